This is an optimization exercise on Yosys and OpenROAD, whose aim is small area, not a production implementation.
At most, simulation tests tie the RTL to the original design; equivalence was not proved.
The runs stand in the order in which they began. Some may have run side by side, so a run need not build on the results above it, and the first need not be the original design.
The series may have gaps, and a smaller design here may also do less where the tests do not look.
For run 9, only the layout was checked, not whether the RTL still works.
Power is estimated from default activity; no workload was simulated.

File: design/flow/design.v
module remi16_core (
    input  wire        clk,
    input  wire        rst,           
    input  wire        start,         
    input  wire        mode,          
    output wire        ready,
    output reg         done,
    output wire [1:0]  outcome,       
    output wire [2:0]  fault_code,    
    input  wire [3:0]  dbg_sel,
    output wire [15:0] dbg_rdata,
    input  wire [14:0] prog_n,        
    output wire [13:0] imem_addr,     
    input  wire [31:0] imem_rdata,
    output wire        dmem_req,
    output wire        dmem_we,
    output wire [17:0] dmem_addr,     
    output wire [7:0]  dmem_wdata,
    input  wire        dmem_gnt,
    input  wire [7:0]  dmem_rdata     
);
    localparam [2:0] S_IDLE  = 3'd0,
                     S_FETCH = 3'd1,    
                     S_DEC   = 3'd2,    
                     S_WAIT  = 3'd3,    
                     S_WR    = 3'd4,    
                     S_PCINC = 3'd5,    
                     S_MEM   = 3'd6,    
                     S_MEMD  = 3'd7;    
    reg  [2:0]  state;
    reg         second;      
    reg         run_mode;
    reg  [2:0]  res;         
    reg  [3:0]  ph;          
    reg         zr;          
    reg         cy;          
    reg  [7:0]  bbuf;        
    reg  [1:0]  mbl;         
    reg  [15:0] pc;
    assign ready    = (state == S_IDLE);
    assign outcome  = (res == 3'd0) ? 2'd0 : (res == 3'd7) ? 2'd1 : 2'd2;
    assign fault_code = res;
    assign imem_addr = pc[15:2];
    wire [31:0] w    = imem_rdata;
    wire [2:0]  o    = w[2:0];
    wire [3:0]  a0   = w[11:8];
    wire [3:0]  a1   = w[19:16];
    wire [3:0]  a2   = w[27:24];
    wire        a0hi = |w[15:12];
    wire        a1hi = |w[23:20];
    wire        a2hi = |w[31:28];
    wire is_nop = (o == 3'd0);
    wire is_hlt = (o == 3'd1);
    wire is_lit = (o == 3'd2);
    wire is_mov = (o == 3'd3);
    wire is_st  = (o == 3'd4);
    wire is_ld  = (o == 3'd5);
    wire is_add = (o == 3'd6);
    wire is_mem = is_st | is_ld;
    wire bad_op  = (|w[7:3]) | (&w[2:0]);
    wire bad_reg = ((is_lit | is_ld) & a2hi) | ((is_mov | is_add) & (a0hi | a1hi)) |
                   (is_st & a0hi);
    wire [3:0] dst  = is_mov ? a1 : is_add ? 4'd1 : a2;
    wire       dst0 = (dst == 4'd0);
    wire       a1_1 = (a1 == 4'd1);
    wire fetch_bad = (pc[1:0] != 2'b00) || ({1'b0, pc[15:2]} >= prog_n);
    reg  [3:0]  sel;
    always @(*) begin
        case (state)
            S_IDLE:  sel = dbg_sel;
            S_DEC:   sel = is_mem ? 4'd5 : is_mov ? a0 : 4'd0;
            S_PCINC: sel = 4'd0;
            default: sel = (second && is_add && !a1_1) ? a1 : a0;
        endcase
    end
    reg  [15:0] rf [1:15];
    reg  [15:0] rsel;
    integer r;
    always @(*) begin
        rsel = 16'd0;
        for (r = 1; r < 16; r = r + 1)
            if (sel == r[3:0] && !zr)
                rsel = rsel | rf[r];
    end
    wire [31:0] rdbl = {rsel, rsel} << ph;
    wire [15:0] rot  = rdbl[31:16];
    wire [15:0] rotp = (sel == 4'd0) ? pc : rot;
    assign dbg_rdata = rotp;
    wire usew = (is_st | is_lit | is_ld) && (state != S_PCINC);
    wire [15:0] pv = (state == S_MEMD) ? {dmem_rdata, bbuf} :
                     usew ? (is_st ? w[31:16] : w[23:8]) : rotp;
    wire        amt4 = (state == S_DEC) || (state == S_PCINC) || (state == S_MEMD);
    wire        amt1 = (state == S_MEM) && second;
    wire [15:0] inc  = pv + {13'd0, amt4, 1'b0, amt1};
    wire pbit = pv[ph];
    wire bbit = bbuf[ph[2:0]];
    wire xb   = rf[1][0];
    wire sum  = xb ^ pbit ^ cy;
    wire wd   = is_ld ? bbit : (is_add && second) ? sum : pbit;
    wire wact = (state == S_WR);
    genvar g;
    generate
        for (g = 1; g < 16; g = g + 1) begin : gr
            wire wr = wact && (dst == g);
            wire in = wr ? wd : (rf[g][0] & ~zr);
            always @(posedge clk)
                rf[g] <= {in, rf[g][15:1]};
        end
    endgenerate
    assign dmem_req   = (state == S_MEM) && !rst;
    assign dmem_we    = ~w[0];
    assign dmem_addr  = {inc[15] ? ({1'b0, mbl} + 3'd1) : 3'd0, inc[14:0]};
    assign dmem_wdata = second ? rotp[15:8] : rotp[7:0];
    wire bus_bad  = &pv;
    wire wr_start = (ph[2:0] == 3'd7) && (ph[3] ^ (is_ld && second));
    wire wr_end   = (ph[2:0] == 3'd7) && (is_ld || ph[3]);
    reg pc_we;
    always @(*) begin
        pc_we = 1'b0;
        case (state)
            S_DEC:   pc_we = !bad_op && !bad_reg && (is_nop || ((is_lit || is_mov) && dst0));
            S_PCINC: pc_we = 1'b1;
            S_MEMD:  pc_we = second && dst0;
            default: pc_we = 1'b0;
        endcase
    end
    always @(posedge clk) begin
        if (rst)
            pc <= 16'd0;
        else if (pc_we)
            pc <= inc;
    end
    always @(posedge clk) begin
        cy <= wact && is_add && second && ((xb & pbit) | (xb & cy) | (pbit & cy));
        if (state == S_DEC)
            mbl <= rotp[1:0];
        if (state == S_MEMD)
            bbuf <= dmem_rdata;
    end
    always @(posedge clk) begin
        if (rst) begin
            ph <= 4'd0;
            zr <= 1'b1;
        end else begin
            ph <= ph + 4'd1;
            if (ph == 4'd15)
                zr <= 1'b0;
        end
    end
    always @(posedge clk) begin
        if (rst) begin
            state <= S_IDLE;
            done  <= 1'b0;
        end else begin
            done <= 1'b0;
            case (state)
                S_IDLE: begin
                    if (start) begin
                        run_mode <= mode;
                        state    <= S_FETCH;
                    end
                end
                S_FETCH: begin
                    if (fetch_bad)
                        finish(3'd4);
                    else
                        state <= S_DEC;
                end
                S_DEC: begin
                    second <= is_add && a1_1;
                    if (bad_op)
                        finish(3'd2);
                    else if (bad_reg)
                        finish(3'd3);
                    else if (is_hlt)
                        finish(3'd7);
                    else if (is_mem && bus_bad)
                        finish(3'd1);
                    else if (is_mem)
                        state <= S_MEM;
                    else if (is_nop || dst0)
                        retire();
                    else
                        state <= S_WAIT;
                end
                S_WAIT: begin
                    if (wr_start)
                        state <= S_WR;
                end
                S_WR: begin
                    if (wr_end) begin
                        if (is_add && !second)
                            second <= 1'b1;
                        else if (is_ld && !second) begin
                            second <= 1'b1;
                            state  <= S_MEM;
                        end else
                            state <= S_PCINC;
                    end
                end
                S_PCINC: retire();
                S_MEM: begin
                    if (dmem_gnt) begin
                        if (is_ld)
                            state <= S_MEMD;
                        else if (!second)
                            second <= 1'b1;
                        else
                            state <= S_PCINC;
                    end
                end
                S_MEMD: begin
                    if (!dst0)
                        state <= S_WAIT;
                    else if (!second) begin
                        second <= 1'b1;
                        state  <= S_MEM;
                    end else
                        retire();
                end
            endcase
        end
    end
    task finish(input [2:0] code);
        begin
            state <= S_IDLE;
            done  <= 1'b1;
            res   <= code;
        end
    endtask
    task retire;
        begin
            if (run_mode) begin
                state <= S_FETCH;
            end else begin
                state <= S_IDLE;
                done  <= 1'b1;
                res   <= 3'd0;
            end
        end
    endtask
endmodule
File: design/flow/run.sh
#!/bin/bash
# synth_recipe.tcl (not shown) runs the flow's synth.tcl, then flattens the netlist and writes it again
# the make line also repeats each setting of config.mk as NAME=value (left out here)
make -C /OpenROAD-flow-scripts/flow DESIGN_CONFIG=/design/flow/config.mk WORK_HOME=/design/flow/orfs CLKGATE_MAP_FILE= SYNTH_SCRIPT=/design/flow/synth_recipe.tcl finish
File: design/flow/config.mk
export PLATFORM = sky130hd
export DESIGN_NAME = remi16_core
export DESIGN_NICKNAME = remi16_core
export VERILOG_FILES = /design/flow/design.v
export SDC_FILE = /design/flow/constraint.sdc
export NUM_CORES = 4
export LEC_CHECK = 0
export CAP_MARGIN = 20
export CORE_MARGIN = 2
export CORE_UTILIZATION = 40
export PLACE_DENSITY = 0.6
export SLEW_MARGIN = 20
File: design/flow/constraint.sdc
create_clock -name core_clock -period 6.0 [get_ports {clk}]
set_input_delay 1.2000 -clock core_clock [delete_from_list [all_inputs] [get_ports {clk}]]
set_output_delay 1.2000 -clock core_clock [all_outputs]
set_load 0.01 [all_outputs]
==> summary.txt, run 1 <==
status=complete, but fails checks; Failed Checks=setup timing; Die H=191.4 µm; synthesized flop and latch total=281; I/O pin cnt=129; DP HPWL=48.85 mm; FP Rows=68; final hold vios=0; r2r startpoint=state[1]; drt drc=0; largest net degree at the start of global routing=42; CTS tree=done; max-slew violations=0; Comb pwr share=33.0%; syn avg cell area=9.168 µm²; sequential standard cell area=0.005776 mm²; WP depth=27; root buffer cell=clkbuf_16; Die Span X=191.4 µm; Final Skew=0.01623 ns; WHS Endpoint=rf[10][0]; Crit path largest cell delay=0.39 ns; Core ar.=0.03454 mm²; share of the synthesized area in the top cell type=37.91%; setup TNS=-17.48 ns; Area Overhead vs Synth=64.44%; nature of the critical path startpoint=input port; CP Capture Type=output pin; via/cell ratio=5.915; R2R Path End=rf[1][15]; Clock power frac=33.0%; Syn Nets=1617; DRT Pass-1 Iters=6; worst setup path class=input port to output pin; Port-buffer cells=128; Top Family by Delay on Critical Path=buffers and inverters; Max H-tree Level=1; switching share of power=30.92%; DRT iter0 DRCs=1670; routed len/inst=25.11 µm; Tightest Pin Transition=0.8603 ns; PwrDens=241.0 mW/mm²; r2r setup slk=-0.15 ns; Final Worst Setup Slack=-1.039 ns; Max Cap Violations=0; worst skew pair latency=0.58 ns; Sw Pwr=1.722 mW; Flop pwr share=34.0%; hold slack=0.3462 ns; hold buffers post-CTS=0; hold crit path type=flip-flop to flip-flop; Overflow after GRT=0; unrepaired setup endpoints after global routing=true; fillers=2771; Clock transition at path regs=0.06 ns; vias in the first global route=15300; DRT Wirelength=65.70 mm; GRT Resource Usage Total=35.00%; cell taking the most area after synthesis=dfxtp_1; CTS Buf Count=29; final setup fails=39; Post-Syn Area=0.01405 mm²; via count=15480; first-pass GRT wire length=95.98 mm; Die Footprint=0.03663 mm²; Cells after Synth=1532; # clock sinks=281; Crit Path Max Fanout=7; sequential share of the synthesized area=41.12%; internal power=3.846 mW; share of post-route cells with drive strength above 1=46.02%; synth warn=2; Synth area leaders=dfxtp_1, mux2i_1, nand2_1, nand3_1, edfxtp_1; ys async rst share=0%; min cycle time layout=7.039 ns; Post-synth EDFFs=15; Max stage delay cell, worst path=a311oi_2; Relative slew margins=42.44%; Final period util=117.3%; clk buf depth=3; hold path cells=0; count of cell types in the netlist=118; Pwr Total=5.568 mW; area of the multi-input gates=0.009414 mm²; Leak=9.341 nW; initial antenna violation count=2; WP buf/inv=12; Reg2Reg Depth=32; CP required=4.80 ns; Arr. time, crit path=5.84 ns; min-delay src=rf[10][1]; ANT nets after route=0; FMAX=0.1421 GHz; GP Congestion=1.006; top_reg_cell synth=dfxtp_1; Max IR drop VDD=0.2702 mV; initial core utilization=40.66%; # nets final=2225; antenna cell count=0
## cells in the final DEF (no fill, tap or decap), types with 22 or more instances in the layout
cell	netlist	final
a21oi_1	66	50
buf_4	42	464
buf_6	11	110
clkbuf_16	0	30
clkdlybuf4s50_1	0	73
dfxtp_1	266	266
inv_1	53	52
mux2i_1	74	54
nand2_1	159	144
nand3_1	111	92
nand4_1	31	31
nor2_1	101	83
nor3_1	46	27
o21ai_0	36	23
o22ai_2	1	22
## power by group through the flow
| stage | logic, mW | registers (mW) | clock network [mW] |
|---|---|---|---|
| 4_1_cts | 1.68 | 1.89 | 1.85 |
| 3_5_place_dp | 1.31 | 1.93 | 0 |
| 3_3_place_gp | 1.32 | 1.93 | 0 |
| 2_1_floorplan | 0.628 | 1.93 | 0 |
| 6_report | 1.84 | 1.89 | 1.84 |
| 5_1_grt | 1.91 | 1.89 | 1.93 |
## sequential cells by signal, indices dropped and copies added, names as in the netlist
| register | count |
|---|---|
| state | 3 |
| res | 3 |
| zr | 1 |
| bbuf | 8 |
| ph | 4 |
| pc | 16 |
| second | 1 |
| run_mode | 1 |
| rf | 240 |
| done | 1 |
| mbl | 2 |
| cy | 1 |
## synth_stat cells (13+ instances only)
master and count:
dfxtp_1 266, nand2_1 159, nand3_1 111, nor2_1 101, mux2i_1 74, a21oi_1 66, inv_1 53, nor3_1 46
buf_4 42, o22ai_1 37, o21ai_0 36, clkbuf_1 34, nand4_1 31, a211oi_1 28, and3_1 22, buf_2 21
ha_1 20, a22oi_1 15, edfxtp_1 15, nor4_1 15, a31oi_1 14, o221ai_1 14, nor2b_1 13
## final cells by class
class / count / area share [%]
Multi-Input combinational cell: 1076 / 40.76
Timing Repair Buffer: 695 / 26.64
Sequential cell: 281 / 25.01
Clock buffer: 39 / 3.613
Tap cell: 455 / 2.465
Inverter: 57 / 0.9480
Clock inverter: 14 / 0.5688
## worst max-delay path by stage
stage                         from            end  slack [ns]
detailed placement   imem_rdata[2]  dmem_addr[15]       -2.11
floorplan            imem_rdata[1]   dmem_addr[9]       -0.36
CTS                 imem_rdata[19]  dmem_addr[15]       -0.91
global placement     imem_rdata[2]  dmem_addr[15]       -2.10
global route         imem_rdata[1]  dmem_addr[15]       -1.12
finish               imem_rdata[0]   dmem_addr[3]       -1.04
## through the flow
stage                     cell area [µm²]  util (%)  std cells  setup slack (ns)
after global routing                23100     66.86       2617            -1.116
after global placement              18610     53.88       2432            -2.095
after detailed placement            18610     53.88       2432            -2.110
final                               23100     66.86       2617            -1.039
after CTS                           22120     64.04       2583           -0.9056
after floorplan                     14140         -       1532           -0.3569
## kinds of logic (layout without fill, tap and decap cells)
logic type	Yosys count	after routing	synth area share [%]
flip-flops	281	281	41.12
multiplexers	88	88	6.663
buffers and inverters	175	805	6.921
XOR/XNOR	15	15	0.9353
AO/OA/AOI/OAI	385	385	22.04
AND/OR/NAND/NOR	567	567	20.40
adder cells (fa/ha/maj)	21	21	1.924
## metal layers
metal,wire [µm],vias to the layer above,track usage [%]
met4,1768,2,8.669
met1,28970,7545,50.97
met5,13,-,0
met3,6568,140,7.490
met2,28380,840,52.32
li1,-,6952,-
## timing repair
item / 4_1_cts / 5_1_grt
setup endpoints to repair: 71 / 67
pin swaps: 130 / 108
setup buffers: 117 / 56
resized for setup: 521 / 186
gates cloned: 7 / 0
==> inputs of run 2 (changes only) <==
--- a/design/flow/design.v
+++ b/design/flow/design.v
@@ -31,2 +31,3 @@
     reg         second;      
+    reg         use_a1;      
     reg         run_mode;
@@ -70,5 +71,5 @@
             S_IDLE:  sel = dbg_sel;
-            S_DEC:   sel = is_mem ? 4'd5 : is_mov ? a0 : 4'd0;
+            S_FETCH: sel = 4'd5;
             S_PCINC: sel = 4'd0;
-            default: sel = (second && is_add && !a1_1) ? a1 : a0;
+            default: sel = use_a1 ? a1 : a0;
         endcase
@@ -79,3 +80,3 @@
     always @(*) begin
-        rsel = 16'd0;
+        rsel = (sel == 4'd0) ? pc : 16'd0;
         for (r = 1; r < 16; r = r + 1)
@@ -84,13 +85,14 @@
     end
-    wire [31:0] rdbl = {rsel, rsel} << ph;
-    wire [15:0] rot  = rdbl[31:16];
-    wire [15:0] rotp = (sel == 4'd0) ? pc : rot;
+    wire        swap = second && (state == S_MEM);
+    wire [3:0]  amt  = ((sel == 4'd0) ? 4'd0 : ph) ^ {swap, 3'b000};
+    wire [31:0] rdbl = {rsel, rsel} << amt;
+    wire [15:0] rotp = rdbl[31:16];
     assign dbg_rdata = rotp;
-    wire usew = (is_st | is_lit | is_ld) && (state != S_PCINC);
-    wire [15:0] pv = (state == S_MEMD) ? {dmem_rdata, bbuf} :
-                     usew ? (is_st ? w[31:16] : w[23:8]) : rotp;
-    wire        amt4 = (state == S_DEC) || (state == S_PCINC) || (state == S_MEMD);
-    wire        amt1 = (state == S_MEM) && second;
-    wire [15:0] inc  = pv + {13'd0, amt4, 1'b0, amt1};
-    wire pbit = pv[ph];
+    wire        uselit = is_lit && (state != S_PCINC);
+    wire [15:0] pv  = (state == S_MEMD) ? {dmem_rdata, bbuf} :
+                      uselit ? w[23:8] : rotp;
+    wire [15:0] inc = {pv[15:2] + 14'd1, pv[1:0]};
+    wire [15:0] mea = w[0] ? w[23:8] : w[31:16];
+    wire [15:0] acc = mea + {15'd0, second};
+    wire pbit = uselit ? w[8 + ph] : (sel == 4'd0) ? pc[ph] : rsel[0];
     wire bbit = bbuf[ph[2:0]];
@@ -111,5 +113,5 @@
     assign dmem_we    = ~w[0];
-    assign dmem_addr  = {inc[15] ? ({1'b0, mbl} + 3'd1) : 3'd0, inc[14:0]};
-    assign dmem_wdata = second ? rotp[15:8] : rotp[7:0];
-    wire bus_bad  = &pv;
+    assign dmem_addr  = {acc[15] ? ({1'b0, mbl} + 3'd1) : 3'd0, acc[14:0]};
+    assign dmem_wdata = rotp[7:0];
+    wire bus_bad  = &mea;
     wire wr_start = (ph[2:0] == 3'd7) && (ph[3] ^ (is_ld && second));
@@ -120,3 +122,3 @@
         case (state)
-            S_DEC:   pc_we = !bad_op && !bad_reg && (is_nop || ((is_lit || is_mov) && dst0));
+            S_DEC:   pc_we = !bad_op && !bad_reg && (is_lit || is_mov) && dst0;
             S_PCINC: pc_we = 1'b1;
@@ -134,3 +136,3 @@
         cy <= wact && is_add && second && ((xb & pbit) | (xb & cy) | (pbit & cy));
-        if (state == S_DEC)
+        if (state == S_FETCH)
             mbl <= rotp[1:0];
@@ -151,4 +153,5 @@
         if (rst) begin
-            state <= S_IDLE;
-            done  <= 1'b0;
+            state  <= S_IDLE;
+            done   <= 1'b0;
+            use_a1 <= 1'b0;
         end else begin
@@ -180,3 +183,5 @@
                         state <= S_MEM;
-                    else if (is_nop || dst0)
+                    else if (is_nop)
+                        state <= S_PCINC;
+                    else if (dst0)
                         retire();
@@ -191,4 +196,6 @@
                     if (wr_end) begin
-                        if (is_add && !second)
+                        if (is_add && !second) begin
                             second <= 1'b1;
+                            use_a1 <= 1'b1;
+                        end
                         else if (is_ld && !second) begin
@@ -196,4 +203,6 @@
                             state  <= S_MEM;
-                        end else
-                            state <= S_PCINC;
+                        end else begin
+                            use_a1 <= 1'b0;
+                            state  <= S_PCINC;
+                        end
                     end
--- a/design/flow/config.mk
+++ b/design/flow/config.mk
@@ -7,2 +7,3 @@
 export LEC_CHECK = 0
+export ABC_AREA = 1
 export CAP_MARGIN = 20
==> run 2 against run 1 <==
Compared with the run above:
- critical endpoint is now dbg_rdata[1]
- now clean on timing, DRC and antenna
- critical path depth decreased by 9
- via count shrank 22%
- sequential power is essentially flat
- wire length shrank 33%
- non-clock buffer count shrank 524
- cell count fell by 13%
- largest cell class unchanged
- register-to-register slack gained 1.9 ns
- worst hold slack lost 0.0052 ns
- first-iteration DRC count fell by 34%
- count of clock-buffer cells in the layout up 2
- highest routed layer is now met4
- total power decreased by 16%
==> summary.txt, run 2 <==
R2R Path End=pc[10]; DRT Pass-1 Iters=7; sequential share of the synthesized area=44.68%; nature of the critical path startpoint=input port; Max H-tree Level=1; top cells by count, synth=nand2_1, dfxtp_1, nand3_1, nor2_1, inv_1; Reg with most FFs=rf; antenna cell count=0; min cycle time layout=5.766 ns; setup TNS=0 ns; Relative slew margins=35.50%; status=timing/DRC/antenna clean; DRT Wirelength=43.76 mm; first-pass GRT wire length=66.75 mm; CTS tree=done; Core ar.=0.03172 mm²; DRT iter0 DRCs=1104; Cells after Synth=1746; ANT nets after route=0; Pwr Total=4.651 mW; Post-synth EDFFs=15; Largest regs=rf: 240 flops, pc: 16 flops, bbuf: 8 flops; initial core utilization=40.90%; Max Cap Violations=0; GRT Resource Usage Total=25.78%; worst skew pair latency=0.57 ns; count of cell types in the netlist=55; synthesized flop and latch total=282; Sw Pwr=1.345 mW; Area Overhead vs Synth=20.31%; cell taking the most area after synthesis=dfxtp_1; root buffer cell=clkbuf_16; synth warn=2; GP Congestion=0.9395; switching share of power=28.93%; Final period util=96.11%; Die Span X=184.1 µm; r2r startpoint=state[2]; worst setup path class=input port to output pin; Tightest Pin Transition=0.9652 ns; final setup fails=0; Synth area leaders=dfxtp_1, nand2_1, nand3_1, nor2_1, inv_1; Overflow after GRT=0; number of flip-flops in the largest register=240; commonest non-fill, non-tap cells in the layout=nand2_1, dfxtp_1, nand3_1; Final Skew=0.02055 ns; r2r setup slk=1.78 ns; crit path cell chain=clkdlybuf4s50_1, nor2_1, nor2_1, nand2_1, nand2_4, nor2_8, buf_4, nand3_1, nand2_1, nor2_1, nand2_1, nor2_1, nand2_1, nand3_1, nand3_1, nand3_1, nand2_1, clkdlybuf4s50_1; # nets final=1944; FMAX=0.1734 GHz; Max IR drop VDD=0.2178 mV; cell mode on critical path=nand2_1; clk buf depth=3; syn avg cell area=7.429 µm²; share of the synthesized area in the top cell type=41.21%; CP Capture Type=output pin; Crit path largest cell delay=0.55 ns; drt drc=0; via count=12010; via/cell ratio=5.259; top_reg_cell synth=dfxtp_1; hold crit path type=flip-flop to flip-flop; Syn Nets=1831; Crit Path Max Fanout=19; unrepaired setup endpoints after global routing=false; Flop pwr share=41.4%; final hold vios=0; Arr. time, crit path=4.57 ns; vias in the first global route=11490; PwrDens=298.0 mW/mm²; Post-Syn Area=0.01297 mm²; CTS Buf Count=29; Die Footprint=0.03388 mm²; share of post-route cells with drive strength above 1=8.240%; Max stage delay cell, worst path=clkdlybuf4s50_1; largest net degree at the start of global routing=41; leading cell type by number of instances after synthesis=nand2_1; ys async rst share=0%; hold path cells=0; I/O pin cnt=129; initial antenna violation count=0; FP Rows=65; Cell Count, Final, Fillers Out=2283; Clock power frac=40.9%; internal power=3.305 mW; Port-buffer cells=128; most common cell after layout, fill and taps aside=nand2_1; WHS Endpoint=rf[11][14]; Inst Count DP=2229; min-delay src=rf[11][15]; CP required=4.80 ns; Reg2Reg Depth=26; Die H=184.1 µm; max-slew violations=0; DP HPWL=33.39 mm; Top Family by Delay on Critical Path=simple AND/OR/NAND/NOR gates; Comb pwr share=17.8%; Clock transition at path regs=0.06 ns; # clock sinks=282; WP buf/inv=3; routed len/inst=19.17 µm; Leak=7.145 nW
[run 2: per-stage QoR]
| stage | hold WS [ns] | cell area [µm²] | utilization [%] | setup WS [ns] |
|---|---|---|---|---|
| final | 0.3410 | 15610 | 49.20 | 0.2337 |
| after global routing | 0.3409 | 15610 | 49.20 | 0.01613 |
| after CTS | 0.3313 | 15590 | 49.16 | 0.2682 |
| after detailed placement | 0.3349 | 14570 | 45.94 | 0.2798 |
| after global placement | 0.3333 | 14570 | 45.94 | 0.2721 |
| after floorplan | 0.3308 | 12970 | - | 0.9975 |
[run 2: worst max-delay path by stage]
| stage | start | end | slack, ns | cells past startpoint |
|---|---|---|---|---|
| after floorplan | imem_rdata[0] | dmem_addr[15] | 1.0 | 15 |
| after global placement | imem_rdata[18] | dmem_wdata[1] | 0.27 | 19 |
| after detailed placement | imem_rdata[18] | dbg_rdata[1] | 0.28 | 19 |
| after CTS | imem_rdata[18] | dmem_wdata[0] | 0.27 | 19 |
| after global routing | imem_rdata[8] | dmem_wdata[3] | 0.02 | 19 |
| final | imem_rdata[8] | dbg_rdata[1] | 0.23 | 18 |
[run 2: cell families (layout without fill, tap and decap cells)]
kind of cell    Yosys count  count (layout)  share of synthesized area [%]
buf+inv                 233             368                          8.566
simple gates           1015            1015                          35.09
fa+ha+maj                21              21                          2.084
compound gates          175             175                          8.170
flops                   282             282                          44.68
xor+xnor                 20              20                          1.408
[run 2: what timing repair did]
item	4_1_cts	5_1_grt
hold buffers	0	0
endpoints found under the setup margin	0	10
resized for setup	0	3
setup buffers	0	1
[run 2: area by class of cell]
type | count | area, µm²
repair buffers | 171 | 1669
well taps | 402 | 503.0
multi-input cells | 1231 | 6070
clock buffers | 41 | 872.1
fillers | 3141 | 16110
clock inverters | 12 | 148.9
flip-flops and latches | 282 | 5796
inverters | 144 | 548.0
[run 2: power by group through the flow]
| stage | Clock (mW) | Combinational, mW | Sequential (mW) |
|---|---|---|---|
| floorplan | 0 | 0.502 | 1.96 |
| global placement | 0 | 0.810 | 1.96 |
| detailed placement | 0 | 0.811 | 1.96 |
| CTS | 1.93 | 0.815 | 1.92 |
| global route | 1.99 | 0.894 | 1.92 |
| finish | 1.90 | 0.827 | 1.92 |
[run 2: per-layer routing]
layer | track usage [%] | up-vias | wire (µm)
met2 | 42.40 | 419 | 20270
met1 | 35.31 | 5580 | 19410
met3 | 2.833 | 78 | 2588
li1 | - | 5929 | -
met5 | 0 | - | 0
met4 | 8.448 | 0 | 1498
==> inputs of run 3 (changes only) <==
==> design/flow/flow/run.sh (new file) <==
#!/bin/bash
# Own layout flow: the standard synthesis, then the combinational logic
# is re-mapped for area with Yosys/ABC (registers untouched), then the
# standard ORFS steps from floorplan to finish.
set -euo pipefail
R=orfs/results/${FLOW_PLATFORM}/remi16_core/base
LIB=${FLOW_HOME}/platforms/${FLOW_PLATFORM}/lib/sky130_fd_sc_hd__tt_025C_1v80.lib

bash standard.sh synth > run_synth.log 2>&1

cp $R/1_2_yosys.v $R/1_2_yosys_std.v
sed "s#LIBFILE#${LIB}#g" flow/remap.ys > remap_run.ys
yosys -s remap_run.ys > run_remap.log 2>&1
# the netlist changed: rebuild the synthesis database from it
rm -f $R/1_synth.odb $R/1_synth.sdc
touch $R/1_2_yosys.v $R/1_2_yosys.sdc

bash standard.sh finish > run_finish.log 2>&1
test -f out/final.def
==> design/flow/flow/remap.abc (new file) <==
strash
&get -n
&dch -f
&nf -R 1000
&put
topo
stime -c
buffer -c
upsize -c
dnsize -c
==> design/flow/flow/remap.ys (new file) <==
# Re-map the combinational logic of the standard synthesis for area.
# The flip-flops (and their instance names) are kept as they are.
read_liberty -ignore_miss_func LIBFILE
read_verilog orfs/results/sky130hd/remi16_core/base/1_2_yosys_std.v
hierarchy -top remi16_core
setattr -mod -set keep_hierarchy 1 sky130_fd_sc_hd__df* sky130_fd_sc_hd__edf* sky130_fd_sc_hd__sdf* sky130_fd_sc_hd__dl*
flatten
opt_clean -purge
opt -full
opt_clean -purge
abc -script flow/remap.abc -D 6000 -liberty LIBFILE -dont_use sky130_fd_sc_hd__lpflow* -dont_use sky130_fd_sc_hd__probe*
opt_clean -purge
hilomap -singleton -hicell sky130_fd_sc_hd__conb_1 HI -locell sky130_fd_sc_hd__conb_1 LO
opt_clean -purge
splitnets
opt_clean -purge
select remi16_core
tee -o remap_stat.txt stat -liberty LIBFILE
write_verilog -noattr -noexpr -nohex -nodec -selected orfs/results/sky130hd/remi16_core/base/1_2_yosys.v
==> design/flow/standard.sh (new file) <==
#!/bin/bash
# synth_recipe.tcl (not shown) runs the flow's synth.tcl, then flattens the netlist and writes it again
# the make line also repeats each setting of config.mk as NAME=value (left out here)
make -C /OpenROAD-flow-scripts/flow DESIGN_CONFIG=/design/flow/config.mk WORK_HOME=/design/flow/orfs CLKGATE_MAP_FILE= SYNTH_SCRIPT=/design/flow/synth_recipe.tcl "${@:-finish}"
removed: design/flow/run.sh
==> run 3 against run 2 <==
Compared with the run above:
- flip-flop and latch count stayed put
- non-clock buffer count is 100 higher
- total power is 12% higher
- still clean
- sequential power is 5% higher
- die area is 13% lower
- maximum frequency is 2.2% lower
- synthesized cell count is 35% lower
- worst hold slack better by 0.0063 ns
- first-iteration DRC count is 5.1% lower
==> summary.txt, run 3 <==
number of flip-flops in the largest register=240; min cycle time layout=5.895 ns; Largest regs=rf: 240 flops, pc: 16 flops, bbuf: 8 flops; clk buf depth=3; worst skew pair latency=0.57 ns; hold buffers post-CTS=0; Reg with most FFs=rf; first-pass GRT wire length=58.35 mm; Final Skew=0.01061 ns; share of post-route cells with drive strength above 1=21.79%; FMAX=0.1696 GHz; nature of the critical path startpoint=input port; DRT Pass-1 Iters=7; Clock power frac=35.7%; commonest non-fill, non-tap cells in the layout=dfxtp_1, nor2_1, buf_4; synth warn=2; root buffer cell=clkbuf_16; GRT Resource Usage Total=26.10%; worst setup path class=input port to output pin; DRT Wirelength=39.23 mm; post-placement setup slack=-0.3620 ns; hold crit path type=flip-flop to flip-flop; vias in the first global route=9740; Arr. time, crit path=4.69 ns; Final Core Density=55.09%; Die H=171.3 µm; internal power=3.623 mW; Syn Nets=1195; CTS tree=done; Sw Pwr=1.607 mW; placed instance area=0.01374 mm²; PwrDens=342.7 mW/mm²; Max Cap Violations=0; Max H-tree Level=1; Clock transition at path regs=0.06 ns; DRT iter0 DRCs=1048; status=timing/DRC/antenna clean; initial antenna violation count=0; Area Overhead vs Synth=36.35%; Tightest Pin Transition=0.9041 ns; Final Worst Setup Slack=0.1051 ns; Leak=5.930 nW; fillers=2396; Crit Path Max Fanout=6; final setup fails=0; initial core utilization=40.40%; antenna cell count=0; syn avg cell area=9.897 µm²; Inst Count DP=1719; Port-buffer cells=128; Cell Count, Final, Fillers Out=1796; final hold vios=0; largest net degree at the start of global routing=30; Comb pwr share=25.8%; Core ar.=0.02771 mm²; Die Span X=171.3 µm; drt drc=0; I/O pin cnt=129; max-slew violations=0; ANT nets after route=0; CP Capture Type=output pin; switching share of power=30.73%; GP Congestion=0.9795; min-delay src=rf[5][12]; via/cell ratio=5.646; r2r startpoint=state[0]; DP HPWL=29.30 mm; Max IR drop VDD=0.2157 mV; Cells after Synth=1131; CTS Buf Count=29; fin area=0.01526 mm²; CP startpoint=imem_rdata[19]; CP required=4.80 ns; # clock sinks=282; Die Footprint=0.02934 mm²; Post-Syn Area=0.01119 mm²; routed len/inst=21.84 µm; # nets final=1459; FP Rows=61; Overflow after GRT=0; Final period util=98.25%; Flop pwr share=38.5%; most common cell after layout, fill and taps aside=dfxtp_1; via count=10140; Relative slew margins=39.60%
run 3: repair_timing:
action | CTS | global route
cloned | 1 | 1
gates resized for setup | 57 | 86
endpoints found under the setup margin | 24 | 27
pin swaps | 8 | 21
setup buffers | 8 | 14
run 3: layer usage:
layer,vias to the layer above,part of all wire [%],track usage (%)
met1,4836,45,37.29
li1,4764,-,-
met2,474,45,41.46
met4,0,2.1,5.822
met3,66,7.6,4.234
met5,-,0,0
run 3: final cells by class:
type	instances	area, µm²	area share [%]
multi-input cells	787	5425	35.55
inverters	24	90.09	0.5903
well taps	378	473.0	3.099
clock buffers	42	865.8	5.673
repair buffers	271	2474	16.21
clock inverters	12	138.9	0.9100
flip-flops and latches	282	5796	37.97
run 3: final timing paths:
path                        end  slack (ns)  depth (start not counted)
hold / removal        rf[5][11]        0.35                          0
setup reg to reg         pc[15]        0.95                         26
hold reg to reg       rf[5][11]        0.35                          0
setup / recovery  dbg_rdata[14]        0.11                         20
run 3: power groups by stage:
stage | sequential (mW) | combinational, mW | clock, mW
after detailed placement | 2.05 | 1.18 | 0
after CTS | 2.01 | 1.24 | 1.88
after global placement | 2.05 | 1.17 | 0
after global routing | 2.02 | 1.44 | 1.97
final | 2.01 | 1.35 | 1.87
after floorplan | 2.05 | 0.629 | 0
run 3: through the flow:
step                      power [mW]  setup TNS, ns  hold slack [ns]
after detailed placement       3.234         -7.949           0.3361
after global placement         3.227         -8.349           0.3329
after global routing           5.422       -0.01766           0.3497
after floorplan                2.677              0           0.3298
final                          5.230              0           0.3473
after CTS                      5.139        -0.6415           0.3463
run 3: worst max-delay path: stages:
cell and delay, ns:
clkdlybuf4s50_1 0.45, mux2i_2 0.21, nor2_2 0.07, a21oi_4 0.22, buf_6 0.14, nor3_1 0.05
buf_4 0.18, buf_4 0.15, nand3_1 0.09, o221ai_2 0.11, a221oi_2 0.17, o21ai_1 0.11
nand4b_1 0.24, buf_4 0.19, mux2i_4 0.16, mux2i_2 0.11, buf_4 0.15, mux2_4 0.27
mux2_2 0.30, buf_6 0.13
==> inputs of run 4 (changes only) <==
--- a/design/flow/flow/run.sh
+++ b/design/flow/flow/run.sh
@@ -17,3 +17,3 @@
 
-bash standard.sh finish > run_finish.log 2>&1
+bash standard.sh BUFFER_PORTS_ARGS="-buffer_cell sky130_fd_sc_hd__buf_1" finish > run_finish.log 2>&1
 test -f out/final.def
--- a/design/flow/config.mk
+++ b/design/flow/config.mk
@@ -11,2 +11,3 @@
 export CORE_UTILIZATION = 40
+export CTS_BUF_LIST = sky130_fd_sc_hd__clkbuf_4 sky130_fd_sc_hd__clkbuf_8
 export PLACE_DENSITY = 0.6
==> run 4 against run 3 <==
Compared with the run above:
- worst setup slack improved by 0.11 ns
- combinational power decreased by 26%
- clock power decreased by 7%
- sequential power about the same
- design area decreased by 13%
- area after synthesis unchanged
- wire length decreased by 6.0%
- clock skew increased by 0.038 ns
- worst hold slack got worse by 0.020 ns
- sequential share of layout area increased by 5.9 points
- first-iteration DRC count increased by 9.5%
- non-clock buffer count decreased by 104
==> summary.txt, run 4 <==
status=timing/DRC/antenna clean; Top Family by Delay on Critical Path=compound AO/OA/AOI/OAI gates; busiest grt layer=met2; largest net degree at the start of global routing=26; GRT Resource Usage Total=24.69%; WP buf/inv=2; CP endpoint=dmem_wdata[1]; CTS Buf Count=45; DRT Wirelength=36.89 mm; min cycle time layout=5.788 ns; commonest non-fill, non-tap cells in the layout=dfxtp_1, nor2_1, buf_1; Die H=171.3 µm; crit path cell chain=buf_1, o21ai_0, o21a_1, nand2_2, nor2_4, a22oi_1, and3_1, nand3_1, mux2i_1, nor2_1, a21oi_1, nor2_1, a21oi_1, o21ai_0, buf_1; DRT iter0 DRCs=1148; final hold vios=0; Tightest Pin Transition=0.9148 ns; initial core utilization=40.40%; hold slack=0.3275 ns; # nets final=1371; Comb pwr share=20.9%; clk buf depth=3; nature of the critical path startpoint=input port; Max Cap Violations=0; Final period util=96.46%; r2r startpoint=state[0]; DP HPWL=27.27 mm; Largest regs=rf: 240 flops, pc: 16 flops, bbuf: 8 flops; hold buffers post-CTS=0; Max stage delay cell, worst path=o21ai_0; I/O pin cnt=129; internal power=3.226 mW; Final Skew=0.04832 ns; Die Footprint=0.02934 mm²; CP startpoint=dbg_sel[2]; Port-buffer cells=128; Inst Count DP=1638; worst setup path class=input port to output pin; switching share of power=32.18%; # clock sinks=282; Crit Path Max Fanout=15; Cells after Synth=1131; Syn Nets=1195; via/cell ratio=5.720; GP Congestion=0.9304; CP required=4.80 ns; Clock power frac=36.6%; antenna cell count=0; Clock transition at path regs=0.06 ns; max-slew violations=0; Flop pwr share=42.4%; CP Capture Type=output pin; R2R Path End=pc[15]; first-pass GRT wire length=54.72 mm; r2r setup slk=0.86 ns; Leak=4.872 nW; GR Layer Usage met2=37.54%; Relative slew margins=38.64%; Core ar.=0.02771 mm²; Area Overhead vs Synth=18.02%; unrepaired setup endpoints after global routing=false; Reg with most FFs=rf; Sw Pwr=1.531 mW; FMAX=0.1728 GHz; syn avg cell area=9.897 µm²; initial antenna violation count=1; root buffer cell=clkbuf_8; grt met3 use=5.292%; CTS tree=done; FP Rows=61; Die Span X=171.3 µm; hold crit path type=flip-flop to flip-flop; Reg2Reg Depth=23; number of flip-flops in the largest register=240; worst skew pair latency=0.60 ns; Pwr Total=4.757 mW; WP depth=15; most common cell after layout, fill and taps aside=dfxtp_1; routed len/inst=21.47 µm; ANT nets after route=0; final setup fails=0; met1 Use GR=34.88%; Cell Count, Final, Fillers Out=1718; Crit path largest cell delay=0.56 ns; Max IR drop VDD=0.2184 mV; share of post-route cells with drive strength above 1=12.99%; PwrDens=360.1 mW/mm²; Max H-tree Level=2; DRT Pass-1 Iters=6; vias in the first global route=9261; drt drc=0; via count=9827; Arr. time, crit path=4.59 ns; Post-Syn Area=0.01119 mm²; Overflow after GRT=0; setup TNS=0 ns; synth warn=2
==> run 4: cell types whose count changed in the layout (fill, tap and decap cells not counted), moves of 17 or more <==
cell / delta
mux2i_1: +17
clkbuf_16: -30
buf_1: +128
clkbuf_8: +46
clkdlybuf4s50_1: -102
buf_4: -87
==> run 4: power by group through the flow <==
stage | Clock [mW] | Sequential (mW) | Combinational, mW
CTS | 1.75 | 2.02 | 0.974
finish | 1.74 | 2.02 | 0.996
global placement | 0 | 2.06 | 0.962
floorplan | 0 | 2.05 | 0.629
global route | 1.84 | 2.02 | 1.08
detailed placement | 0 | 2.06 | 0.966
==> run 4: worst min path at each step <==
stage | startpoint | end | slack, ns | cells past startpoint
after detailed placement | rf[14][14] | rf[14][13] | 0.34 | 0
after global routing | rf[6][13] | rf[6][12] | 0.32 | 0
after CTS | rf[6][13] | rf[6][12] | 0.33 | 0
final | rf[4][12] | rf[4][11] | 0.33 | 0
after global placement | rf[1][1] | rf[1][0] | 0.33 | 0
after floorplan | rf[10][12] | rf[10][11] | 0.33 | 0
==> run 4: worst reg2reg max path: stages, from the launching register on <==
cell and delay (ns):
dfxtp_1 0.44, nor3_4 0.42, nand2_1 0.22, o21a_1 0.21
nand2_1 0.28, nor2_2 0.09, buf_4 0.22, a22o_1 0.24
a221oi_1 0.29, nand4b_1 0.30, mux2i_1 0.30, mux2_2 0.23
a21oi_2 0.06, mux2_1 0.36, nor2_1 0.13, a2bb2oi_2 0.21
nand2b_4 0.18, nand2b_4 0.12, and4bb_4 0.20, nand2_2 0.08
nor4_1 0.06, nor2_1 0.11, nor2_1 0.05, a221oi_1 0.27
==> run 4: cell type report <==
type / count / area (µm²)
multi-input combinational: 787 / 5114
sequential: 282 / 5797
tap: 378 / 473.0
clock inverter: 11 / 113.9
inverter: 24 / 90.09
fill: 2657 / 14500
timing repair buffer: 167 / 773.2
clock buffer: 69 / 849.6
==> run 4: per-stage QoR <==
stage / worst slack, ns / utilization, % / instance area, µm²
after global placement: 0.2980 / 44.16 / 12240
after detailed placement: 0.2405 / 44.16 / 12240
after floorplan: 0.9969 / - / 11190
after CTS: 0.2163 / 47.64 / 13200
after global routing: 0.01585 / 47.68 / 13210
final: 0.2124 / 47.68 / 13210
==> run 4: per-layer routing <==
metal	vias to the layer above	routed length, µm
met5	-	10
met4	2	793
met3	62	3158
met2	489	16340
met1	4694	16580
li1	4580	-
==> run 4: repair_timing <==
action / CTS / global route
endpoints found under the setup margin: 0 / 12
gates resized for setup: 0 / 4
hold endpoints to repair: 0 / 0
setup buffers: 0 / 0
==> inputs of run 5 (changes only) <==
--- a/design/flow/config.mk
+++ b/design/flow/config.mk
@@ -11,3 +11,2 @@
 export CORE_UTILIZATION = 40
-export CTS_BUF_LIST = sky130_fd_sc_hd__clkbuf_4 sky130_fd_sc_hd__clkbuf_8
 export PLACE_DENSITY = 0.6
==> run 5 against run 4 <==
Compared with the run above:
- global-route usage down 0.35 points
- still clean on timing, DRC and antenna
- wire length down 1.2%
- critical path depth unchanged
- utilization down 0.26 points
- non-clock buffer count unchanged
- area after synthesis unchanged
- flip-flop and latch count unchanged
- count of clock-buffer cells in the layout down 32
- via count down 1.4%
- combinational power about the same
- synthesized cell count unchanged
- register-to-register slack better by 0.05 ns
==> summary.txt, run 5 <==
status=timing/DRC/antenna clean; final setup fails=0; FP Rows=61; Port-buffer cells=128; synth warn=2; Flop pwr share=42.8%; Crit Path Max Fanout=15; CTS Buf Count=28; Overflow after GRT=0; Reg2Reg Depth=24; Die H=171.3 µm; routed len/inst=21.60 µm; Die Footprint=0.02934 mm²; GRT Resource Usage Total=24.34%; hold slack=0.3280 ns; Post-Syn Area=0.01119 mm²; initial core utilization=40.40%; Max H-tree Level=1; worst setup path class=input port to output pin; CP required=4.80 ns; Max Cap Violations=0; Final Core Density=47.42%; Max IR drop VDD=0.2326 mV; Leak=4.794 nW; drt drc=0; Relative slew margins=38.71%; commonest non-fill, non-tap cells in the layout=dfxtp_1, nor2_1, buf_1; unrepaired setup endpoints after global routing=false; final hold vios=0; syn avg cell area=9.897 µm²; via count=9694; Cells after Synth=1131; post-placement setup slack=0.2405 ns; r2r startpoint=state[0]; # clock sinks=282; Clock power frac=36.0%; clk buf depth=3; Cell Count, Final, Fillers Out=1688; Arr. time, crit path=4.62 ns; Core ar.=0.02771 mm²; fin area=0.01314 mm²; setup TNS=0 ns; Final period util=96.97%; initial antenna violation count=0; root buffer cell=clkbuf_16; min-delay src=rf[4][12]; DRT Pass-1 Iters=8; number of flip-flops in the largest register=240; CP startpoint=dbg_sel[2]; Tightest Pin Transition=0.9137 ns; worst skew pair latency=0.57 ns; Comb pwr share=21.2%; Die Span X=171.3 µm; vias in the first global route=9078; antenna cell count=0; hold crit path type=flip-flop to flip-flop; Inst Count DP=1638; max-slew violations=0; GP Congestion=0.9304; share of post-route cells with drive strength above 1=10.46%; ANT nets after route=0; Pwr Total=4.707 mW; first-pass GRT wire length=54.14 mm; most common cell after layout, fill and taps aside=dfxtp_1; # nets final=1354; Sw Pwr=1.500 mW; via/cell ratio=5.743; DP HPWL=27.27 mm; I/O pin cnt=129; Area Overhead vs Synth=17.37%; hold path cells=0; nature of the critical path startpoint=input port; FMAX=0.1719 GHz; Syn Nets=1195; CP Capture Type=output pin; Largest regs=rf: 240 flops, pc: 16 flops, bbuf: 8 flops; Reg with most FFs=rf; placed instance area=0.01224 mm²; min cycle time layout=5.818 ns; hold buffers post-CTS=0; DRT iter0 DRCs=1048; largest net degree at the start of global routing=26; CTS tree=done; Final Skew=0.02890 ns; Final Worst Setup Slack=0.1818 ns; Clock transition at path regs=0.06 ns; DRT Wirelength=36.46 mm; internal power=3.207 mW; switching share of power=31.87%; PwrDens=358.3 mW/mm²
[run 5: timing repair]
item                                    in CTS  in global routing
gates resized for setup                      0                  4
endpoints found under the setup margin       0                 10
setup buffers                                0                  0
[run 5: area by class of cell]
class / instances / area [µm²]
sequential: 282 / 5797
inverter: 24 / 90.09
fill: 2646 / 14570
clock inverter: 13 / 136.4
timing repair buffer: 167 / 773.2
multi-input combinational: 787 / 5114
clock buffer: 37 / 754.5
tap: 378 / 473.0
[run 5: critical path, cell delays in order]
cell     delay, ns
buf_1         0.07
o21ai_0       0.33
o21a_1        0.32
nand2_2       0.25
nor2_4        0.52
a22oi_1       0.18
and3_1        0.24
nand3_1       0.16
mux2i_1       0.13
nor2_1        0.14
a21oi_1       0.08
nor2_1        0.12
a21oi_1       0.07
o21ai_0       0.58
buf_1         0.22
[run 5: worst paths after layout]
kind,end,slack (ns)
worst min-delay path,rf[4][11],0.33
worst max-delay path,dmem_wdata[1],0.18
worst min register to register,rf[4][11],0.33
worst max register to register,pc[15],0.91
[run 5: metal layers]
layer	part of all wire [%]	wire (µm)	global-route usage, %	vias to the layer above
li1	-	-	-	4537
met4	2.4	858	7.406	0
met2	44	16210	36.97	435
met5	0	0	0.5217	-
met1	46	16610	34.96	4660
met3	7.6	2778	4.602	62
[run 5: power by group through the flow]
stage	sequential, mW	combinational (mW)	clock, mW
floorplan	2.05	0.629	0
global placement	2.06	0.962	0
detailed placement	2.06	0.966	0
CTS	2.02	0.971	1.71
global route	2.02	1.08	1.78
finish	2.02	0.997	1.69
==> inputs of run 6 (changes only) <==
--- a/design/flow/design.v
+++ b/design/flow/design.v
@@ -31,3 +31,2 @@
     reg         second;      
-    reg         use_a1;      
     reg         run_mode;
@@ -65,3 +64,2 @@
     wire       dst0 = (dst == 4'd0);
-    wire       a1_1 = (a1 == 4'd1);
     wire fetch_bad = (pc[1:0] != 2'b00) || ({1'b0, pc[15:2]} >= prog_n);
@@ -73,3 +71,3 @@
             S_PCINC: sel = 4'd0;
-            default: sel = use_a1 ? a1 : a0;
+            default: sel = a0;
         endcase
@@ -96,7 +94,15 @@
     wire [15:0] acc = mea + {15'd0, second};
-    wire pbit = uselit ? w[8 + ph] : (sel == 4'd0) ? pc[ph] : rsel[0];
+    wire pcbit = pc[ph];
+    wire pbit = uselit ? w[8 + ph] : (sel == 4'd0) ? pcbit : rsel[0];
+    reg  qbit;
+    integer q;
+    always @(*) begin
+        qbit = (a1 == 4'd0) & pcbit;
+        for (q = 1; q < 16; q = q + 1)
+            if (a1 == q[3:0])
+                qbit = qbit | rf[q][0];
+    end
     wire bbit = bbuf[ph[2:0]];
-    wire xb   = rf[1][0];
-    wire sum  = xb ^ pbit ^ cy;
-    wire wd   = is_ld ? bbit : (is_add && second) ? sum : pbit;
+    wire sum  = qbit ^ pbit ^ cy;
+    wire wd   = is_ld ? bbit : is_add ? sum : pbit;
     wire wact = (state == S_WR);
@@ -135,3 +141,3 @@
     always @(posedge clk) begin
-        cy <= wact && is_add && second && ((xb & pbit) | (xb & cy) | (pbit & cy));
+        cy <= wact && is_add && ((qbit & pbit) | (qbit & cy) | (pbit & cy));
         if (state == S_FETCH)
@@ -155,3 +161,2 @@
             done   <= 1'b0;
-            use_a1 <= 1'b0;
         end else begin
@@ -172,3 +177,3 @@
                 S_DEC: begin
-                    second <= is_add && a1_1;
+                    second <= 1'b0;
                     if (bad_op)
@@ -196,13 +201,7 @@
                     if (wr_end) begin
-                        if (is_add && !second) begin
-                            second <= 1'b1;
-                            use_a1 <= 1'b1;
-                        end
-                        else if (is_ld && !second) begin
+                        if (is_ld && !second) begin
                             second <= 1'b1;
                             state  <= S_MEM;
-                        end else begin
-                            use_a1 <= 1'b0;
-                            state  <= S_PCINC;
-                        end
+                        end else
+                            state <= S_PCINC;
                     end
--- a/design/flow/config.mk
+++ b/design/flow/config.mk
@@ -10,4 +10,8 @@
 export CORE_MARGIN = 2
-export CORE_UTILIZATION = 40
-export PLACE_DENSITY = 0.6
+export CORE_UTILIZATION = 50
+export CTS_CLUSTER_DIAMETER = 100
+export CTS_CLUSTER_SIZE = 25
+export GPL_TIMING_DRIVEN = 0
+export PLACE_DENSITY = 0.7
+export SETUP_SLACK_MARGIN = 0.1
 export SLEW_MARGIN = 20
==> run 6 against run 5 <==
Compared with the run above:
- largest power group unchanged
- design area is 5.4% lower
- synthesized cell count is 5.0% lower
- die area is 21% lower
- worst setup slack better by 0.035 ns
- count of clock-buffer cells in the layout is 20 lower
- combinational power is 35% lower
- sequential share of layout area is 2.4 points higher
- still clean on timing, DRC and antenna
- global-route usage is 6.2 points higher
==> summary.txt, run 6 <==
crit path cell chain=buf_1, a22oi_4, or3_4, nor2_4, clkbuf_4, a22oi_1, and3_1, nand4_1, mux2i_1, mux2i_1, mux2i_1, mux2i_1, buf_1; PwrDens=302.5 mW/mm²; share of post-route cells with drive strength above 1=8.611%; Post-Syn Area=0.01103 mm²; met3 routed WL=3.222 mm; initial antenna violation count=0; Syn Nets=1139; via count=9519; DRT Pass-1 Iters=5; Crit Path Max Fanout=10; min cycle time layout=5.783 ns; Pwr Total=3.759 mW; GP Congestion=0.9790; CP Capture Type=output pin; hold slack=0.3483 ns; max-slew violations=0; CP required=4.80 ns; drt drc=0; # clock sinks=281; status=timing/DRC/antenna clean; FMAX=0.1729 GHz; Arr. time, crit path=4.58 ns; Top Family by Delay on Critical Path=simple AND/OR/NAND/NOR gates; routed len/inst=24.27 µm; hold buffers post-CTS=0; DRT Wirelength=36.68 mm; Reg with most FFs=rf; Area Overhead vs Synth=12.70%; final hold vios=0; WL met1=14.93 mm; Clock transition at path regs=0.10 ns; worst skew pair latency=0.50 ns; Final Core Density=57.12%; number of flip-flops in the largest register=240; r2r startpoint=state[0]; nature of the critical path startpoint=input port; Reg2Reg Depth=21; CTS Buf Count=15; DP HPWL=27.06 mm; Largest regs=rf: 240 flops, pc: 16 flops, bbuf: 8 flops; syn avg cell area=10.26 µm²; vias in the first global route=9103; Overflow after GRT=0; DRT iter0 DRCs=929; via/cell ratio=6.300; largest net degree at the start of global routing=29; Die H=152.5 µm; Core ar.=0.02176 mm²; Cells after Synth=1075; initial core utilization=50.68%; antenna cell count=0; r2r setup slk=0.50 ns; GRT Resource Usage Total=30.50%; min-delay src=rf[14][14]; WHS Endpoint=rf[14][13]; R2R Path End=pc[12]; first-pass GRT wire length=54.79 mm; CTS tree=done; Final period util=96.39%; ANT nets after route=0; # nets final=1292; final setup fails=0; Final Skew=0.01447 ns; Max stage delay cell, worst path=mux2i_1; hold crit path type=flip-flop to flip-flop; Max Cap Violations=0; Crit path largest cell delay=0.54 ns; Die Span X=152.5 µm; Leak=4.467 nW; Tightest Pin Transition=1.072 ns; FP Rows=54; commonest non-fill, non-tap cells in the layout=dfxtp_1, buf_1, a22oi_1; I/O pin cnt=129; unrepaired setup endpoints after global routing=false; synth warn=2; worst setup path class=input port to output pin; root buffer cell=clkbuf_16; Relative slew margins=27.96%; metal2 WL=16.98 mm; Max IR drop VDD=0.2144 mV; Port-buffer cells=128; clk buf depth=3; WP buf/inv=3; Max H-tree Level=1; Die Footprint=0.02326 mm²; cell mode on critical path=mux2i_1; uppermost layer routed=met4; hold path cells=0; most common cell after layout, fill and taps aside=dfxtp_1
==> run 6: layout make-up <==
class	count	area (µm²)
plain buffers	33	175.2
clock inverters	3	31.28
well taps	280	350.3
flip-flops and latches	281	5779
inverters	15	56.30
fillers	1940	9329
multi-input cells	746	5099
repair buffers	136	543.0
clock buffers	17	392.9
==> run 6: repair_timing <==
| action | in CTS | in global routing |
|---|---|---|
| setup buffers | 0 | 8 |
| resized for setup | 7 | 14 |
| pin swaps | 0 | 4 |
| endpoints found under the setup margin | 8 | 24 |
==> run 6: how the worst max path moves through the flow <==
| stage | startpoint | end | cells past startpoint |
|---|---|---|---|
| 2_1_floorplan | dbg_sel[2] | pc[14] | 18 |
| 5_1_grt | imem_rdata[11] | pc[12] | 20 |
| 6_report | imem_rdata[11] | dbg_rdata[1] | 13 |
| 3_3_place_gp | imem_rdata[9] | pc[13] | 20 |
| 3_5_place_dp | imem_rdata[9] | pc[15] | 20 |
| 4_1_cts | state[0] | dmem_wdata[0] | 15 |
==> run 6: where the power goes <==
group          switching (mW)  internal (mW)
clock                   0.597          0.478
combinational           0.421          0.224
sequential              0.103           1.94
total                    1.12           2.64
==> run 6: stage by stage <==
step / cell area, µm² / worst slack [ns] / TNS (ns) / cells
2_1_floorplan: 11030 / 0.7674 / 0 / 1075
4_1_cts: 12310 / 0.1012 / 0 / 1503
3_5_place_dp: 11860 / -0.4067 / -2.411 / 1483
6_report: 12430 / 0.2165 / 0 / 1511
5_1_grt: 12430 / 0.1022 / 0 / 1511
3_3_place_gp: 11860 / -0.4298 / -2.604 / 1483
==> run 6: per-layer routing <==
layer	vias up	global-route usage, %
li1	4321	-
met1	4568	40.37
met2	527	50.02
met3	103	4.863
met4	0	12.74
met5	-	0
==> inputs of run 7 (changes only) <==
--- a/design/flow/design.v
+++ b/design/flow/design.v
@@ -88,6 +88,6 @@
     assign dbg_rdata = rotp;
-    wire        uselit = is_lit && (state != S_PCINC);
+    wire        uselit = is_lit;
     wire [15:0] pv  = (state == S_MEMD) ? {dmem_rdata, bbuf} :
                       uselit ? w[23:8] : rotp;
-    wire [15:0] inc = {pv[15:2] + 14'd1, pv[1:0]};
+    wire [13:0] inc = pc[15:2] + 14'd1;
     wire [15:0] mea = w[0] ? w[23:8] : w[31:16];
@@ -124,10 +124,8 @@
     wire wr_end   = (ph[2:0] == 3'd7) && (is_ld || ph[3]);
-    reg pc_we;
-    always @(*) begin
-        pc_we = 1'b0;
+    reg pc_ld;
+    always @(*) begin
         case (state)
-            S_DEC:   pc_we = !bad_op && !bad_reg && (is_lit || is_mov) && dst0;
-            S_PCINC: pc_we = 1'b1;
-            S_MEMD:  pc_we = second && dst0;
-            default: pc_we = 1'b0;
+            S_DEC:   pc_ld = !bad_op && !bad_reg && (is_lit || is_mov) && dst0;
+            S_MEMD:  pc_ld = second && dst0;
+            default: pc_ld = 1'b0;
         endcase
@@ -137,4 +135,6 @@
             pc <= 16'd0;
-        else if (pc_we)
-            pc <= inc;
+        else if (state == S_PCINC)
+            pc <= {inc, pc[1:0]};
+        else if (pc_ld)
+            pc <= pv;
     end
@@ -188,6 +188,4 @@
                         state <= S_MEM;
-                    else if (is_nop)
+                    else if (is_nop || dst0)
                         state <= S_PCINC;
-                    else if (dst0)
-                        retire();
                     else
@@ -226,3 +224,3 @@
                     end else
-                        retire();
+                        state <= S_PCINC;
                 end
==> design/flow/flow/remap.abc (replaced) <==
strash
&get -n
&dch -f
&nf -R 1000
&put
--- a/design/flow/flow/remap.ys
+++ b/design/flow/flow/remap.ys
@@ -10,3 +10,3 @@
 opt_clean -purge
-abc -script flow/remap.abc -D 6000 -liberty LIBFILE -dont_use sky130_fd_sc_hd__lpflow* -dont_use sky130_fd_sc_hd__probe*
+abc -script flow/remap.abc -liberty LIBFILE -dont_use sky130_fd_sc_hd__lpflow* -dont_use sky130_fd_sc_hd__probe*
 opt_clean -purge
==> run 7 against run 6 <==
Compared with the run above:
- count of clock-buffer cells in the layout fell by 1
- via count fell by 4.1%
- still clean
- critical path type unchanged
- non-clock buffer count fell by 26
- die area fell by 4.1%
- sequential share of layout area rose by 1.2 points
- worst hold slack improved by 0.0011 ns
- worst setup slack improved by 0.11 ns
- critical path depth rose by 2
==> summary.txt, run 7 <==
status=timing/DRC/antenna clean; Die Footprint=0.02231 mm²; PwrDens=306.1 mW/mm²; number of flip-flops in the largest register=240; DRT Pass-1 Iters=9; hold path cells=0; Cell Count, Final, Fillers Out=1462; Max IR drop VDD=0.2559 mV; drt drc=0; CP required=4.80 ns; crit path cell chain=buf_1, a22oi_1, nand2_1, nor3_2, buf_4, buf_6, a22o_1, a221oi_1, nand4_1, nand4b_1, mux2i_1, mux2i_1, mux2i_1, mux2i_1, buf_1; area of the multi-input gates=0.004897 mm²; Tightest Pin Transition=0.8832 ns; final hold vios=0; Die Span X=149.4 µm; first-pass GRT wire length=48.54 mm; worst setup path class=input port to output pin; R2R Path End=rf[14][15]; ANT nets after route=0; WHS Endpoint=rf[15][12]; synth warn=2; Top Family by Delay on Critical Path=simple AND/OR/NAND/NOR gates; # clock sinks=281; Arr. time, crit path=4.48 ns; hold slack=0.3495 ns; Final Skew=0.01960 ns; CTS Buf Count=15; Crit path largest cell delay=0.36 ns; initial antenna violation count=1; Largest regs=rf: 240 flops, pc: 16 flops, bbuf: 8 flops; FMAX=0.1762 GHz; Reg2Reg Depth=18; vias in the first global route=8456; Die H=149.4 µm; unrepaired setup endpoints after global routing=false; Relative slew margins=41.09%; FP Rows=53; Max stage delay cell, worst path=nand2_1; commonest non-fill, non-tap cells in the layout=dfxtp_1, buf_1, nand2_1; clk buf depth=3; Max Cap Violations=0; post-placement setup slack=-0.06171 ns; final setup fails=0; Area Overhead vs Synth=14.67%; DP HPWL=24.39 mm; sequential standard cell area=0.005779 mm²; largest net degree at the start of global routing=29; Crit Path Max Fanout=7; I/O pin cnt=129; syn avg cell area=10.31 µm²; WP buf/inv=4; Clock transition at path regs=0.09 ns; Final Worst Setup Slack=0.3239 ns; routed len/inst=22.32 µm; hold buffers post-CTS=0; hold crit path type=flip-flop to flip-flop; Post-Syn Area=0.01057 mm²; antenna cell count=0; CP Capture Type=output pin; Port-buffer cells=128; # nets final=1249; r2r startpoint=state[1]; nature of the critical path startpoint=input port; fillers=1832; Core ar.=0.02089 mm²; via count=9131; min cycle time layout=5.676 ns; GP Congestion=0.9595; root buffer cell=clkbuf_16; Cells after Synth=1025; initial core utilization=50.59%; Leak=4.315 nW; cell mode on critical path=mux2i_1; Inst Count DP=1440; max-slew violations=0; DRT Wirelength=32.63 mm; Final period util=94.60%; r2r setup slk=1.34 ns; Reg with most FFs=rf; share of post-route cells with drive strength above 1=5.392%; most common cell after layout, fill and taps aside=dfxtp_1; Syn Nets=1089; DRT iter0 DRCs=857; Overflow after GRT=0; GRT Resource Usage Total=28.52%; Max H-tree Level=1; CTS tree=done; via/cell ratio=6.246; worst skew pair latency=0.50 ns; min-delay src=rf[15][13]
-- run 7: power breakdown --
part	leakage, nW	internal [mW]	switching, mW
combinational	1.83	0.193	0.473
sequential	2.28	1.93	0.0597
clock	0.205	0.467	0.586
-- run 7: area by class of cell --
class                      instances  area share [%]
sequential                       281           47.69
inverter                          15          0.4646
multi-input combinational        729           40.41
timing repair buffer             143           5.204
tap                              275           2.839
clock buffer                      16           3.139
clock inverter                     3          0.2478
-- run 7: metal layers --
layer	share of wire, %	vias up	GRT usage [%]
met5	0.040	-	0
met4	3.4	2	8.810
met3	10	78	7.156
met2	44	456	44.38
met1	42	4341	39.19
li1	-	4254	-
-- run 7: repair_timing --
action | CTS | global route
gates cloned | 0 | 0
endpoints found under the setup margin | 24 | 27
setup buffers | 0 | 3
resized for setup | 8 | 19
pin swaps | 0 | 3
-- run 7: how the worst max path moves through the flow --
| stage | from | to | slack, ns | cells after the start |
|---|---|---|---|---|
| floorplan | dbg_sel[0] | dbg_rdata[0] | 0.65 | 7 |
| detailed placement | imem_rdata[9] | dmem_wdata[0] | -0.06 | 10 |
| global route | state[1] | dmem_wdata[1] | 0.11 | 17 |
| global placement | imem_rdata[11] | dbg_rdata[0] | -1.13 | 11 |
| finish | imem_rdata[9] | dbg_rdata[1] | 0.32 | 15 |
| CTS | state[0] | dmem_wdata[0] | 0.12 | 16 |
-- run 7: stage by stage --
step                      setup TNS [ns]  instance area [µm²]  total power, mW  utilization (%)
after global routing                   0                12120            3.831            58.01
after floorplan                        0                10570            2.406                -
after CTS                              0                12020            3.647            57.52
after detailed placement         -0.2508                11570            2.619            55.40
after global placement            -37.97                11390            2.593            54.54
final                                  0                12120            3.709            58.01
==> inputs of run 8 (changes only) <==
==> design/flow/flow/remap.abc (replaced) <==
strash
dc2
&get -n
&dch -f
&nf -R 1000
&put
strash
&get -n
&dch -f
&nf -R 1000
&put
==> run 8 against run 7 <==
Compared with the run above:
- combinational power fell by 17%
- highest routed layer is now met4
- clock skew barely moved
- maximum frequency rose by 0.62%
- critical endpoint unchanged
- still clean
- cell count fell by 1.4%
- flip-flop and latch count did not move
- die area fell by 1.9%
- critical path type unchanged
- first-iteration DRC count rose by 44%
- worst setup slack improved by 0.035 ns
- wire length rose by 3.2%
==> summary.txt, run 8 <==
# nets final=1234; syn avg cell area=10.36 µm²; Die Span X=148.0 µm; final hold vios=0; Leak=4.377 nW; min cycle time layout=5.641 ns; Tightest Pin Transition=1.072 ns; DRT Wirelength=33.69 mm; FMAX=0.1773 GHz; DRT iter0 DRCs=1231; Max IR drop VDD=0.2660 mV; commonest non-fill, non-tap cells in the layout=dfxtp_1, buf_1, nand2_1; ANT nets after route=0; vias in the first global route=8451; clk buf depth=3; # clock sinks=281; GP Congestion=0.9176; Core ar.=0.02030 mm²; Cell Count, Final, Fillers Out=1442; most common cell after layout, fill and taps aside=dfxtp_1; FP Rows=52; initial antenna violation count=0; Overflow after GRT=0; PwrDens=297.3 mW/mm²; Final Core Density=59.36%; number of flip-flops in the largest register=240; Port-buffer cells=128; DP HPWL=24.70 mm; GRT Resource Usage Total=29.88%; Largest regs=rf: 240 flops, pc: 16 flops, bbuf: 8 flops; Die H=148.0 µm; Syn Nets=1064; drt drc=0; DRT Pass-1 Iters=8; via/cell ratio=6.265; Area Overhead vs Synth=16.29%; setup TNS=0 ns; largest net degree at the start of global routing=38; hold crit path type=flip-flop to flip-flop; hold path cells=0; worst setup path class=input port to output pin; Inst Count DP=1412; Final Skew=0.01924 ns; via count=9034; CP Capture Type=output pin; Relative slew margins=28.27%; GR Layer Usage met2=45.26%; Crit Path Max Fanout=13; r2r startpoint=state[0]; Die Footprint=0.02189 mm²; Arr. time, crit path=4.44 ns; Post-Syn Area=0.01036 mm²; Max Cap Violations=0; initial core utilization=51.04%; r2r setup slk=1.46 ns; met1 Use GR=41.72%; CTS Buf Count=15; CP required=4.80 ns; hold buffers post-CTS=0; fillers=1792; Max H-tree Level=1; busiest grt layer=met2; synth warn=2; unrepaired setup endpoints after global routing=false; Final period util=94.02%; max-slew violations=0; I/O pin cnt=129; first-pass GRT wire length=50.16 mm; CTS tree=done; Clock transition at path regs=0.09 ns; root buffer cell=clkbuf_16; final setup fails=0; Reg2Reg Depth=21; min-delay src=rf[14][4]; antenna cell count=0; Cells after Synth=1000; share of post-route cells with drive strength above 1=6.911%; routed len/inst=23.36 µm; nature of the critical path startpoint=input port; worst skew pair latency=0.50 ns; WHS Endpoint=rf[14][3]; Reg with most FFs=rf; R2R Path End=pc[9]; grt met3 use=7.531%; status=timing/DRC/antenna clean
run 8: layout make-up:
class                      count  area, µm²  area share [%]
inverter                      16      60.06          0.4984
clock buffer                  16      389.1           3.229
multi-input combinational    703       4683           38.87
tap                          270      337.8           2.804
clock inverter                 3      30.03          0.2492
sequential                   281       5778           47.95
timing repair buffer         153      770.7           6.397
run 8: worst max-delay path: stages:
cell	delay, ns
buf_1	0.23
a22o_1	0.30
nor2b_1	0.28
nand3_2	0.25
nor2_2	0.37
buf_8	0.22
a222oi_1	0.13
nand4_1	0.12
a21oi_1	0.05
nand3_1	0.16
mux2i_1	0.15
mux2i_1	0.23
mux2i_1	0.17
mux2i_2	0.38
buf_1	0.20
run 8: power by group:
part | switching, mW | total (mW) | internal, mW
Sequential | 0.0495 | 1.97 | 1.92
Clock | 0.583 | 1.06 | 0.477
Combinational | 0.381 | 0.554 | 0.173
Total | 1.01 | 3.58 | 2.57
run 8: per-layer routing:
metal | part of all wire [%] | up-vias
met4 | 3.8 | 0
met1 | 42 | 4280
met2 | 44 | 503
li1 | - | 4176
met5 | 0 | -
met3 | 11 | 75
run 8: worst max-delay path by stage:
| stage | from | endpoint | cells after the start |
|---|---|---|---|
| floorplan | imem_rdata[0] | dmem_addr[16] | 14 |
| global placement | dbg_sel[0] | dbg_rdata[1] | 13 |
| detailed placement | imem_rdata[16] | dmem_addr[16] | 16 |
| CTS | imem_rdata[17] | dmem_addr[16] | 16 |
| global route | imem_rdata[19] | dmem_addr[16] | 15 |
| finish | imem_rdata[11] | dbg_rdata[1] | 15 |
run 8: stage by stage:
stage | total power [mW] | hold WS, ns | instance area [µm²] | setup slack (ns)
6_report | 3.582 | 0.3478 | 12050 | 0.3587
5_1_grt | 3.706 | 0.3563 | 12050 | 0.1460
4_1_cts | 3.547 | 0.3472 | 11850 | 0.08749
3_5_place_dp | 2.512 | 0.3363 | 11400 | -0.4316
3_3_place_gp | 2.486 | 0.3339 | 11180 | -1.409
2_1_floorplan | 2.311 | 0.3298 | 10360 | 0.7960
run 8: timing repair:
action                                  4_1_cts  5_1_grt
setup buffers                                 0       10
endpoints found under the setup margin       29       28
gates resized for setup                       9       23
pin swaps                                     0        4
==> inputs of run 9 (changes only) <==
--- a/design/flow/design.v
+++ b/design/flow/design.v
@@ -92,4 +92,11 @@
     wire [13:0] inc = pc[15:2] + 14'd1;
-    wire [15:0] mea = w[0] ? w[23:8] : w[31:16];
-    wire [15:0] acc = mea + {15'd0, second};
+    reg         mea_ld;      
+    reg         c15;         
+    wire [15:0] mea = mea_ld ? w[23:8] : w[31:16];
+    wire [14:0] acc = mea[14:0] + {14'd0, second};
+    wire        acc15 = mea[15] ^ (second & c15);
+    always @(posedge clk) begin
+        mea_ld <= w[0];
+        c15    <= &mea[14:0];
+    end
     wire pcbit = pc[ph];
@@ -119,5 +126,5 @@
     assign dmem_we    = ~w[0];
-    assign dmem_addr  = {acc[15] ? ({1'b0, mbl} + 3'd1) : 3'd0, acc[14:0]};
+    assign dmem_addr  = {acc15 ? ({1'b0, mbl} + 3'd1) : 3'd0, acc[14:0]};
     assign dmem_wdata = rotp[7:0];
-    wire bus_bad  = &mea;
+    wire bus_bad  = w[0] ? (&w[23:8]) : (&w[31:16]);
     wire wr_start = (ph[2:0] == 3'd7) && (ph[3] ^ (is_ld && second));
==> run 9 against run 8 <==
Compared with the run above:
- combinational power down 16%
- critical endpoint is now dbg_rdata[0]
- area after synthesis grew 0.53%
- sequential power barely moved
- worst hold slack worse by 0.0043 ns
- sequential share of layout area is essentially flat
- flip-flop and latch count up 2
- largest power group unchanged
- clock skew increased by 0.00095 ns
- design area grew 0.80%
- non-clock buffer count fell by 1
- maximum frequency is 2.7% lower
- worst setup slack worse by 0.15 ns
==> summary.txt, run 9 <==
Final Skew=0.02020 ns; Post-Syn Area=0.01042 mm²; Crit Path Max Fanout=12; synth warn=2; Syn Nets=1076; fin area=0.01215 mm²; initial antenna violation count=0; Die Span X=148.3 µm; syn avg cell area=10.29 µm²; drt drc=0; initial core utilization=51.15%; first-pass GRT wire length=49.96 mm; most common cell after layout, fill and taps aside=dfxtp_1; Leak=4.376 nW; unrepaired setup endpoints after global routing=false; ANT nets after route=0; DRT Pass-1 Iters=8; final setup fails=0; Max H-tree Level=1; # nets final=1245; FP Rows=52; DRT Wirelength=33.17 mm; via count=9138; CTS Buf Count=15; Inst Count DP=1423; Clock transition at path regs=0.09 ns; min cycle time layout=5.796 ns; Final period util=96.60%; largest net degree at the start of global routing=29; number of flip-flops in the largest register=240; worst skew pair latency=0.50 ns; DRT iter0 DRCs=917; Arr. time, crit path=4.60 ns; max-slew violations=0; vias in the first global route=8551; commonest non-fill, non-tap cells in the layout=dfxtp_1, buf_1, nand2_1; via/cell ratio=6.285; Relative slew margins=35.66%; Tightest Pin Transition=0.9626 ns; Largest regs=rf: 240 flops, pc: 16 flops, bbuf: 8 flops; PwrDens=291.8 mW/mm²; FMAX=0.1725 GHz; placed instance area=0.01143 mm²; Cells after Synth=1012; CP Capture Type=output pin; CTS tree=done; antenna cell count=0; Area Overhead vs Synth=16.60%; GP Congestion=0.9101; GRT Resource Usage Total=29.18%; Reg with most FFs=rf; hold crit path type=flip-flop to flip-flop; Cell Count, Final, Fillers Out=1454; DP HPWL=24.37 mm; CP required=4.80 ns; Core ar.=0.02036 mm²; Max Cap Violations=0; Port-buffer cells=128; share of post-route cells with drive strength above 1=6.419%; I/O pin cnt=129; Max IR drop VDD=0.1975 mV; final hold vios=0; worst setup path class=input port to output pin; Die Footprint=0.02200 mm²; routed len/inst=22.81 µm; root buffer cell=clkbuf_16; Overflow after GRT=0; status=timing/DRC/antenna clean; clk buf depth=3; Die H=148.3 µm; nature of the critical path startpoint=input port; # clock sinks=283
## run 9: per-layer routing
metal,wire [µm],track usage (%),part of all wire (%),vias up
met3,3253,5.521,9.8,89
met2,14590,45.74,44,538
li1,-,-,-,4213
met5,0,0,0,-
met4,1331,11.86,4.0,0
met1,13990,39.96,42,4298
## run 9: what timing repair did
action | in CTS | in global routing
hold buffers | 0 | 0
setup endpoints to repair | 24 | 24
pin swaps | 0 | 4
gates resized for setup | 8 | 24
hold endpoints to repair | 0 | 0
setup buffers | 0 | 11
## run 9: per-stage QoR
step	TNS [ns]	power (mW)	util, %	hold WS, ns	setup slack, ns
global route	0	3.647	59.64	0.3484	0.05021
detailed placement	0	2.416	56.15	0.3377	0.06952
global placement	-37.64	2.393	55.17	0.3322	-1.073
CTS	0	3.506	58.50	0.3409	0.1031
floorplan	0	2.259	-	0.3298	0.8736
finish	0	3.544	59.64	0.3436	0.2042
## run 9: cell type report
cell class | instances | area, µm²
Clock inverter | 3 | 55.05
Fill cell | 1751 | 8219
Clock buffer | 17 | 382.9
Multi-Input combinational cell | 710 | 4706
Tap cell | 270 | 337.8
Sequential cell | 283 | 5822
Timing Repair Buffer | 152 | 770.7
Inverter | 19 | 71.32
## run 9: power by group
| group | switching (mW) | total (mW) | internal [mW] | leakage (nW) |
|---|---|---|---|---|
| clock | 0.598 | 1.11 | 0.511 | 0.213 |
| combinational | 0.324 | 0.468 | 0.144 | 1.87 |
| sequential | 0.0419 | 1.97 | 1.92 | 2.30 |
| total | 0.964 | 3.54 | 2.58 | 4.38 |
## run 9: final timing paths
check / startpoint / endpoint / slack, ns / cells after the start
hold reg to reg: rf[10][12] / rf[10][11] / 0.34 / 0
hold / removal: rf[10][12] / rf[10][11] / 0.34 / 0
setup reg to reg: state[0] / pc[8] / 1.51 / 20
setup / recovery: imem_rdata[11] / dbg_rdata[0] / 0.20 / 15
## run 9: critical path: stages
cell      delay [ns]
buf_1           0.28
a22o_1          0.38
and2_0          0.25
nand3_2         0.23
nor2_4          0.46
a22o_1          0.22
a221oi_1        0.05
nand4_1         0.15
a21oi_1         0.05
nand3_1         0.20
mux2i_1         0.16
mux2i_1         0.24
mux2i_1         0.17
mux2i_2         0.36
buf_1           0.19
==> inputs of run 10 (changes only) <==
--- a/design/flow/design.v
+++ b/design/flow/design.v
@@ -92,11 +92,4 @@
     wire [13:0] inc = pc[15:2] + 14'd1;
-    reg         mea_ld;      
-    reg         c15;         
-    wire [15:0] mea = mea_ld ? w[23:8] : w[31:16];
-    wire [14:0] acc = mea[14:0] + {14'd0, second};
-    wire        acc15 = mea[15] ^ (second & c15);
-    always @(posedge clk) begin
-        mea_ld <= w[0];
-        c15    <= &mea[14:0];
-    end
+    wire [15:0] mea = w[0] ? w[23:8] : w[31:16];
+    wire [15:0] acc = mea + {15'd0, second};
     wire pcbit = pc[ph];
@@ -126,5 +119,5 @@
     assign dmem_we    = ~w[0];
-    assign dmem_addr  = {acc15 ? ({1'b0, mbl} + 3'd1) : 3'd0, acc[14:0]};
+    assign dmem_addr  = {acc[15] ? ({1'b0, mbl} + 3'd1) : 3'd0, acc[14:0]};
     assign dmem_wdata = rotp[7:0];
-    wire bus_bad  = w[0] ? (&w[23:8]) : (&w[31:16]);
+    wire bus_bad  = &mea;
     wire wr_start = (ph[2:0] == 3'd7) && (ph[3] ^ (is_ld && second));
--- a/design/flow/config.mk
+++ b/design/flow/config.mk
@@ -10,3 +10,3 @@
 export CORE_MARGIN = 2
-export CORE_UTILIZATION = 50
+export CORE_UTILIZATION = 65
 export CTS_CLUSTER_DIAMETER = 100
@@ -14,3 +14,3 @@
 export GPL_TIMING_DRIVEN = 0
-export PLACE_DENSITY = 0.7
+export PLACE_DENSITY = 0.8
 export SETUP_SLACK_MARGIN = 0.1
==> run 10 against run 9 <==
Compared with the run above:
- count of clock-buffer cells in the layout unchanged
- worst hold slack hardly changed
- total power increased by 0.48%
==> summary.txt, run 10 <==
status=timing/DRC/antenna clean; Crit Path Max Fanout=9; Area Overhead vs Synth=15.17%; CP Capture Type=output pin; Tightest Pin Transition=1.075 ns; share of post-route cells with drive strength above 1=6.271%; fillers=1102; first-pass GRT wire length=49.08 mm; max-slew violations=0; placed instance area=0.01124 mm²; GP Congestion=0.9556; DRT iter0 DRCs=1470; DRT Wirelength=33.77 mm; commonest non-fill, non-tap cells in the layout=dfxtp_1, buf_1, nand2_1; Leak=4.322 nW; initial core utilization=65.94%; Final period util=97.16%; GRT Resource Usage Total=38.35%; hold slack=0.3432 ns; antenna cell count=0; FP Rows=46; syn avg cell area=10.36 µm²; Final Core Density=75.94%; Inst Count DP=1351; routed len/inst=24.47 µm; # clock sinks=281; Cells after Synth=1000; vias in the first global route=8893; fin area=0.01193 mm²; Largest regs=rf: 240 flops, pc: 16 flops, bbuf: 8 flops; Reg2Reg Depth=20; sequential standard cell area=0.005779 mm²; most common cell after layout, fill and taps aside=dfxtp_1; Core ar.=0.01571 mm²; min-delay src=rf[15][3]; via/cell ratio=6.826; DP HPWL=23.56 mm; FMAX=0.1715 GHz; hold buffers post-CTS=0; Max Cap Violations=0; largest net degree at the start of global routing=38; r2r setup slk=1.38 ns; synth warn=2; area of the multi-input gates=0.004702 mm²; Clock transition at path regs=0.10 ns; R2R Path End=pc[11]; Max IR drop VDD=0.2681 mV; initial antenna violation count=1; Post-Syn Area=0.01036 mm²; Die Span X=130.3 µm; Reg with most FFs=rf; drt drc=0; number of flip-flops in the largest register=240; Cell Count, Final, Fillers Out=1380; CTS Buf Count=15; CTS tree=done; setup TNS=0 ns; root buffer cell=clkbuf_16; ANT nets after route=0; # nets final=1225; Port-buffer cells=128; CP required=4.80 ns; I/O pin cnt=129; unrepaired setup endpoints after global routing=true; PwrDens=298.4 mW/mm²; Max H-tree Level=1; Arr. time, crit path=4.63 ns; WHS Endpoint=rf[15][2]; via count=9420; final setup fails=0; final hold vios=0; worst skew pair latency=0.50 ns; Relative slew margins=28.06%; worst setup path class=input port to output pin; r2r startpoint=state[0]; nature of the critical path startpoint=input port; DRT Pass-1 Iters=6; hold path cells=0; Syn Nets=1064; Final Skew=0.02414 ns; hold crit path type=flip-flop to flip-flop; Overflow after GRT=0; min cycle time layout=5.830 ns; Die Footprint=0.01697 mm²; clk buf depth=3; Die H=130.3 µm
==> run 10: area by class of cell <==
cell class                      count  area share [%]
Tap cell                          216           2.265
Multi-Input combinational cell    703           39.40
Inverter                           16          0.5033
Timing Repair Buffer              144           5.903
Clock inverter                      3          0.2831
Clock buffer                       17           3.209
Sequential cell                   281           48.43
==> run 10: worst max path at each step <==
stage / from / endpoint / slack (ns) / depth (start not counted)
5_1_grt: imem_rdata[11] / dmem_wdata[5] / 0.03 / 15
3_5_place_dp: imem_rdata[0] / dmem_addr[16] / -0.48 / 16
4_1_cts: state[0] / dbg_rdata[0] / 0.10 / 17
3_3_place_gp: imem_rdata[0] / dmem_addr[16] / -1.10 / 16
6_report: imem_rdata[11] / dbg_rdata[5] / 0.17 / 15
2_1_floorplan: imem_rdata[0] / dmem_addr[16] / 0.80 / 14
==> run 10: where the power goes <==
group / switching (mW) / leakage, nW / internal [mW] / total [mW]
logic: 0.370 / 1.84 / 0.169 / 0.539
registers: 0.0487 / 2.28 / 1.92 / 1.97
clock network: 0.586 / 0.203 / 0.468 / 1.05
total: 1.01 / 4.32 / 2.56 / 3.56
==> run 10: stage by stage <==
stage	setup WS, ns	power [mW]
after floorplan	0.7960	2.311
after global placement	-1.095	2.461
after detailed placement	-0.4804	2.489
after CTS	0.1003	3.520
after global routing	0.02979	3.676
final	0.1705	3.561
==> run 10: what timing repair did <==
action                     CTS  global route
setup endpoints to repair   29            27
pin swaps                    0             6
gates cloned                 0             0
setup buffers                0             8
gates resized for setup     15            20
==> run 10: routing by layer <==
layer	wire [µm]	GRT usage (%)
met1	12500	46.99
met5	7	0
met4	1968	22.39
met2	15550	62.95
met3	3751	7.954
==> run 10: critical path, stage by stage <==
cell and delay, ns:
buf_1 0.31, a22o_1 0.32, nor2b_1 0.26, nand2_1 0.29
nor2_4 0.39, buf_6 0.23, a22oi_1 0.12, nand4_1 0.12
a21oi_1 0.06, nand3_1 0.15, mux2i_1 0.12, mux2i_1 0.23
mux2i_1 0.15, mux2i_1 0.46, buf_1 0.21

==> separate check: timing with driven ports <==
No port has a modelled driver above. Below, the same layouts with a new extraction and two added sets of constraints. Step 1: set_driving_cell puts a clkbuf_16 on clk and a buf_2 on each other input, an assumption about the parent block. Step 2 also shifts input and output timing later by t, the mid clock arrival at the registers, as if the neighbouring blocks saw the same clock. Three values: ideal ports, drivers, drivers and shift; two values: the first two.
| run | shift t [ns] | setup WS [ns] | worst hold slack (ns) | cell pins on the clock port's net |
|---|---|---|---|---|
| run 1 | 0.635 | -1.039 / -1.079 / -1.079 | 0.346 / 0.346 / 0.346 | 1 |
| run 2 | 0.619 | 0.234 / 0.210 / 0.210 | 0.341 / 0.341 / 0.341 | 1 |
| run 3 | 0.611 | 0.105 / 0.066 / -0.034 | 0.347 / 0.347 / 0.347 | 1 |
| run 4 | 0.621 | 0.212 / 0.192 / 0.172 | 0.327 / 0.327 / 0.327 | 1 |
| run 5 | 0.603 | 0.182 / 0.161 / 0.161 | 0.328 / 0.328 / 0.328 | 1 |
| run 6 | 0.539 | 0.217 / 0.188 / -0.195 | 0.348 / 0.348 / 0.348 | 1 |
| run 7 | 0.544 | 0.324 / 0.301 / 0.301 | 0.349 / 0.349 / 0.349 | 1 |
| run 8 | 0.538 | 0.359 / 0.336 / 0.182 | 0.348 / 0.348 / 0.348 | 1 |
| run 9 | 0.536 | 0.204 / 0.179 / 0.179 | 0.344 / 0.344 / 0.344 | 1 |
| run 10 | 0.536 | 0.170 / 0.145 / 0.145 | 0.343 / 0.343 / 0.343 | 1 |
With both steps, setup timing fails in run 3 and run 6, where it was met with ideal ports. The setup slack of run 6, which loses most, moves by -0.029 ns with the drivers and by -0.412 ns with both steps.
